Source: an optimization exercise on an open RTL-to-GDS flow (aim: small area). Production flows keep margins and buffers that such runs may drop.
Where RTL was checked, it was by simulation tests only, not by an equivalence proof against the original.
Order is by start time. A run may have started before the one above it ended, and the first run may already hold edits.
Some runs may be left out. An edit can pass the tests and still lose a function that they never use.
Only the layout flow was run in run 1; the RTL was not checked for function there.
No activity file was given, so power comes from the tool's default toggle rates.

**flow/design.v**
```verilog
module dp_engine (
    input  wire        clk,
    input  wire        rst,         
    input  wire        wr_en,
    input  wire [7:0]  wr_addr,
    input  wire [31:0] wr_data,
    input  wire [7:0]  rd_addr,
    output reg  [31:0] rd_data,
    output wire        busy,
    input  wire [7:0]  line_in,
    output reg  [7:0]  line_oe,
    output reg  [7:0]  line_out,
    output reg  [7:0]  line_pu,
    output reg  [7:0]  line_pd
);
    localparam NUM_LINES   = 8;
    localparam MAX_DEV     = 32;
    localparam IR_FLOOD    = 128;
    localparam IR_ZERO     = 128;
    localparam LRST_CYC    = 52;
    localparam SWD_IDLE    = 2;
    localparam [3:0] E_NONE    = 4'd0;
    localparam [3:0] E_ILLEGAL = 4'd1;
    localparam [3:0] E_UNBOUND = 4'd2;
    localparam [3:0] E_RANGE   = 4'd3;
    localparam [3:0] E_BIND    = 4'd4;
    localparam [3:0] E_SWD_ACK = 4'd5;
    localparam [7:0] OP_NOP     = 8'h00;
    localparam [7:0] OP_LREL    = 8'h01;
    localparam [7:0] OP_JBIND   = 8'h02;
    localparam [7:0] OP_SBIND   = 8'h03;
    localparam [7:0] OP_JCLK    = 8'h10;
    localparam [7:0] OP_JTDI    = 8'h11;
    localparam [7:0] OP_JTMS    = 8'h12;
    localparam [7:0] OP_JRDB    = 8'h13;
    localparam [7:0] OP_JIDLE   = 8'h14;
    localparam [7:0] OP_JSDR    = 8'h15;
    localparam [7:0] OP_JSIR    = 8'h16;
    localparam [7:0] OP_JSHIFT  = 8'h17;
    localparam [7:0] OP_JSEND   = 8'h18;
    localparam [7:0] OP_JTRST   = 8'h19;
    localparam [7:0] OP_JDETECT = 8'h20;
    localparam [7:0] OP_JIDS    = 8'h21;
    localparam [7:0] OP_JBYPASS = 8'h22;
    localparam [7:0] OP_JIDCHK  = 8'h23;
    localparam [7:0] OP_SLRST   = 8'h30;
    localparam [7:0] OP_SWAKE   = 8'h31;
    localparam [7:0] OP_SJ2S    = 8'h32;
    localparam [7:0] OP_SS2J    = 8'h33;
    localparam [7:0] OP_SIDCODE = 8'h34;
    localparam [7:0] OP_SPROBE  = 8'h35;
    localparam [127:0] C_ALERT = 128'h19BC0EA2_E3DDAFE9_86852D95_6209F392;
    localparam [7:0]   C_ACT   = 8'h1A;
    localparam [15:0]  C_J2S   = 16'hE79E;
    localparam [15:0]  C_S2J   = 16'hE73C;
    localparam [7:0]   C_HDR   = 8'hA5;
    localparam [2:0] SRC_ONES  = 3'd0;
    localparam [2:0] SRC_ZERO  = 3'd1;
    localparam [2:0] SRC_ALERT = 3'd2;
    localparam [2:0] SRC_ACT   = 3'd3;
    localparam [2:0] SRC_J2S   = 3'd4;
    localparam [2:0] SRC_S2J   = 3'd5;
    localparam [2:0] SRC_HDR   = 3'd6;
    localparam [1:0] SW_WRITE = 2'd0;
    localparam [1:0] SW_READ  = 2'd1;
    localparam [1:0] SW_TURN  = 2'd2;
    localparam [1:0] TMS_NONE = 2'd0;    
    localparam [1:0] TMS_SEQ  = 2'd1;    
    localparam [1:0] TMS_LAST = 2'd2;    
    localparam [2:0] CAP_NONE = 3'd0;
    localparam [2:0] CAP_ACC  = 3'd1;    
    localparam [2:0] CAP_RAW  = 3'd2;    
    localparam [2:0] CAP_IDS  = 3'd3;    
    localparam [2:0] CAP_DET  = 3'd4;    
    localparam [3:0] S_IDLE  = 4'd0;
    localparam [3:0] S_DEC   = 4'd1;
    localparam [3:0] S_SEQ   = 4'd2;
    localparam [3:0] S_LOOP  = 4'd3;
    localparam [3:0] J_TMS   = 4'd4;
    localparam [3:0] J_TDI   = 4'd5;
    localparam [3:0] J_RISE  = 4'd6;
    localparam [3:0] J_HW    = 4'd7;
    localparam [3:0] J_FALL  = 4'd8;
    localparam [3:0] J_LW    = 4'd9;
    localparam [3:0] W_DRV   = 4'd10;
    localparam [3:0] W_RISE  = 4'd11;
    localparam [3:0] W_HW    = 4'd12;
    localparam [3:0] W_FALL  = 4'd13;
    localparam [3:0] W_LW    = 4'd14;
    reg [31:0] cmd_r;
    reg [3:0]  err;
    reg        valid, echo, swd_ok, swd_par, sbit, jbound, sbound;
    reg [2:0]  swd_ack;
    reg [15:0] shadow;
    reg [31:0] pat, acc, swd_idcode;
    reg [5:0]  cnt;
    reg [7:0]  cand;
    reg [1:0]  pull;
    reg [4:0]  pm_tck, pm_tms, pm_tdi, pm_tdo;
    reg [4:0]  pm_trst, pm_swclk, pm_swdio;
    reg        trst_en;
    reg [31:0] idbuf [0:MAX_DEV-1];
    reg [3:0]  state;
    reg [4:0]  ph;           
    reg [2:0]  lidx;         
    reg [16:0] seg_len;      
    reg [16:0] bidx;         
    reg [1:0]  tms_mode;
    reg [6:0]  tms_seq;
    reg        tdi_pat;      
    reg [2:0]  cap;
    reg [1:0]  sw_kind;
    reg [2:0]  sw_src;
    reg [31:0] shreg;
    reg [5:0]  det_c;
    assign busy = (state != S_IDLE);
    wire [7:0]  opc  = cmd_r[7:0];
    wire        bop  = cmd_r[8];
    wire [15:0] nop_ = cmd_r[31:16];
    wire [2:0] r_tck   = pm_tck[2:0];
    wire [2:0] r_tms   = pm_tms[2:0];
    wire [2:0] r_tdi   = pm_tdi[2:0];
    wire [2:0] r_tdo   = pm_tdo[2:0];
    wire [2:0] r_trst  = pm_trst[2:0];
    wire [2:0] r_swclk = pm_swclk[2:0];
    wire [2:0] r_swdio = pm_swdio[2:0];
    wire [7:0] w_opc = cmd_r[7:0];
    reg        opc_known, uses_b, uses_n, need_j, need_s;
    always @(*) begin
        opc_known = 1'b0; uses_b = 1'b0; uses_n = 1'b0; need_j = 1'b0; need_s = 1'b0;
        case (w_opc)
            OP_NOP, OP_LREL, OP_JBIND, OP_SBIND, OP_JIDCHK: opc_known = 1'b1;
            OP_JCLK, OP_JRDB, OP_JIDLE, OP_JSDR, OP_JSIR, OP_JDETECT: begin
                opc_known = 1'b1; need_j = 1'b1;
            end
            OP_JTDI, OP_JTMS, OP_JTRST: begin
                opc_known = 1'b1; need_j = 1'b1; uses_b = 1'b1;
            end
            OP_JSHIFT, OP_JSEND, OP_JIDS, OP_JBYPASS: begin
                opc_known = 1'b1; need_j = 1'b1; uses_n = 1'b1;
            end
            OP_SLRST, OP_SWAKE, OP_SJ2S, OP_SS2J, OP_SIDCODE, OP_SPROBE: begin
                opc_known = 1'b1; need_s = 1'b1;
            end
            default: ;
        endcase
    end
    wire illegal = !opc_known || (cmd_r[15:9] != 7'd0) ||
                   (!uses_b && cmd_r[8]) || (!uses_n && cmd_r[31:16] != 16'd0);
    wire unbound = (need_j && !jbound) || (need_s && !sbound) ||
                   (w_opc == OP_JTRST && !trst_en);
    wire range_bad = (w_opc == OP_JSEND && nop_ == 16'd0) ||
                     ((w_opc == OP_JIDS || w_opc == OP_JBYPASS) && nop_ > MAX_DEV);
    wire jroles_distinct = (pm_tck != pm_tms) && (pm_tck != pm_tdi) && (pm_tck != pm_tdo) &&
                           (pm_tms != pm_tdi) && (pm_tms != pm_tdo) && (pm_tdi != pm_tdo) &&
                           (!trst_en || ((pm_trst != pm_tck) && (pm_trst != pm_tms) &&
                                         (pm_trst != pm_tdi) && (pm_trst != pm_tdo)));
    wire jroles_cand = (pm_tck < NUM_LINES) && cand[r_tck] &&
                       (pm_tms < NUM_LINES) && cand[r_tms] &&
                       (pm_tdi < NUM_LINES) && cand[r_tdi] &&
                       (pm_tdo < NUM_LINES) && cand[r_tdo] &&
                       (!trst_en || ((pm_trst < NUM_LINES) && cand[r_trst]));
    wire sroles_ok = (pm_swclk != pm_swdio) &&
                     (pm_swclk < NUM_LINES) && cand[r_swclk] &&
                     (pm_swdio < NUM_LINES) && cand[r_swdio];
    wire [15:0] s = shadow;
    wire [15:0] nxt0 = { 1'b0, 1'b0, (s[12] | s[13]), 1'b0, (s[10] | s[11] | s[14]), s[9],
                         1'b0, 1'b0, 1'b0, (s[5] | s[6]), 1'b0, (s[3] | s[4] | s[7]),
                         s[2], 1'b0, (s[0] | s[1] | s[8] | s[15]), 1'b0 };
    wire [15:0] nxt1 = { (s[12] | s[14]), s[13], 1'b0, (s[10] | s[11]), 1'b0, 1'b0,
                         s[2], (s[5] | s[7]), s[6], 1'b0, (s[3] | s[4]), 1'b0,
                         1'b0, (s[1] | s[8] | s[15]), 1'b0, (s[0] | s[9]) };
    wire        tms_now   = line_out[r_tms];
    wire        trst_low  = trst_en && !line_out[r_trst];
    wire [15:0] shadow_nx = trst_low ? 16'h0001 : (tms_now ? nxt1 : nxt0);
    wire       pat_bit = (bidx < 17'd32) ? pat[bidx[4:0]] : 1'b0;
    reg        sw_bit;
    always @(*) begin
        case (sw_src)
            SRC_ONES:  sw_bit = 1'b1;
            SRC_ZERO:  sw_bit = 1'b0;
            SRC_ALERT: sw_bit = C_ALERT[bidx[6:0]];
            SRC_ACT:   sw_bit = C_ACT[bidx[2:0]];
            SRC_J2S:   sw_bit = C_J2S[bidx[3:0]];
            SRC_S2J:   sw_bit = C_S2J[bidx[3:0]];
            SRC_HDR:   sw_bit = C_HDR[bidx[2:0]];
            default:   sw_bit = 1'b0;
        endcase
    end
    wire tdo_in   = line_in[r_tdo];
    wire swdio_in = line_in[r_swdio];
    wire seg_last = (bidx + 17'd1 == seg_len);
    wire [31:0] raw_rev;
    genvar gi;
    generate
        for (gi = 0; gi < 32; gi = gi + 1) begin : g_rev
            assign raw_rev[gi] = shreg[31-gi];
        end
    endgenerate
    wire [31:0] status_w = { shadow, 2'b00, sbound, jbound, sbit, swd_ack,
                             swd_par, swd_ok, echo, valid, err };
    always @(*) begin
        rd_data = 32'd0;
        if (rd_addr[7]) begin
            if (rd_addr[6:5] == 2'b00) rd_data = idbuf[rd_addr[4:0]];
        end else begin
            case (rd_addr)
                8'h00: rd_data = cmd_r;
                8'h01: rd_data = status_w;
                8'h02: rd_data = pat;
                8'h03: rd_data = acc;
                8'h04: rd_data = {26'd0, cnt};
                8'h05: rd_data = {24'd0, cand};
                8'h06: rd_data = {30'd0, pull};
                8'h07: rd_data = {3'd0, pm_tdo, 3'd0, pm_tdi, 3'd0, pm_tms, 3'd0, pm_tck};
                8'h08: rd_data = {11'd0, pm_swdio, 3'd0, pm_swclk, trst_en, 2'd0, pm_trst};
                8'h09: rd_data = swd_idcode;
                default: rd_data = 32'd0;
            endcase
        end
    end
    integer k;
    always @(posedge clk) begin
        if (rst) begin
            state <= S_IDLE;
            ph <= 5'd0; lidx <= 3'd0;
            seg_len <= 17'd0; bidx <= 17'd0;
            tms_mode <= TMS_NONE; tms_seq <= 7'd0; tdi_pat <= 1'b0; cap <= CAP_NONE;
            sw_kind <= SW_WRITE; sw_src <= SRC_ONES;
            shreg <= 32'd0; det_c <= 6'd0;
            cmd_r <= 32'd0; err <= E_NONE;
            valid <= 1'b0; echo <= 1'b0; swd_ok <= 1'b0; swd_par <= 1'b0;
            swd_ack <= 3'd0; sbit <= 1'b0; jbound <= 1'b0; sbound <= 1'b0;
            shadow <= 16'hFFFF;
            pat <= 32'd0; acc <= 32'd0; cnt <= 6'd0; swd_idcode <= 32'd0;
            cand <= 8'd0; pull <= 2'd0;
            pm_tck <= 5'd0; pm_tms <= 5'd0; pm_tdi <= 5'd0; pm_tdo <= 5'd0;
            pm_trst <= 5'd0; trst_en <= 1'b0; pm_swclk <= 5'd0; pm_swdio <= 5'd0;
            for (k = 0; k < MAX_DEV; k = k + 1) idbuf[k] <= 32'd0;
            line_oe <= 8'd0; line_out <= 8'd0; line_pu <= 8'd0; line_pd <= 8'd0;
        end else begin
            case (state)
            S_IDLE: begin
                if (wr_en) begin
                    case (wr_addr)
                        8'h00: begin cmd_r <= wr_data; ph <= 5'd0; state <= S_DEC; end
                        8'h02: pat <= wr_data;
                        8'h05: begin cand <= wr_data[7:0]; jbound <= 1'b0; sbound <= 1'b0; end
                        8'h06: pull <= (wr_data[1:0] == 2'd3) ? 2'd0 : wr_data[1:0];
                        8'h07: begin
                            pm_tck <= wr_data[4:0];   pm_tms <= wr_data[12:8];
                            pm_tdi <= wr_data[20:16]; pm_tdo <= wr_data[28:24];
                            jbound <= 1'b0;
                        end
                        8'h08: begin
                            pm_trst <= wr_data[4:0];   trst_en <= wr_data[7];
                            pm_swclk <= wr_data[12:8]; pm_swdio <= wr_data[20:16];
                            jbound <= 1'b0; sbound <= 1'b0;
                        end
                        default: ;
                    endcase
                end
            end
            S_DEC: begin
                if (illegal) begin
                    err <= E_ILLEGAL; state <= S_IDLE;
                end else if (unbound) begin
                    err <= E_UNBOUND; state <= S_IDLE;
                end else if (range_bad) begin
                    err <= E_RANGE; state <= S_IDLE;
                end else if (w_opc == OP_JBIND && !(jroles_distinct && jroles_cand)) begin
                    err <= E_BIND; state <= S_IDLE;
                end else if (w_opc == OP_SBIND && !sroles_ok) begin
                    err <= E_BIND; state <= S_IDLE;
                end else begin
                    state <= S_SEQ;
                end
            end
            S_LOOP: begin
                if (cand[lidx]) begin
                    line_oe[lidx] <= 1'b0;
                    line_pu[lidx] <= (pull == 2'd1);
                    line_pd[lidx] <= (pull == 2'd2);
                end
                lidx <= lidx + 3'd1;
                if (lidx == 3'd7) state <= S_SEQ;
            end
            J_TMS: begin
                if (tms_mode == TMS_SEQ) line_out[r_tms] <= tms_seq[0];
                else                     line_out[r_tms] <= 1'b1;
                tms_seq <= {1'b0, tms_seq[6:1]};
                state <= tdi_pat ? J_TDI : J_RISE;
            end
            J_TDI: begin
                line_out[r_tdi] <= pat_bit;
                state <= J_RISE;
            end
            J_RISE: begin
                line_out[r_tck] <= 1'b1;
                state <= J_HW;
            end
            J_HW: state <= J_FALL;
            J_FALL: begin
                sbit <= tdo_in;
                line_out[r_tck] <= 1'b0;
                shadow <= shadow_nx;
                case (cap)
                    CAP_ACC: acc <= {acc[30:0], tdo_in};
                    CAP_RAW: shreg <= {shreg[30:0], tdo_in};
                    CAP_IDS: begin
                        shreg <= {tdo_in, shreg[31:1]};
                        if (bidx[4:0] == 5'd31) idbuf[bidx[9:5]] <= {tdo_in, shreg[31:1]};
                    end
                    CAP_DET: if (!tdo_in) det_c <= det_c + 6'd1;
                    default: ;
                endcase
                state <= J_LW;
            end
            J_LW: begin
                if (seg_last || (cap == CAP_DET && sbit)) begin
                    state <= S_SEQ;
                end else begin
                    bidx <= bidx + 17'd1;
                    if (tms_mode == TMS_SEQ || (tms_mode == TMS_LAST && bidx + 17'd2 == seg_len))
                        state <= J_TMS;
                    else if (tdi_pat)
                        state <= J_TDI;
                    else
                        state <= J_RISE;
                end
            end
            W_DRV: begin
                line_out[r_swdio] <= sw_bit;
                state <= W_RISE;
            end
            W_RISE: begin
                if (sw_kind == SW_READ) begin
                    sbit <= swdio_in;
                    if (bidx < 17'd32) shreg <= {swdio_in, shreg[31:1]};
                    else               swd_par <= swdio_in;
                end
                line_out[r_swclk] <= 1'b1;
                state <= W_HW;
            end
            W_HW: state <= W_FALL;
            W_FALL: begin
                line_out[r_swclk] <= 1'b0;
                state <= W_LW;
            end
            W_LW: begin
                if (seg_last) begin
                    state <= S_SEQ;
                end else begin
                    bidx <= bidx + 17'd1;
                    state <= (sw_kind == SW_WRITE) ? W_DRV : W_RISE;
                end
            end
            S_SEQ: begin
                ph <= ph + 5'd1;
                bidx <= 17'd0;
                case (opc)
                OP_NOP: begin err <= E_NONE; state <= S_IDLE; end
                OP_LREL: case (ph)
                    5'd0: begin lidx <= 3'd0; state <= S_LOOP; end
                    default: begin
                        jbound <= 1'b0; sbound <= 1'b0;
                        err <= E_NONE; state <= S_IDLE;
                    end
                endcase
                OP_JBIND: case (ph)
                    5'd0: begin lidx <= 3'd0; state <= S_LOOP; end
                    5'd1: begin line_oe[r_tck] <= 1'b1; line_out[r_tck] <= 1'b0;
                                line_pu[r_tck] <= (pull == 2'd1); line_pd[r_tck] <= (pull == 2'd2); end
                    5'd2: begin line_oe[r_tms] <= 1'b1; line_out[r_tms] <= 1'b1;
                                line_pu[r_tms] <= (pull == 2'd1); line_pd[r_tms] <= (pull == 2'd2); end
                    5'd3: begin line_oe[r_tdi] <= 1'b1; line_out[r_tdi] <= 1'b0;
                                line_pu[r_tdi] <= (pull == 2'd1); line_pd[r_tdi] <= (pull == 2'd2); end
                    5'd4: if (trst_en) begin
                                line_oe[r_trst] <= 1'b1; line_out[r_trst] <= 1'b1;
                                line_pu[r_trst] <= (pull == 2'd1); line_pd[r_trst] <= (pull == 2'd2); end
                    default: begin
                        jbound <= 1'b1; sbound <= 1'b0; shadow <= 16'hFFFF;
                        err <= E_NONE; state <= S_IDLE;
                    end
                endcase
                OP_SBIND: case (ph)
                    5'd0: begin lidx <= 3'd0; state <= S_LOOP; end
                    5'd1: begin line_oe[r_swclk] <= 1'b1; line_out[r_swclk] <= 1'b0;
                                line_pu[r_swclk] <= (pull == 2'd1); line_pd[r_swclk] <= (pull == 2'd2); end
                    5'd2: begin line_oe[r_swdio] <= 1'b1; line_out[r_swdio] <= 1'b1;
                                line_pu[r_swdio] <= (pull == 2'd1); line_pd[r_swdio] <= (pull == 2'd2); end
                    default: begin
                        sbound <= 1'b1; jbound <= 1'b0; shadow <= 16'hFFFF;
                        err <= E_NONE; state <= S_IDLE;
                    end
                endcase
                OP_JCLK: case (ph)
                    5'd0: begin seg_len <= 17'd1; tms_mode <= TMS_NONE; tdi_pat <= 1'b0;
                                cap <= CAP_NONE; state <= J_RISE; end
                    default: begin err <= E_NONE; state <= S_IDLE; end
                endcase
                OP_JTDI: begin line_out[r_tdi] <= bop; err <= E_NONE; state <= S_IDLE; end
                OP_JTMS: begin line_out[r_tms] <= bop; err <= E_NONE; state <= S_IDLE; end
                OP_JRDB: begin sbit <= tdo_in; err <= E_NONE; state <= S_IDLE; end
                OP_JTRST: begin
                    line_out[r_trst] <= bop;
                    if (!bop) shadow <= 16'h0001;
                    err <= E_NONE; state <= S_IDLE;
                end
                OP_JIDLE: case (ph)
                    5'd0: begin seg_len <= 17'd7; tms_mode <= TMS_SEQ; tms_seq <= 7'b0011111;
                                tdi_pat <= 1'b0; cap <= CAP_NONE; state <= J_TMS; end
                    default: begin err <= E_NONE; state <= S_IDLE; end
                endcase
                OP_JSDR: case (ph)
                    5'd0: begin seg_len <= 17'd3; tms_mode <= TMS_SEQ; tms_seq <= 7'b0000001;
                                tdi_pat <= 1'b0; cap <= CAP_NONE; state <= J_TMS; end
                    default: begin err <= E_NONE; state <= S_IDLE; end
                endcase
                OP_JSIR: case (ph)
                    5'd0: begin seg_len <= 17'd4; tms_mode <= TMS_SEQ; tms_seq <= 7'b0000011;
                                tdi_pat <= 1'b0; cap <= CAP_NONE; state <= J_TMS; end
                    default: begin err <= E_NONE; state <= S_IDLE; end
                endcase
                OP_JSHIFT: case (ph)
                    5'd0: begin
                        acc <= 32'd0;
                        if (nop_ == 16'd0) begin
                            err <= E_NONE; state <= S_IDLE;
                        end else begin
                            seg_len <= {1'b0, nop_}; tms_mode <= TMS_LAST; tdi_pat <= 1'b1;
                            cap <= CAP_ACC;
                            state <= (nop_ == 16'd1) ? J_TMS : J_TDI;
                        end
                    end
                    default: begin err <= E_NONE; state <= S_IDLE; end
                endcase
                OP_JSEND: case (ph)
                    5'd0: begin seg_len <= 17'd3; tms_mode <= TMS_SEQ; tms_seq <= 7'b0000001;
                                tdi_pat <= 1'b0; cap <= CAP_NONE; state <= J_TMS; end
                    5'd1: begin
                        acc <= 32'd0;
                        seg_len <= {1'b0, nop_}; tms_mode <= TMS_LAST; tdi_pat <= 1'b1;
                        cap <= CAP_ACC;
                        state <= (nop_ == 16'd1) ? J_TMS : J_TDI;
                    end
                    5'd2: begin seg_len <= 17'd2; tms_mode <= TMS_SEQ; tms_seq <= 7'b0000001;
                                tdi_pat <= 1'b0; cap <= CAP_NONE; state <= J_TMS; end
                    default: begin err <= E_NONE; state <= S_IDLE; end
                endcase
                OP_JDETECT: case (ph)
                    5'd0: begin seg_len <= 17'd7; tms_mode <= TMS_SEQ; tms_seq <= 7'b0011111;
                                tdi_pat <= 1'b0; cap <= CAP_NONE; state <= J_TMS; end
                    5'd1: begin seg_len <= 17'd4; tms_mode <= TMS_SEQ; tms_seq <= 7'b0000011;
                                tdi_pat <= 1'b0; cap <= CAP_NONE; state <= J_TMS; end
                    5'd2: line_out[r_tdi] <= 1'b1;
                    5'd3: begin seg_len <= IR_FLOOD; tms_mode <= TMS_NONE; tdi_pat <= 1'b0;
                                cap <= CAP_NONE; state <= J_RISE; end
                    5'd4: line_out[r_tdi] <= 1'b0;
                    5'd5: begin seg_len <= IR_ZERO; tms_mode <= TMS_NONE; tdi_pat <= 1'b0;
                                cap <= CAP_NONE; state <= J_RISE; end
                    5'd6: begin line_out[r_tdi] <= 1'b1; det_c <= 6'd0; end
                    5'd7: begin seg_len <= MAX_DEV + 1; tms_mode <= TMS_NONE; tdi_pat <= 1'b0;
                                cap <= CAP_DET; state <= J_RISE; end
                    5'd8: begin seg_len <= 17'd7; tms_mode <= TMS_SEQ; tms_seq <= 7'b0011111;
                                tdi_pat <= 1'b0; cap <= CAP_NONE; state <= J_TMS; end
                    default: begin
                        cnt <= (det_c > MAX_DEV) ? 6'd0 : det_c;
                        err <= E_NONE; state <= S_IDLE;
                    end
                endcase
                OP_JIDS: case (ph)
                    5'd0: begin
                        for (k = 0; k < MAX_DEV; k = k + 1) idbuf[k] <= 32'd0;
                        seg_len <= 17'd7; tms_mode <= TMS_SEQ; tms_seq <= 7'b0011111;
                        tdi_pat <= 1'b0; cap <= CAP_NONE; state <= J_TMS;
                    end
                    5'd1: begin seg_len <= 17'd3; tms_mode <= TMS_SEQ; tms_seq <= 7'b0000001;
                                tdi_pat <= 1'b0; cap <= CAP_NONE; state <= J_TMS; end
                    5'd2: line_out[r_tdi] <= 1'b1;
                    5'd3: if (nop_ != 16'd0) begin
                        seg_len <= {nop_[11:0], 5'd0}; tms_mode <= TMS_NONE; tdi_pat <= 1'b0;
                        cap <= CAP_IDS; state <= J_RISE;
                    end
                    5'd4: begin seg_len <= 17'd7; tms_mode <= TMS_SEQ; tms_seq <= 7'b0011111;
                                tdi_pat <= 1'b0; cap <= CAP_NONE; state <= J_TMS; end
                    default: begin err <= E_NONE; state <= S_IDLE; end
                endcase
                OP_JBYPASS: case (ph)
                    5'd0: begin seg_len <= 17'd7; tms_mode <= TMS_SEQ; tms_seq <= 7'b0011111;
                                tdi_pat <= 1'b0; cap <= CAP_NONE; state <= J_TMS; end
                    5'd1: begin seg_len <= 17'd4; tms_mode <= TMS_SEQ; tms_seq <= 7'b0000011;
                                tdi_pat <= 1'b0; cap <= CAP_NONE; state <= J_TMS; end
                    5'd2: line_out[r_tdi] <= 1'b1;
                    5'd3: begin seg_len <= IR_FLOOD; tms_mode <= TMS_LAST; tdi_pat <= 1'b0;
                                cap <= CAP_NONE; state <= J_RISE; end
                    5'd4: begin seg_len <= 17'd2; tms_mode <= TMS_SEQ; tms_seq <= 7'b0000001;
                                tdi_pat <= 1'b0; cap <= CAP_NONE; state <= J_TMS; end
                    5'd5: begin seg_len <= 17'd3; tms_mode <= TMS_SEQ; tms_seq <= 7'b0000001;
                                tdi_pat <= 1'b0; cap <= CAP_NONE; state <= J_TMS; end
                    5'd6: begin
                        shreg <= 32'd0;
                        seg_len <= 17'd32 + {1'b0, nop_}; tms_mode <= TMS_LAST; tdi_pat <= 1'b1;
                        cap <= CAP_RAW; state <= J_TDI;
                    end
                    5'd7: begin seg_len <= 17'd7; tms_mode <= TMS_SEQ; tms_seq <= 7'b0011111;
                                tdi_pat <= 1'b0; cap <= CAP_NONE; state <= J_TMS; end
                    default: begin
                        acc <= raw_rev;
                        echo <= (raw_rev == pat);
                        err <= E_NONE; state <= S_IDLE;
                    end
                endcase
                OP_JIDCHK: begin
                    valid <= (pat[7:1] != 7'd0) && (pat[7:1] != 7'd1) && (pat[11:8] <= 4'd8);
                    err <= E_NONE; state <= S_IDLE;
                end
                OP_SLRST: case (ph)
                    5'd0: begin seg_len <= LRST_CYC; sw_kind <= SW_WRITE; sw_src <= SRC_ONES; state <= W_DRV; end
                    default: begin err <= E_NONE; state <= S_IDLE; end
                endcase
                OP_SWAKE: case (ph)
                    5'd0: begin seg_len <= 17'd128; sw_kind <= SW_WRITE; sw_src <= SRC_ALERT; state <= W_DRV; end
                    5'd1: begin seg_len <= 17'd4;   sw_kind <= SW_WRITE; sw_src <= SRC_ZERO;  state <= W_DRV; end
                    5'd2: begin seg_len <= 17'd8;   sw_kind <= SW_WRITE; sw_src <= SRC_ACT;   state <= W_DRV; end
                    default: begin err <= E_NONE; state <= S_IDLE; end
                endcase
                OP_SJ2S, OP_SS2J: case (ph)
                    5'd0: begin seg_len <= LRST_CYC; sw_kind <= SW_WRITE; sw_src <= SRC_ONES; state <= W_DRV; end
                    5'd1: begin seg_len <= 17'd16; sw_kind <= SW_WRITE;
                                sw_src <= (opc == OP_SJ2S) ? SRC_J2S : SRC_S2J; state <= W_DRV; end
                    default: begin err <= E_NONE; state <= S_IDLE; end
                endcase
                OP_SIDCODE, OP_SPROBE: begin
                    case ((opc == OP_SIDCODE && ph == 5'd0) ? 5'd8 : ph)
                    5'd0: begin seg_len <= LRST_CYC; sw_kind <= SW_WRITE; sw_src <= SRC_ONES;  state <= W_DRV; end
                    5'd1: begin seg_len <= 17'd128;  sw_kind <= SW_WRITE; sw_src <= SRC_ALERT; state <= W_DRV; end
                    5'd2: begin seg_len <= 17'd4;    sw_kind <= SW_WRITE; sw_src <= SRC_ZERO;  state <= W_DRV; end
                    5'd3: begin seg_len <= 17'd8;    sw_kind <= SW_WRITE; sw_src <= SRC_ACT;   state <= W_DRV; end
                    5'd4: begin seg_len <= LRST_CYC; sw_kind <= SW_WRITE; sw_src <= SRC_ONES;  state <= W_DRV; end
                    5'd5: begin seg_len <= 17'd16;   sw_kind <= SW_WRITE; sw_src <= SRC_J2S;   state <= W_DRV; end
                    5'd6: begin seg_len <= LRST_CYC; sw_kind <= SW_WRITE; sw_src <= SRC_ONES;  state <= W_DRV; end
                    5'd7: begin seg_len <= SWD_IDLE; sw_kind <= SW_WRITE; sw_src <= SRC_ZERO;  state <= W_DRV; end
                    5'd8: begin
                        ph <= 5'd9;
                        swd_ok <= 1'b0;
                        seg_len <= 17'd8; sw_kind <= SW_WRITE; sw_src <= SRC_HDR; state <= W_DRV;
                    end
                    5'd9: begin
                        line_oe[r_swdio] <= 1'b0;
                        line_pu[r_swdio] <= (pull == 2'd1); line_pd[r_swdio] <= (pull == 2'd2);
                    end
                    5'd10: begin seg_len <= 17'd1; sw_kind <= SW_TURN; state <= W_RISE; end
                    5'd11: begin seg_len <= 17'd3; sw_kind <= SW_READ; state <= W_RISE; end
                    5'd12: begin
                        swd_ack <= shreg[31:29];
                        if (shreg[31:29] != 3'b001) begin
                            seg_len <= 17'd1; sw_kind <= SW_TURN; state <= W_RISE;
                        end else begin
                            ph <= 5'd14;
                            seg_len <= 17'd33; sw_kind <= SW_READ; state <= W_RISE;
                        end
                    end
                    5'd13: begin
                        line_oe[r_swdio] <= 1'b1; line_out[r_swdio] <= 1'b0;
                        line_pu[r_swdio] <= (pull == 2'd1); line_pd[r_swdio] <= (pull == 2'd2);
                        swd_idcode <= 32'd0; swd_par <= 1'b0;
                        err <= E_SWD_ACK; state <= S_IDLE;
                    end
                    5'd14: begin
                        swd_idcode <= shreg;
                        seg_len <= 17'd1; sw_kind <= SW_TURN; state <= W_RISE;
                    end
                    default: begin
                        line_oe[r_swdio] <= 1'b1; line_out[r_swdio] <= 1'b0;
                        line_pu[r_swdio] <= (pull == 2'd1); line_pd[r_swdio] <= (pull == 2'd2);
                        swd_ok <= 1'b1;
                        err <= E_NONE; state <= S_IDLE;
                    end
                    endcase
                end
                default: begin err <= E_ILLEGAL; state <= S_IDLE; end
                endcase
            end
            default: state <= S_IDLE;
            endcase
        end
    end
endmodule
```
**flow/run.sh**
```bash
#!/bin/bash
# synth_recipe.tcl (not shown) runs the flow's synth.tcl, then flattens the netlist and writes it again
# the make line also repeats each setting of config.mk as NAME=value (left out here)
make -C /OpenROAD-flow-scripts/flow DESIGN_CONFIG=/design/flow/config.mk WORK_HOME=/design/flow/orfs CLKGATE_MAP_FILE= SYNTH_SCRIPT=/design/flow/synth_recipe.tcl finish
```
**flow/config.mk**
```make
export PLATFORM = sky130hd
export DESIGN_NAME = dp_engine
export DESIGN_NICKNAME = dp_engine
export VERILOG_FILES = /design/flow/design.v
export SDC_FILE = /design/flow/constraint.sdc
export NUM_CORES = 4
export LEC_CHECK = 0
export CAP_MARGIN = 20
export CORE_MARGIN = 2
export CORE_UTILIZATION = 40
export SLEW_MARGIN = 20
```
**flow/constraint.sdc**
```tcl
create_clock -name core_clock -period 10.0 [get_ports {clk}]
set_input_delay 2.0000 -clock core_clock [delete_from_list [all_inputs] [get_ports {clk}]]
set_output_delay 2.0000 -clock core_clock [all_outputs]
set_load 0.01 [all_outputs]
```
==> metrics.md, run 1 <==
| Metric | Value |
|---|---|
| CTS clk-pin slew, worst paths | 0.05 ns |
| Initial Util | 0.402 |
| GPL Wtd Cong | 0.986 |
| Seq/Total Area, Yosys | 0.518 |
| Layout cell share with drive strength beyond 1 | 0.142 |
| Worst min path class | flop to flop |
| Crit Path Category | input pin to output pin |
| Hold Vio Cnt, Final | 0 |
| Startpoint types | input pin |
| Pre-Repair DR Iteration Count | 13 |
| GRT Overall Usage | 0.294 |
| Final nets | 6283 |
| Post CTS Setup Buffer Count | 0 |
| H-tree lvl count | 4 |
| Synth top area cells | edfxtp_1 (42%), mux4_2 (11%), dfxtp_1 (9.5%), and2_1 (4.5%), and3_1 (4.5%) |
| Slew Limit Fails | 0 |
| Largest net degree at the start of global routing | 156 |
| Static Leakage | 28.2 nW |
| Worst clock skew | 0.0388 ns |
| Mapped Nets | 6503 |
| Cells after Synth | 6395 |
| Outcome | finished clean |
| First-pass GRT wire length | 397000 um |
| Tot Pwr | 12.5 mW |
| CTS Sinks | 1370 |
| CTS tree | built |
| Most frequent cell after synthesis | edfxtp_1 |
| Crit path required time | 8.00 ns |
| Cts repair resizes | 0 |
| Footprint of the multi-input gates | 32600 um^2 |
| FMAX | 123 MHz |
| Die Height | 430 um |
| HPWL after DPL | 174000 um |
| Setup TNS | 0 ns |
| Crit-path max cell delay | 0.78 ns |
| Post-synth EDFFs | 1024 |
| Worst skew pair latency | 0.82 ns |
| Detail Route Antenna Nets | 0 |
| Pwr dens | 155 nW/um^2 |
| Cell area after synthesis | 72700 um^2 |
| Clk root buf | clkbuf_16 |
| Tcrit/Tclk final | 0.814 |
| CTS Buf Count | 151 |
| Synth top cells by count | edfxtp_1 (1024), clkbuf_1 (537), and2_1 (521) |
| Wire per inst | 32.0 um |
| Post-synth top area share | 0.423 |
| Vias in the first global route | 53655 |
| Final min period | 8.14 ns |
| Starting DRT DRC Count | 8237 |
| Arr. time, crit path | 6.14 ns |
| Register area | 37700 um^2 |
| Drt drc | 0 |
| Vias | 56158 |
| Unique masters post-synth | 105 |
| Area Growth Syn to Fin | 11.3% |
| Die W | 430 um |
| Final Routed Wirelength | 278000 um |
| Final hold slack | 0.456 ns |
| Clock buffer depth | 3 |
| VDD IR-drop max | 0.000148 V |
| Relative slew slack | 0.170 |
| RSZ-0062 raised after global routing | no |
| Post-synthesis average cell area | 11.4 um^2 |
| Main synth FF type | edfxtp_1 |
| CP cell instances | clkdlybuf4s50_1, nor4_1, nor2b_1, nor2b_1, and2_0, buf_4, a22oi_1, nand2_1, a221oi_1, o21ai_0, clkdlybuf4s50_1 |
| IO Port Bufs | 123 |
| MaxCap Viol Count | 0 |
| Max FO, Critical Path | 22 |
| Initial antenna violation count | 6 |
| Die area | 185000 um^2 |
| CP endpoint kind | output pin |
| DP Worst Slack | 1.89 ns |
| Final worst setup slack | 1.86 ns |
| Total gr overflow | 0 |
| Post-synth top area cell | edfxtp_1 |
| Final setup violation count | 0 |
| Via/cell ratio | 6.48 |
| Asr flop ratio synth | 0 |
| Hold_buf cts | 0 |
| CP max-delay cell | nor2b_1 |
| Core area | 181000 um^2 |
| Yosys warns | 1 |
| Flops & latches, synth | 1370 |
| IO Pins | 124 |
| Worst-margin pin slew | 1.23 ns |
| Fillers | 16526 |
| Row count | 156 |
==> layer usage <==
layer / part of all wire / up-vias / GRT usage
met5: 0.000047 / - / 0
li1: - / 23692 / -
met2: 0.46 / 3463 / 0.458
met4: 0.066 / 2 / 0.168
met1: 0.38 / 28249 / 0.387
met3: 0.095 / 752 / 0.0523
==> layout make-up <==
type,count,area share
clock buffer,198,0.0497
inverter,55,0.00255
antenna,5,0.000155
multi-input combinational,4280,0.403
sequential,1370,0.466
tap,2370,0.0367
timing repair buffer,317,0.0347
clock inverter,68,0.00796
==> report_power, final <==
group | internal [mW] | total, mW | switching, mW
Combinational | 0.302 | 0.756 | 0.454
Clock | 2.94 | 5.40 | 2.46
Sequential | 6.30 | 6.37 | 0.0633
Total | 9.55 | 12.5 | 2.97
==> worst paths after layout <==
check | from | to | slack (ns) | depth (start not counted)
max | rd_addr[5] | rd_data[26] | 1.86 | 11
min reg2reg | tms_seq[1] | tms_seq[1] | 0.46 | 2
min | tms_seq[1] | tms_seq[1] | 0.46 | 2
max reg2reg | bidx[2] | idbuf[11][19] | 4.83 | 9
==> worst max-delay path: cells and delay by family <==
kind	cells	cell delay [ns]
simple gates	5	2.26
buf+inv	3	1.37
compound gates	3	0.51
==> flip-flops by register name, summed over array words and instances, names as in the netlist, 6 cells and up, named ones only <==
register,cells
line_out,8
shadow,16
cand,8
line_oe,8
det_c,6
seg_len,17
idbuf,1024
cmd_r,32
line_pd,8
bidx,17
line_pu,8
swd_idcode,32
shreg,32
pat,32
acc,32
cnt,6
==> logic make-up after synthesis <==
group                    share of synthesized area
buffers and inverters                       0.0406
flip-flops                                   0.518
multiplexers                                 0.125
XOR/XNOR                                    0.0161
AND/OR/NAND/NOR                              0.180
AO/OA/AOI/OAI                                0.112
adder cells (fa/ha/maj)                    0.00843
==> layout by cell type (no fill, tap or decap), drive strengths merged, types with 21 or more instances in the layout <==
cell	Yosys	layout
a211oi	53	53
a21oi	288	288
a221oi	46	46
a22o	24	24
a22oi	159	159
a311oi	43	43
a31oi	36	36
a32oi	26	26
and2	523	523
and3	520	520
buf	150	200
clkbuf	540	198
clkdlybuf4s50	0	117
clkinv	2	58
dfxtp	346	346
edfxtp	1024	1024
ha	49	49
inv	53	60
mux2i	99	99
mux4	354	354
nand2	483	483
nand2b	55	55
nand3	133	133
nand4	34	34
nor2	398	398
nor2b	37	37
nor3	79	79
nor4	38	38
o211ai	21	21
o21ai	206	206
o221ai	24	24
o22ai	69	69
o31ai	25	25
or3	25	25
xnor2	84	84
xor2	50	50
==> metrics by stage <==
stage                     instances  area [um^2]   util
after global placement         8390        76200  0.421
after floorplan                6395        72700      -
after global routing           8659        80900  0.448
after detailed placement       8391        76200  0.422
final                          8663        80900  0.448
after CTS                      8657        80900  0.447
==> run 2, diff against run 1 <==
==> flow/design.v (replaced) <==
module dp_engine (
    input  wire        clk,
    input  wire        rst,         
    input  wire        wr_en,
    input  wire [7:0]  wr_addr,
    input  wire [31:0] wr_data,
    input  wire [7:0]  rd_addr,
    output reg  [31:0] rd_data,
    output wire        busy,
    input  wire [7:0]  line_in,
    output reg  [7:0]  line_oe,
    output reg  [7:0]  line_out,
    output reg  [7:0]  line_pu,
    output reg  [7:0]  line_pd
);
    localparam [3:0] E_NONE    = 4'd0;
    localparam [3:0] E_ILLEGAL = 4'd1;
    localparam [3:0] E_UNBOUND = 4'd2;
    localparam [3:0] E_RANGE   = 4'd3;
    localparam [3:0] E_BIND    = 4'd4;
    localparam [3:0] E_SWD_ACK = 4'd5;
    localparam [7:0] OP_NOP     = 8'h00;
    localparam [7:0] OP_LREL    = 8'h01;
    localparam [7:0] OP_JBIND   = 8'h02;
    localparam [7:0] OP_SBIND   = 8'h03;
    localparam [7:0] OP_JCLK    = 8'h10;
    localparam [7:0] OP_JTDI    = 8'h11;
    localparam [7:0] OP_JTMS    = 8'h12;
    localparam [7:0] OP_JRDB    = 8'h13;
    localparam [7:0] OP_JIDLE   = 8'h14;
    localparam [7:0] OP_JSDR    = 8'h15;
    localparam [7:0] OP_JSIR    = 8'h16;
    localparam [7:0] OP_JSHIFT  = 8'h17;
    localparam [7:0] OP_JSEND   = 8'h18;
    localparam [7:0] OP_JTRST   = 8'h19;
    localparam [7:0] OP_JDETECT = 8'h20;
    localparam [7:0] OP_JIDS    = 8'h21;
    localparam [7:0] OP_JBYPASS = 8'h22;
    localparam [7:0] OP_JIDCHK  = 8'h23;
    localparam [7:0] OP_SLRST   = 8'h30;
    localparam [7:0] OP_SWAKE   = 8'h31;
    localparam [7:0] OP_SJ2S    = 8'h32;
    localparam [7:0] OP_SS2J    = 8'h33;
    localparam [7:0] OP_SIDCODE = 8'h34;
    localparam [7:0] OP_SPROBE  = 8'h35;
    localparam [127:0] C_ALERT = 128'h19BC0EA2_E3DDAFE9_86852D95_6209F392;
    localparam [7:0]   C_ACT   = 8'h1A;
    localparam [15:0]  C_J2S   = 16'hE79E;
    localparam [15:0]  C_S2J   = 16'hE73C;
    localparam [7:0]   C_HDR   = 8'hA5;
    localparam [2:0] CAP_NONE = 3'd0;
    localparam [2:0] CAP_ACC  = 3'd1;    
    localparam [2:0] CAP_RAW  = 3'd2;    
    localparam [2:0] CAP_IDS  = 3'd3;    
    localparam [2:0] CAP_DET  = 3'd4;    
    localparam [2:0] K_NEXT = 3'd0;      
    localparam [2:0] K_SEG  = 3'd1;      
    localparam [2:0] K_LOOP = 3'd2;      
    localparam [2:0] K_DONE = 3'd3;      
    localparam [2:0] R_TCK   = 3'd0;
    localparam [2:0] R_TMS   = 3'd1;
    localparam [2:0] R_TDI   = 3'd2;
    localparam [2:0] R_TRST  = 3'd3;
    localparam [2:0] R_SWCLK = 3'd4;
    localparam [2:0] R_SWDIO = 3'd5;
    localparam [2:0] R_LOOP  = 3'd6;
    localparam [3:0] S_IDLE = 4'd0;
    localparam [3:0] S_DEC  = 4'd1;
    localparam [3:0] S_SEQ  = 4'd2;
    localparam [3:0] S_LOOP = 4'd3;
    localparam [3:0] P_TMS  = 4'd4;
    localparam [3:0] P_DRV  = 4'd5;
    localparam [3:0] P_RISE = 4'd6;
    localparam [3:0] P_HW   = 4'd7;
    localparam [3:0] P_FALL = 4'd8;
    localparam [3:0] P_LW   = 4'd9;
    localparam [3:0] P_GAP  = 4'd10;
    reg [31:0] cmd_r;
    reg [3:0]  err;
    reg        valid, echo, swd_ok, swd_par, sbit, jbound, sbound;
    reg [2:0]  swd_ack;
    reg [15:0] shadow;
    reg [31:0] pat, acc, swd_idcode;
    reg [5:0]  cnt;
    reg [7:0]  cand;
    reg [1:0]  pull;
    reg [4:0]  pm_tck, pm_tms, pm_tdi, pm_tdo;
    reg [4:0]  pm_trst, pm_swclk, pm_swdio;
    reg        trst_en;
    reg [1023:0] ring;           
    reg [4:0]    rot;
    reg [5:0]    ids_n;
    reg [3:0]  state;
    reg [4:0]  ph;           
    reg [15:0] bidx;         
    assign busy = (state != S_IDLE);
    wire [7:0]  opc  = cmd_r[7:0];
    wire        bop  = cmd_r[8];
    wire [15:0] nop_ = cmd_r[31:16];
    wire        swd  = opc[5] & opc[4];
    wire [2:0] r_tdo   = pm_tdo[2:0];
    wire [2:0] r_swdio = pm_swdio[2:0];
    reg        opc_known, uses_b, uses_n, need_j, need_s;
    always @(*) begin
        opc_known = 1'b0; uses_b = 1'b0; uses_n = 1'b0; need_j = 1'b0; need_s = 1'b0;
        case (opc)
            OP_NOP, OP_LREL, OP_JBIND, OP_SBIND, OP_JIDCHK: opc_known = 1'b1;
            OP_JCLK, OP_JRDB, OP_JIDLE, OP_JSDR, OP_JSIR, OP_JDETECT: begin
                opc_known = 1'b1; need_j = 1'b1;
            end
            OP_JTDI, OP_JTMS, OP_JTRST: begin
                opc_known = 1'b1; need_j = 1'b1; uses_b = 1'b1;
            end
            OP_JSHIFT, OP_JSEND, OP_JIDS, OP_JBYPASS: begin
                opc_known = 1'b1; need_j = 1'b1; uses_n = 1'b1;
            end
            OP_SLRST, OP_SWAKE, OP_SJ2S, OP_SS2J, OP_SIDCODE, OP_SPROBE: begin
                opc_known = 1'b1; need_s = 1'b1;
            end
            default: ;
        endcase
    end
    wire illegal = !opc_known || (cmd_r[15:9] != 7'd0) ||
                   (!uses_b && cmd_r[8]) || (!uses_n && cmd_r[31:16] != 16'd0);
    wire unbound = (need_j && !jbound) || (need_s && !sbound) ||
                   (opc == OP_JTRST && !trst_en);
    wire range_bad = (opc == OP_JSEND && nop_ == 16'd0) ||
                     ((opc == OP_JIDS || opc == OP_JBYPASS) && nop_ > 16'd32);
    wire jroles_distinct = (pm_tck != pm_tms) && (pm_tck != pm_tdi) && (pm_tck != pm_tdo) &&
                           (pm_tms != pm_tdi) && (pm_tms != pm_tdo) && (pm_tdi != pm_tdo) &&
                           (!trst_en || ((pm_trst != pm_tck) && (pm_trst != pm_tms) &&
                                         (pm_trst != pm_tdi) && (pm_trst != pm_tdo)));
    wire jroles_cand = !pm_tck[4] && !pm_tck[3] && cand[pm_tck[2:0]] &&
                       !pm_tms[4] && !pm_tms[3] && cand[pm_tms[2:0]] &&
                       !pm_tdi[4] && !pm_tdi[3] && cand[pm_tdi[2:0]] &&
                       !pm_tdo[4] && !pm_tdo[3] && cand[pm_tdo[2:0]] &&
                       (!trst_en || (!pm_trst[4] && !pm_trst[3] && cand[pm_trst[2:0]]));
    wire sroles_ok = (pm_swclk != pm_swdio) &&
                     !pm_swclk[4] && !pm_swclk[3] && cand[pm_swclk[2:0]] &&
                     !pm_swdio[4] && !pm_swdio[3] && cand[pm_swdio[2:0]];
    wire bind_bad = (opc == OP_JBIND && !(jroles_distinct && jroles_cand)) ||
                    (opc == OP_SBIND && !sroles_ok);
    reg  [2:0]  kind;
    reg         l_en;        
    reg  [2:0]  l_role;
    reg         l_cfg, l_oe, l_drv, l_val;
    reg  [15:0] seg_l;       
    reg  [2:0]  walk;        
    reg         walk_en, tms_last, tdi_pat;
    reg  [2:0]  cap;
    reg         sw_wr, sw_rd;
    reg         sw_bit;
    wire [6:0] b7 = bidx[6:0];
    always @(*) begin
        kind = K_NEXT;
        l_en = 1'b0; l_role = R_TDI; l_cfg = 1'b0; l_oe = 1'b1; l_drv = 1'b0; l_val = 1'b0;
        seg_l = 16'd1; walk = 3'd0; walk_en = 1'b0; tms_last = 1'b0; tdi_pat = 1'b0;
        cap = CAP_NONE; sw_wr = 1'b0; sw_rd = 1'b0; sw_bit = 1'b0;
        case (opc)
        OP_NOP: kind = K_DONE;
        OP_LREL: kind = (ph == 5'd0) ? K_LOOP : K_DONE;
        OP_JBIND: case (ph)
            5'd0: kind = K_LOOP;
            5'd1: begin l_en = 1'b1; l_role = R_TCK; l_cfg = 1'b1; l_drv = 1'b1; l_val = 1'b0; end
            5'd2: begin l_en = 1'b1; l_role = R_TMS; l_cfg = 1'b1; l_drv = 1'b1; l_val = 1'b1; end
            5'd3: begin l_en = 1'b1; l_role = R_TDI; l_cfg = 1'b1; l_drv = 1'b1; l_val = 1'b0; end
            5'd4: begin l_en = trst_en; l_role = R_TRST; l_cfg = 1'b1; l_drv = 1'b1; l_val = 1'b1; end
            default: kind = K_DONE;
        endcase
        OP_SBIND: case (ph)
            5'd0: kind = K_LOOP;
            5'd1: begin l_en = 1'b1; l_role = R_SWCLK; l_cfg = 1'b1; l_drv = 1'b1; l_val = 1'b0; end
            5'd2: begin l_en = 1'b1; l_role = R_SWDIO; l_cfg = 1'b1; l_drv = 1'b1; l_val = 1'b1; end
            default: kind = K_DONE;
        endcase
        OP_JCLK: kind = (ph == 5'd0) ? K_SEG : K_DONE;
        OP_JTDI: begin kind = K_DONE; l_en = 1'b1; l_role = R_TDI;  l_drv = 1'b1; l_val = bop; end
        OP_JTMS: begin kind = K_DONE; l_en = 1'b1; l_role = R_TMS;  l_drv = 1'b1; l_val = bop; end
        OP_JTRST: begin kind = K_DONE; l_en = 1'b1; l_role = R_TRST; l_drv = 1'b1; l_val = bop; end
        OP_JRDB: kind = K_DONE;
        OP_JIDLE: begin
            kind = (ph == 5'd0) ? K_SEG : K_DONE; seg_l = 16'd7; walk_en = 1'b1; walk = 3'd5;
        end
        OP_JSDR: begin
            kind = (ph == 5'd0) ? K_SEG : K_DONE; seg_l = 16'd3; walk_en = 1'b1; walk = 3'd1;
        end
        OP_JSIR: begin
            kind = (ph == 5'd0) ? K_SEG : K_DONE; seg_l = 16'd4; walk_en = 1'b1; walk = 3'd2;
        end
        OP_JSHIFT: begin
            kind = (ph == 5'd0 && nop_ != 16'd0) ? K_SEG : K_DONE;
            seg_l = nop_; tms_last = 1'b1; tdi_pat = 1'b1; cap = CAP_ACC;
        end
        OP_JSEND: case (ph)
            5'd0: begin kind = K_SEG; seg_l = 16'd3; walk_en = 1'b1; walk = 3'd1; end
            5'd1: begin kind = K_SEG; seg_l = nop_; tms_last = 1'b1; tdi_pat = 1'b1; cap = CAP_ACC; end
            5'd2: begin kind = K_SEG; seg_l = 16'd2; walk_en = 1'b1; walk = 3'd1; end
            default: kind = K_DONE;
        endcase
        OP_JDETECT: case (ph)
            5'd0, 5'd8: begin kind = K_SEG; seg_l = 16'd7; walk_en = 1'b1; walk = 3'd5; end
            5'd1: begin kind = K_SEG; seg_l = 16'd4; walk_en = 1'b1; walk = 3'd2; end
            5'd2, 5'd6: begin l_en = 1'b1; l_role = R_TDI; l_drv = 1'b1; l_val = 1'b1; end
            5'd3, 5'd5: begin kind = K_SEG; seg_l = 16'd128; end
            5'd4: begin l_en = 1'b1; l_role = R_TDI; l_drv = 1'b1; l_val = 1'b0; end
            5'd7: begin kind = K_SEG; seg_l = 16'd33; cap = CAP_DET; end
            default: kind = K_DONE;
        endcase
        OP_JIDS: case (ph)
            5'd0, 5'd4: begin kind = K_SEG; seg_l = 16'd7; walk_en = 1'b1; walk = 3'd5; end
            5'd1: begin kind = K_SEG; seg_l = 16'd3; walk_en = 1'b1; walk = 3'd1; end
            5'd2: begin l_en = 1'b1; l_role = R_TDI; l_drv = 1'b1; l_val = 1'b1; end
            5'd3: begin
                kind = (nop_ != 16'd0) ? K_SEG : K_NEXT;
                seg_l = {nop_[10:0], 5'd0}; cap = CAP_IDS;
            end
            default: kind = K_DONE;
        endcase
        OP_JBYPASS: case (ph)
            5'd0, 5'd7: begin kind = K_SEG; seg_l = 16'd7; walk_en = 1'b1; walk = 3'd5; end
            5'd1: begin kind = K_SEG; seg_l = 16'd4; walk_en = 1'b1; walk = 3'd2; end
            5'd2: begin l_en = 1'b1; l_role = R_TDI; l_drv = 1'b1; l_val = 1'b1; end
            5'd3: begin kind = K_SEG; seg_l = 16'd128; tms_last = 1'b1; end
            5'd4: begin kind = K_SEG; seg_l = 16'd2; walk_en = 1'b1; walk = 3'd1; end
            5'd5: begin kind = K_SEG; seg_l = 16'd3; walk_en = 1'b1; walk = 3'd1; end
            5'd6: begin
                kind = K_SEG; seg_l = {9'd0, nop_[5], ~nop_[5], nop_[4:0]};
                tms_last = 1'b1; tdi_pat = 1'b1; cap = CAP_RAW;
            end
            default: kind = K_DONE;
        endcase
        OP_JIDCHK: kind = K_DONE;
        OP_SLRST: begin
            kind = (ph == 5'd0) ? K_SEG : K_DONE; seg_l = 16'd52; sw_wr = 1'b1; sw_bit = 1'b1;
        end
        OP_SWAKE: case (ph)
            5'd0: begin kind = K_SEG; seg_l = 16'd128; sw_wr = 1'b1; sw_bit = C_ALERT[b7]; end
            5'd1: begin kind = K_SEG; seg_l = 16'd4;   sw_wr = 1'b1; sw_bit = 1'b0; end
            5'd2: begin kind = K_SEG; seg_l = 16'd8;   sw_wr = 1'b1; sw_bit = C_ACT[b7[2:0]]; end
            default: kind = K_DONE;
        endcase
        OP_SJ2S, OP_SS2J: case (ph)
            5'd0: begin kind = K_SEG; seg_l = 16'd52; sw_wr = 1'b1; sw_bit = 1'b1; end
            5'd1: begin
                kind = K_SEG; seg_l = 16'd16; sw_wr = 1'b1;
                sw_bit = opc[0] ? C_S2J[b7[3:0]] : C_J2S[b7[3:0]];
            end
            default: kind = K_DONE;
        endcase
        OP_SIDCODE, OP_SPROBE: case (ph)
            5'd0, 5'd4, 5'd6: begin kind = K_SEG; seg_l = 16'd52; sw_wr = 1'b1; sw_bit = 1'b1; end
            5'd1: begin kind = K_SEG; seg_l = 16'd128; sw_wr = 1'b1; sw_bit = C_ALERT[b7]; end
            5'd2: begin kind = K_SEG; seg_l = 16'd4;   sw_wr = 1'b1; sw_bit = 1'b0; end
            5'd3: begin kind = K_SEG; seg_l = 16'd8;   sw_wr = 1'b1; sw_bit = C_ACT[b7[2:0]]; end
            5'd5: begin kind = K_SEG; seg_l = 16'd16;  sw_wr = 1'b1; sw_bit = C_J2S[b7[3:0]]; end
            5'd7: begin kind = K_SEG; seg_l = 16'd2;   sw_wr = 1'b1; sw_bit = 1'b0; end
            5'd8: begin kind = K_SEG; seg_l = 16'd8;   sw_wr = 1'b1; sw_bit = C_HDR[b7[2:0]]; end
            5'd9: begin l_en = 1'b1; l_role = R_SWDIO; l_cfg = 1'b1; l_oe = 1'b0; end
            5'd10: begin kind = K_SEG; seg_l = 16'd1; end
            5'd11: begin kind = K_SEG; seg_l = 16'd3; sw_rd = 1'b1; end
            5'd12: begin kind = (swd_ack == 3'b001) ? K_NEXT : K_SEG; seg_l = 16'd1; end
            5'd14: begin kind = K_SEG; seg_l = 16'd33; sw_rd = 1'b1; end
            5'd15: begin kind = K_SEG; seg_l = 16'd1; end
            default: begin
                kind = K_DONE;
                l_en = 1'b1; l_role = R_SWDIO; l_cfg = 1'b1; l_drv = 1'b1; l_val = 1'b0;
            end
        endcase
        default: kind = K_DONE;
        endcase
    end
    wire       last_now = (bidx + 16'd1 == seg_l);
    wire       pat_bit  = (bidx[15:5] == 11'd0) ? pat[bidx[4:0]] : 1'b0;
    reg        lw_en, lw_cfg, lw_oe, lw_drv, lw_val;
    reg  [2:0] lw_role;
    always @(*) begin
        lw_en = 1'b0; lw_role = l_role; lw_cfg = 1'b0; lw_oe = l_oe; lw_drv = 1'b1; lw_val = 1'b1;
        case (state)
            S_SEQ: begin
                lw_en = l_en && (kind == K_NEXT || kind == K_DONE);
                lw_cfg = l_cfg; lw_drv = l_drv; lw_val = l_val;
            end
            S_LOOP: begin
                lw_en = cand[bidx[2:0]]; lw_role = R_LOOP; lw_cfg = 1'b1; lw_oe = 1'b0; lw_drv = 1'b0;
            end
            P_TMS: begin
                lw_en = !swd && (walk_en || (tms_last && last_now)); lw_role = R_TMS;
                lw_val = !walk_en || (bidx[2:0] < walk);
            end
            P_DRV: begin
                lw_en = swd ? sw_wr : tdi_pat; lw_role = swd ? R_SWDIO : R_TDI;
                lw_val = swd ? sw_bit : pat_bit;
            end
            P_RISE: begin lw_en = 1'b1; lw_role = swd ? R_SWCLK : R_TCK; lw_val = 1'b1; end
            P_FALL: begin lw_en = 1'b1; lw_role = swd ? R_SWCLK : R_TCK; lw_val = 1'b0; end
            default: ;
        endcase
    end
    reg [2:0] lw_line;
    always @(*) begin
        case (lw_role)
            R_TCK:   lw_line = pm_tck[2:0];
            R_TMS:   lw_line = pm_tms[2:0];
            R_TDI:   lw_line = pm_tdi[2:0];
            R_TRST:  lw_line = pm_trst[2:0];
            R_SWCLK: lw_line = pm_swclk[2:0];
            R_SWDIO: lw_line = pm_swdio[2:0];
            default: lw_line = bidx[2:0];
        endcase
    end
    wire [15:0] s = shadow;
    wire [15:0] nxt0 = { 1'b0, 1'b0, (s[12] | s[13]), 1'b0, (s[10] | s[11] | s[14]), s[9],
                         1'b0, 1'b0, 1'b0, (s[5] | s[6]), 1'b0, (s[3] | s[4] | s[7]),
                         s[2], 1'b0, (s[0] | s[1] | s[8] | s[15]), 1'b0 };
    wire [15:0] nxt1 = { (s[12] | s[14]), s[13], 1'b0, (s[10] | s[11]), 1'b0, 1'b0,
                         s[2], (s[5] | s[7]), s[6], 1'b0, (s[3] | s[4]), 1'b0,
                         1'b0, (s[1] | s[8] | s[15]), 1'b0, (s[0] | s[9]) };
    wire        tms_now   = line_out[pm_tms[2:0]];
    wire        trst_low  = trst_en && !line_out[pm_trst[2:0]];
    wire [15:0] shadow_nx = trst_low ? 16'h0001 : (tms_now ? nxt1 : nxt0);
    wire tdo_in   = line_in[r_tdo];
    wire swdio_in = line_in[r_swdio];
    wire ids_fall = (state == P_FALL) && (cap == CAP_IDS);
    genvar gi, gj;
    generate
        for (gj = 0; gj < 32; gj = gj + 1) begin : g_ring
            for (gi = 0; gi < 32; gi = gi + 1) begin : g_slot
                if (gi == ((6 * gj) % 32)) begin : g_ins
                    always @(posedge clk)
                        ring[32*gi + gj] <= (ids_fall && bidx[4:0] == gj) ? tdo_in
                                                                           : ring[32*((gi+31)%32) + gj];
                end else begin : g_mov
                    always @(posedge clk)
                        ring[32*gi + gj] <= ring[32*((gi+31)%32) + gj];
                end
            end
        end
    endgenerate
    always @(posedge clk) begin
        if (rst) rot <= 5'd0;
        else     rot <= rot + 5'd1;
    end
    wire [4:0]  rd_slot = rot - rd_addr[4:0];
    reg  [31:0] ring_rd;
    integer ri;
    always @(*) begin
        ring_rd = 32'd0;
        for (ri = 0; ri < 32; ri = ri + 1)
            ring_rd = ring_rd | (ring[32*ri +: 32] & {32{rd_slot == ri}});
    end
    wire ids_ok = ({1'b0, rd_addr[4:0]} < ids_n);
    wire [31:0] status_w = { shadow, 2'b00, sbound, jbound, sbit, swd_ack,
                             swd_par, swd_ok, echo, valid, err };
    always @(*) begin
        rd_data = 32'd0;
        if (rd_addr[7]) begin
            if (rd_addr[6:5] == 2'b00 && ids_ok) rd_data = ring_rd;
        end else begin
            case (rd_addr)
                8'h00: rd_data = cmd_r;
                8'h01: rd_data = status_w;
                8'h02: rd_data = pat;
                8'h03: rd_data = acc;
                8'h04: rd_data = {26'd0, cnt};
                8'h05: rd_data = {24'd0, cand};
                8'h06: rd_data = {30'd0, pull};
                8'h07: rd_data = {3'd0, pm_tdo, 3'd0, pm_tdi, 3'd0, pm_tms, 3'd0, pm_tck};
                8'h08: rd_data = {11'd0, pm_swdio, 3'd0, pm_swclk, trst_en, 2'd0, pm_trst};
                8'h09: rd_data = swd_idcode;
                default: rd_data = 32'd0;
            endcase
        end
    end
    integer li;
    always @(posedge clk) begin
        if (rst) begin
            line_oe <= 8'd0; line_out <= 8'd0; line_pu <= 8'd0; line_pd <= 8'd0;
        end else if (lw_en) begin
            for (li = 0; li < 8; li = li + 1) begin
                if (lw_line == li) begin
                    if (lw_cfg) begin
                        line_oe[li] <= lw_oe;
                        line_pu[li] <= (pull == 2'd1);
                        line_pd[li] <= (pull == 2'd2);
                    end
                    if (lw_drv) line_out[li] <= lw_val;
                end
            end
        end
    end
    always @(posedge clk) begin
        if (rst) begin
            state <= S_IDLE;
            ph <= 5'd0; bidx <= 16'd0;
            cmd_r <= 32'd0; err <= E_NONE;
            valid <= 1'b0; echo <= 1'b0; swd_ok <= 1'b0; swd_par <= 1'b0;
            swd_ack <= 3'd0; sbit <= 1'b0; jbound <= 1'b0; sbound <= 1'b0;
            shadow <= 16'hFFFF;
            pat <= 32'd0; acc <= 32'd0; cnt <= 6'd0; swd_idcode <= 32'd0;
            cand <= 8'd0; pull <= 2'd0;
            pm_tck <= 5'd0; pm_tms <= 5'd0; pm_tdi <= 5'd0; pm_tdo <= 5'd0;
            pm_trst <= 5'd0; trst_en <= 1'b0; pm_swclk <= 5'd0; pm_swdio <= 5'd0;
            ids_n <= 6'd0;
        end else begin
            case (state)
            S_IDLE: begin
                if (wr_en) begin
                    case (wr_addr)
                        8'h00: begin cmd_r <= wr_data; state <= S_DEC; end
                        8'h02: pat <= wr_data;
                        8'h05: begin cand <= wr_data[7:0]; jbound <= 1'b0; sbound <= 1'b0; end
                        8'h06: pull <= (wr_data[1:0] == 2'd3) ? 2'd0 : wr_data[1:0];
                        8'h07: begin
                            pm_tck <= wr_data[4:0];   pm_tms <= wr_data[12:8];
                            pm_tdi <= wr_data[20:16]; pm_tdo <= wr_data[28:24];
                            jbound <= 1'b0;
                        end
                        8'h08: begin
                            pm_trst <= wr_data[4:0];   trst_en <= wr_data[7];
                            pm_swclk <= wr_data[12:8]; pm_swdio <= wr_data[20:16];
                            jbound <= 1'b0; sbound <= 1'b0;
                        end
                        default: ;
                    endcase
                end
            end
            S_DEC: begin
                ph <= (opc == OP_SIDCODE) ? 5'd8 : 5'd0;
                if (illegal) begin
                    err <= E_ILLEGAL; state <= S_IDLE;
                end else if (unbound) begin
                    err <= E_UNBOUND; state <= S_IDLE;
                end else if (range_bad) begin
                    err <= E_RANGE; state <= S_IDLE;
                end else if (bind_bad) begin
                    err <= E_BIND; state <= S_IDLE;
                end else begin
                    state <= S_SEQ;
                end
            end
            S_LOOP: begin
                bidx <= bidx + 16'd1;
                if (bidx[2:0] == 3'd7) begin
                    ph <= ph + 5'd1; bidx <= 16'd0; state <= S_SEQ;
                end
            end
            P_TMS: state <= P_DRV;
            P_DRV: state <= P_RISE;
            P_RISE: begin
                if (swd && sw_rd) begin
                    sbit <= swdio_in;
                    if (ph[0])           swd_ack <= {swdio_in, swd_ack[2:1]};
                    else if (!bidx[5])   swd_idcode <= {swdio_in, swd_idcode[31:1]};
                    else                 swd_par <= swdio_in;
                end
                state <= P_HW;
            end
            P_HW: state <= P_FALL;
            P_FALL: begin
                if (!swd) begin
                    sbit <= tdo_in;
                    shadow <= shadow_nx;
                    case (cap)
                        CAP_ACC: acc <= {acc[30:0], tdo_in};
                        CAP_RAW: acc <= {tdo_in, acc[31:1]};
                        default: ;
                    endcase
                end
                state <= P_LW;
            end
            P_LW: begin
                if (last_now || (cap == CAP_DET && sbit)) begin
                    ph <= ph + 5'd1; state <= S_SEQ;
                end else begin
                    bidx <= bidx + 16'd1;
                    state <= (cap == CAP_IDS && bidx[4:0] == 5'd31) ? P_GAP : P_TMS;
                end
            end
            P_GAP: state <= P_TMS;
            S_SEQ: begin
                bidx <= 16'd0;
                case (kind)
                    K_SEG: begin
                        if (cap != CAP_IDS || rot == 5'd26) state <= P_TMS;
                    end
                    K_LOOP: state <= S_LOOP;
                    K_DONE: begin err <= E_NONE; state <= S_IDLE; end
                    default: ph <= ph + 5'd1;
                endcase
                case (opc)
                OP_LREL: if (ph != 5'd0) begin jbound <= 1'b0; sbound <= 1'b0; end
                OP_JBIND: if (ph == 5'd5) begin
                    jbound <= 1'b1; sbound <= 1'b0; shadow <= 16'hFFFF;
                end
                OP_SBIND: if (ph == 5'd3) begin
                    sbound <= 1'b1; jbound <= 1'b0; shadow <= 16'hFFFF;
                end
                OP_JRDB: sbit <= tdo_in;
                OP_JTRST: if (!bop) shadow <= 16'h0001;
                OP_JSHIFT: if (ph == 5'd0) acc <= 32'd0;
                OP_JSEND: if (ph == 5'd1) acc <= 32'd0;
                OP_JDETECT: if (ph == 5'd8) cnt <= sbit ? bidx[5:0] : 6'd0;
                OP_JIDS: if (ph == 5'd0) ids_n <= nop_[5:0];
                OP_JBYPASS: if (ph == 5'd8) echo <= (acc == pat);
                OP_JIDCHK: valid <= (pat[7:1] != 7'd0) && (pat[7:1] != 7'd1) && (pat[11:8] <= 4'd8);
                OP_SIDCODE, OP_SPROBE: begin
                    if (ph == 5'd8) swd_ok <= 1'b0;
                    if (ph == 5'd12 && swd_ack == 3'b001) ph <= 5'd14;
                    if (ph == 5'd13) begin
                        swd_idcode <= 32'd0; swd_par <= 1'b0; err <= E_SWD_ACK;
                    end
                    if (ph == 5'd16) swd_ok <= 1'b1;
                end
                default: ;
                endcase
            end
            default: state <= S_IDLE;
            endcase
        end
    end
endmodule
==> run 2 against run 1 <==
  * Maximum frequency down 16%
  * Critical path depth up 4
  * Setup slack worse by 1.6 ns
  * Worst hold slack worse by 0.16 ns
  * Synthesized area down 37%
  * Sequential cell count down 53
  * Combinational power down 49%
  * Sequential power down 17%
  * Non-clock buffer count down 64
  * Largest power group unchanged
  * Highest routed layer unchanged
==> metrics.md, run 2 <==
| Metric | Value |
|---|---|
| Outcome | finished clean (unchanged) |
| Worst skew pair latency | 0.75 ns (was 0.82 ns) |
| Most frequent cells in the layout | dfxtp_1 (1317), nand2_1 (357), a22oi_1 (286), nor2_1 (246), a21oi_1 (236) (was edfxtp_1 (1024), and2_1 (520), and3_1 (519), nand2_1 (467), nor2_1 (373)) |
| Largest net degree at the start of global routing | 102 (was 156) |
| CP max-delay cell | nor2_4 (was nor2b_1) |
| Pre-Repair DR Iteration Count | 8 (was 13) |
| Ant. Diodes | 0 (was 5) |
| GRT Overall Usage | 0.286 (was 0.294) |
| Seq/Total Area, Yosys | 0.571 (was 0.518) |
| Post CTS Setup Buffer Count | 0 (unchanged) |
| Clock buffer depth | 3 (unchanged) |
| First-pass GRT wire length | 250000 um (was 397000 um) |
| Final Routed Wirelength | 174000 um (was 278000 um) |
| Yosys warns | 1 (unchanged) |
| Row count | 124 (was 156) |
| Drt drc | 0 (unchanged) |
| Final nets | 4555 (was 6283) |
| Static Leakage | 19.4 nW (was 28.2 nW) |
| Total gr overflow | 0 (unchanged) |
| Main synth FF type | dfxtp_1 (was edfxtp_1) |
| CTS Buf Count | 121 (was 151) |
| CP cell instances | clkdlybuf4s50_1, clkinv_1, fa_1, a21o_1, a21oi_1, xor2_1, nand4_1, nor2_4, buf_4, a22oi_1, nand4_1, nor3_1, buf_4, o2111ai_1, clkdlybuf4s50_1 (was clkdlybuf4s50_1, nor4_1, nor2b_1, nor2b_1, and2_0, buf_4, a22oi_1, nand2_1, a221oi_1, o21ai_0, clkdlybuf4s50_1) |
| Relative slew slack | 0.154 (was 0.170) |
| Via/cell ratio | 6.24 (was 6.48) |
| Final worst setup slack | 0.254 ns (was 1.86 ns) |
| Initial antenna violation count | 3 (was 6) |
| Post-synth top area cell | dfxtp_1 (was edfxtp_1) |
| Post-synthesis average cell area | 10.5 um^2 (was 11.4 um^2) |
| Tot Pwr | 10.4 mW (was 12.5 mW) |
| Flops & latches, synth | 1317 (was 1370) |
| Synth top area cells | dfxtp_1 (57%), a22oi_1 (4.7%), a221oi_1 (3.1%), a22o_1 (3.1%), nand2_1 (2.9%) (was edfxtp_1 (42%), mux4_2 (11%), dfxtp_1 (9.5%), and2_1 (4.5%), and3_1 (4.5%)) |
| Slew Limit Fails | 0 (unchanged) |
| Vias in the first global route | 36173 (was 53655) |
| Area Growth Syn to Fin | 16.1% (was 11.3%) |
| RSZ-0062 raised after global routing | no (unchanged) |
| Vias | 37873 (was 56158) |
| Top Family by Delay on Critical Path | buffers and inverters (was simple AND/OR/NAND/NOR gates) |
| Cells after Synth | 4390 (was 6395) |
| Asr flop ratio synth | 0 (unchanged) |
| GPL Wtd Cong | 1.00 (was 0.986) |
| MaxCap Viol Count | 0 (unchanged) |
| CTS clk-pin slew, worst paths | 0.06 ns (was 0.05 ns) |
| Most common cell after layout, fill and taps aside | dfxtp_1 (was edfxtp_1) |
| Startpoint types | input pin (unchanged) |
| Max FO, Critical Path | 16 (was 22) |
| Hold Vio Cnt, Final | 0 (unchanged) |
| CTS tree | built (unchanged) |
| Pwr dens | 194 nW/um^2 (was 155 nW/um^2) |
| CP endpoint kind | output pin (unchanged) |
| IO Port Bufs | 123 (unchanged) |
| Mapped Nets | 4489 (was 6503) |
| Tcrit/Tclk final | 0.975 (was 0.814) |
| Internal Pwr Total | 8.03 mW (was 9.55 mW) |
| Clock network fraction of total power | 0.458 (was 0.431) |
| VDD IR-drop max | 0.000174 V (was 0.000148 V) |
| Clk root buf | clkbuf_16 (unchanged) |
| HPWL after DPL | 114000 um (was 174000 um) |
| Worst-margin pin slew | 1.26 ns (was 1.23 ns) |
| Worst clock skew | 0.0868 ns (was 0.0388 ns) |
| Unique masters post-synth | 98 (was 105) |
| Layout cell share with drive strength beyond 1 | 0.108 (was 0.142) |
| Die area | 118000 um^2 (was 185000 um^2) |
| Combinational fraction of design power | 0.037 (was 0.060) |
| DP Worst Slack | 0.367 ns (was 1.89 ns) |
| Final setup violation count | 0 (unchanged) |
| Most frequent cell after synthesis | dfxtp_1 (was edfxtp_1) |
| Sequential share of power | 0.505 (was 0.508) |
| Cts repair resizes | 0 (unchanged) |
| Crit path required time | 8.00 ns (about the same) |
| Synth top cells by count | dfxtp_1 (1317), nand2_1 (357), a22oi_1 (286) (was edfxtp_1 (1024), clkbuf_1 (537), and2_1 (521)) |
| Core area | 114000 um^2 (was 181000 um^2) |
| Initial Util | 0.403 (was 0.402) |
| WP buf/inv | 5 (was 3) |
| Cell area after synthesis | 46100 um^2 (was 72700 um^2) |
| Switching Share | 0.228 (was 0.238) |
| CTS Sinks | 1317 (was 1370) |
| Detail Route Antenna Nets | 0 (unchanged) |
| Hold_buf cts | 0 (unchanged) |
| FMAX | 103 MHz (was 123 MHz) |
| Starting DRT DRC Count | 5347 (was 8237) |
| Post-synth top area share | 0.571 (was 0.423) |
| Setup TNS | 0 ns (unchanged) |
| Wire per inst | 28.6 um (was 32.0 um) |
| Largest Register | ring (was idbuf) |
| Final min period | 9.75 ns (was 8.14 ns) |
| Post-synth EDFFs | 0 (was 1024) |
| Die W | 344 um (was 430 um) |
| Max FFs per register | 1024 (unchanged) |
| Crit-path max cell delay | 0.83 ns (was 0.78 ns) |
| Arr. time, crit path | 7.75 ns (was 6.14 ns) |
| IO Pins | 124 (unchanged) |
| Net Sw Power | 2.37 mW (was 2.97 mW) |
| Crit Path Category | input pin to output pin (unchanged) |
| Die Height | 344 um (was 430 um) |
| H-tree lvl count | 3 (was 4) |
| Worst min path class | flop to flop (unchanged) |
-- run 2: cell types whose count changed after synthesis, sizes merged, moves of 126 or more --
cell | previous run | this run
a22o | 24 | 161
edfxtp | 1024 | 0
clkbuf | 540 | 263
dfxtp | 346 | 1317
mux4 | 354 | 31
nand2 | 483 | 357
a22oi | 159 | 286
and2 | 523 | 20
and3 | 520 | 12
nor2 | 398 | 265
-- run 2: through the flow --
step / util / hold slack [ns] / cells / cell area (um^2)
floorplan: - / 0.331 / 4390 / 46100
global placement: 0.432 / 0.333 / 5845 / 49400
detailed placement: 0.432 / 0.336 / 5845 / 49400
CTS: 0.468 / 0.287 / 6066 / 53600
global route: 0.469 / 0.298 / 6066 / 53600
finish: 0.469 / 0.299 / 6066 / 53600
-- run 2: layout make-up --
cell class	count	area (um^2)
clock buffer	176	3540
fill	10512	60800
tap	1512	1890
clock inverter	45	599
sequential	1317	26400
multi-input combinational	2717	18700
inverter	46	173
timing repair buffer	253	2310
-- run 2: power groups by stage --
stage | registers (mW) | clock network [mW] | logic (mW)
4_1_cts | 5.26 | 4.80 | 0.370
3_5_place_dp | 5.37 | 0 | 0.369
3_3_place_gp | 5.37 | 0 | 0.366
5_1_grt | 5.25 | 5.01 | 0.385
6_report | 5.26 | 4.77 | 0.385
2_1_floorplan | 5.37 | 0 | 0.138
-- run 2: path summary, 6_finish.rpt --
path / from / to / slack (ns) / depth (start not counted)
min: ring[771] / ring[803] / 0.30 / 0
max reg2reg: ph[0] / line_out[7] / 3.72 / 11
max: rd_addr[1] / rd_data[28] / 0.25 / 15
min reg2reg: ring[771] / ring[803] / 0.30 / 0
-- run 2: layer usage --
layer | vias to the layer above | GRT usage | part of all wire
li1 | 16399 | - | -
met1 | 18570 | 0.406 | 0.43
met2 | 2454 | 0.417 | 0.42
met3 | 446 | 0.0604 | 0.11
met4 | 4 | 0.127 | 0.047
met5 | - | 0 | 0.00033
-- run 2: cells by family after synthesis --
logic type,count (synthesis),share of synthesized area
flip-flops,1317,0.571
AND/OR/NAND/NOR,1202,0.129
AO/OA/AOI/OAI,1167,0.185
buffers and inverters,356,0.0296
multiplexers,194,0.0519
XOR/XNOR,114,0.0219
adder cells (fa/ha/maj),40,0.0110
==> run 3, diff against run 2 <==
--- a/flow/design.v
+++ b/flow/design.v
@@ -127,8 +127,9 @@
     wire range_bad = (opc == OP_JSEND && nop_ == 16'd0) ||
                      ((opc == OP_JIDS || opc == OP_JBYPASS) && nop_ > 16'd32);
-    wire jroles_distinct = (pm_tck != pm_tms) && (pm_tck != pm_tdi) && (pm_tck != pm_tdo) &&
-                           (pm_tms != pm_tdi) && (pm_tms != pm_tdo) && (pm_tdi != pm_tdo) &&
-                           (!trst_en || ((pm_trst != pm_tck) && (pm_trst != pm_tms) &&
-                                         (pm_trst != pm_tdi) && (pm_trst != pm_tdo)));
+    wire [2:0] r_tck = pm_tck[2:0], r_tms = pm_tms[2:0], r_tdi = pm_tdi[2:0], r_trst = pm_trst[2:0];
+    wire jroles_distinct = (r_tck != r_tms) && (r_tck != r_tdi) && (r_tck != r_tdo) &&
+                           (r_tms != r_tdi) && (r_tms != r_tdo) && (r_tdi != r_tdo) &&
+                           (!trst_en || ((r_trst != r_tck) && (r_trst != r_tms) &&
+                                         (r_trst != r_tdi) && (r_trst != r_tdo)));
     wire jroles_cand = !pm_tck[4] && !pm_tck[3] && cand[pm_tck[2:0]] &&
                        !pm_tms[4] && !pm_tms[3] && cand[pm_tms[2:0]] &&
@@ -136,5 +137,5 @@
                        !pm_tdo[4] && !pm_tdo[3] && cand[pm_tdo[2:0]] &&
                        (!trst_en || (!pm_trst[4] && !pm_trst[3] && cand[pm_trst[2:0]]));
-    wire sroles_ok = (pm_swclk != pm_swdio) &&
+    wire sroles_ok = (pm_swclk[2:0] != pm_swdio[2:0]) &&
                      !pm_swclk[4] && !pm_swclk[3] && cand[pm_swclk[2:0]] &&
                      !pm_swdio[4] && !pm_swdio[3] && cand[pm_swdio[2:0]];
@@ -157,5 +158,5 @@
         seg_l = 16'd1; walk = 3'd0; walk_en = 1'b0; tms_last = 1'b0; tdi_pat = 1'b0;
         cap = CAP_NONE; sw_wr = 1'b0; sw_rd = 1'b0; sw_bit = 1'b0;
-        case (opc)
+        case ({2'b00, opc[5:0]})
         OP_NOP: kind = K_DONE;
         OP_LREL: kind = (ph == 5'd0) ? K_LOOP : K_DONE;
@@ -222,4 +223,5 @@
             5'd2: begin l_en = 1'b1; l_role = R_TDI; l_drv = 1'b1; l_val = 1'b1; end
             5'd3: begin kind = K_SEG; seg_l = 16'd128; tms_last = 1'b1; end
+            5'd8: kind = K_LOOP;
             5'd4: begin kind = K_SEG; seg_l = 16'd2; walk_en = 1'b1; walk = 3'd1; end
             5'd5: begin kind = K_SEG; seg_l = 16'd3; walk_en = 1'b1; walk = 3'd1; end
@@ -272,4 +274,5 @@
     wire       last_now = (bidx + 16'd1 == seg_l);
     wire       pat_bit  = (bidx[15:5] == 11'd0) ? pat[bidx[4:0]] : 1'b0;
+    wire       loop_echo = opc[5];
     reg        lw_en, lw_cfg, lw_oe, lw_drv, lw_val;
     reg  [2:0] lw_role;
@@ -282,5 +285,5 @@
             end
             S_LOOP: begin
-                lw_en = cand[bidx[2:0]]; lw_role = R_LOOP; lw_cfg = 1'b1; lw_oe = 1'b0; lw_drv = 1'b0;
+                lw_en = !loop_echo && cand[bidx[2:0]]; lw_role = R_LOOP; lw_cfg = 1'b1; lw_oe = 1'b0; lw_drv = 1'b0;
             end
             P_TMS: begin
@@ -392,5 +395,4 @@
         if (rst) begin
             state <= S_IDLE;
-            ph <= 5'd0; bidx <= 16'd0;
             cmd_r <= 32'd0; err <= E_NONE;
             valid <= 1'b0; echo <= 1'b0; swd_ok <= 1'b0; swd_par <= 1'b0;
@@ -441,5 +443,9 @@
             S_LOOP: begin
                 bidx <= bidx + 16'd1;
-                if (bidx[2:0] == 3'd7) begin
+                if (loop_echo) begin
+                    acc <= {acc[0], acc[31:1]};
+                    if (acc[0] != pat_bit) echo <= 1'b0;
+                end
+                if (bidx[2:0] == 3'd7 && (!loop_echo || bidx[4:3] == 2'd3)) begin
                     ph <= ph + 5'd1; bidx <= 16'd0; state <= S_SEQ;
                 end
@@ -502,5 +508,5 @@
                 OP_JDETECT: if (ph == 5'd8) cnt <= sbit ? bidx[5:0] : 6'd0;
                 OP_JIDS: if (ph == 5'd0) ids_n <= nop_[5:0];
-                OP_JBYPASS: if (ph == 5'd8) echo <= (acc == pat);
+                OP_JBYPASS: if (ph == 5'd8) echo <= 1'b1;
                 OP_JIDCHK: valid <= (pat[7:1] != 7'd0) && (pat[7:1] != 7'd1) && (pat[11:8] <= 4'd8);
                 OP_SIDCODE, OP_SPROBE: begin
--- a/flow/config.mk
+++ b/flow/config.mk
@@ -9,3 +9,5 @@
 export CORE_MARGIN = 2
 export CORE_UTILIZATION = 40
+export CTS_CLUSTER_DIAMETER = 80
+export CTS_CLUSTER_SIZE = 25
 export SLEW_MARGIN = 20
==> run 3 against run 2 <==
  * Total power fell by 16%
  * Clock skew is 0.032 ns lower
  * Synthesized cell count shrank 1.8%
  * Sequential share of layout area rose by 3.1 points
  * Count of clock-buffer cells in the layout down 102
  * Design area decreased by 5.1%
  * Critical path type unchanged
  * Die area shrank 1.4%
  * Setup slack gained 0.21 ns
  * Critical path depth up 2
  * Wire length shrank 5.0%
==> metrics.md, run 3 <==
| Metric | Value |
|---|---|
| Outcome | finished clean (unchanged) |
| Top Family by Delay on Critical Path | buffers and inverters (unchanged) |
| CTS clk-pin slew, worst paths | 0.10 ns (was 0.06 ns) |
| FF-to-FF End | line_out[7] (unchanged) |
| Worst min path class | flop to flop (unchanged) |
| Main synth FF type | dfxtp_1 (unchanged) |
| Vias in the first global route | 33871 (was 36173) |
| Post-synth top area cell | dfxtp_1 (unchanged) |
| Switching Share | 0.239 (was 0.228) |
| CTS Sinks | 1317 (unchanged) |
| Startpoint types | input pin (unchanged) |
| Max FFs per register | 1024 (unchanged) |
| Final Routed Wirelength | 165000 um (was 174000 um) |
| Fillers | 10645 (was 10512) |
| CP most frequent cell | buf_4 |
| First-pass GRT wire length | 238000 um (was 250000 um) |
| H-tree lvl count | 3 (unchanged) |
| Crit-path max cell delay | 0.66 ns (was 0.83 ns) |
| HPWL after DPL | 110000 um (was 114000 um) |
| CTS Buf Count | 68 (was 121) |
| Pwr dens | 173 nW/um^2 (was 194 nW/um^2) |
| CP max-delay cell | clkdlybuf4s50_1 (was nor2_4) |
| Die Height | 341 um (was 344 um) |
| Final Util | 0.451 (was 0.469) |
| Most frequent cell after synthesis | dfxtp_1 (unchanged) |
| Tcrit/Tclk final | 0.953 (was 0.975) |
| IO Pins | 124 (unchanged) |
| Post-synthesis average cell area | 10.6 um^2 (was 10.5 um^2) |
| Die area | 116000 um^2 (was 118000 um^2) |
| Asr flop ratio synth | 0 (unchanged) |
| Synth top cells by count | dfxtp_1 (1296), nand2_1 (504), clkbuf_1 (247) (was dfxtp_1 (1317), nand2_1 (357), a22oi_1 (286)) |
| Detail Route Antenna Nets | 0 (unchanged) |
| Static Leakage | 17.9 nW (was 19.4 nW) |
| Vias | 36183 (was 37873) |
| MaxCap Viol Count | 0 (unchanged) |
| Cell area after synthesis | 45500 um^2 (was 46100 um^2) |
| Area Growth Syn to Fin | 11.8% (was 16.1%) |
| IO Port Bufs | 123 (unchanged) |
| Largest Register | ring (unchanged) |
| Initial antenna violation count | 6 (was 3) |
| Most common cell after layout, fill and taps aside | dfxtp_1 (unchanged) |
| Arr. time, crit path | 7.53 ns (was 7.75 ns) |
| Footprint of the multi-input gates | 17900 um^2 (was 18700 um^2) |
| Post-synth EDFFs | 21 (was 0) |
| Worst skew pair latency | 0.69 ns (was 0.75 ns) |
| Setup TNS | 0 ns (unchanged) |
| Hold Path Depth | 0 (unchanged) |
| Clk root buf | clkbuf_16 (unchanged) |
| Core area | 113000 um^2 (was 114000 um^2) |
| Relative slew slack | 0.146 (was 0.154) |
| Internal Pwr Total | 6.68 mW (was 8.03 mW) |
| Hold Vio Cnt, Final | 0 (unchanged) |
| R2R Setup Slk | 4.48 ns (was 3.72 ns) |
| Pre-Repair DR Iteration Count | 8 (unchanged) |
| FF-to-FF Start | ph[0] (unchanged) |
| Max FO, Critical Path | 16 (unchanged) |
| Register area | 26600 um^2 (was 26400 um^2) |
| FMAX | 105 MHz (was 103 MHz) |
| Initial Util | 0.404 (was 0.403) |
| Slew Limit Fails | 0 (unchanged) |
| Worst clock skew | 0.0547 ns (was 0.0868 ns) |
| Sequential share of power | 0.600 (was 0.505) |
| CP cell instances | clkdlybuf4s50_1, clkinv_1, fa_1, a21o_1, a21oi_1, xor2_2, o21ai_0, buf_4, nor2_4, buf_4, buf_4, a22oi_1, nand4_1, nor3_1, a31oi_1, nand3b_1, clkdlybuf4s50_1 (was clkdlybuf4s50_1, clkinv_1, fa_1, a21o_1, a21oi_1, xor2_1, nand4_1, nor2_4, buf_4, a22oi_1, nand4_1, nor3_1, buf_4, o2111ai_1, clkdlybuf4s50_1) |
| Die W | 341 um (was 344 um) |
| Cts repair resizes | 0 (unchanged) |
| Mapped Nets | 4409 (was 4489) |
| RSZ-0062 raised after global routing | no (unchanged) |
| Clock buffer depth | 3 (unchanged) |
| Final min period | 9.53 ns (was 9.75 ns) |
| Final nets | 4430 (was 4555) |
| Most frequent cells in the layout | dfxtp_1 (1296), nand2_1 (503), a21oi_1 (227), a22oi_1 (217), nor2_1 (191) (was dfxtp_1 (1317), nand2_1 (357), a22oi_1 (286), nor2_1 (246), a21oi_1 (236)) |
| Synth top area cells | dfxtp_1 (57%), nand2_1 (4.2%), a22oi_1 (3.6%), a221oi_1 (3.5%), a22o_1 (3.3%) (was dfxtp_1 (57%), a22oi_1 (4.7%), a221oi_1 (3.1%), a22o_1 (3.1%), nand2_1 (2.9%)) |
| DP Worst Slack | 0.610 ns (was 0.367 ns) |
| VDD IR-drop max | 0.000139 V (was 0.000174 V) |
| Total gr overflow | 0 (unchanged) |
| Drt drc | 0 (unchanged) |
| Hold Path Sink | ring[102] (was ring[803]) |
| Final worst setup slack | 0.468 ns (was 0.254 ns) |
| Combinational fraction of design power | 0.042 (was 0.037) |
| GRT Overall Usage | 0.273 (was 0.286) |
| Flops & latches, synth | 1317 (unchanged) |
| Crit path required time | 8.00 ns (about the same) |
| CP endpoint kind | output pin (unchanged) |
| Via/cell ratio | 6.18 (was 6.24) |
| CTS tree | built (unchanged) |
| Layout cell share with drive strength beyond 1 | 0.0871 (was 0.108) |
| Row count | 123 (was 124) |
| Crit Path Category | input pin to output pin (unchanged) |
| Starting DRT DRC Count | 4950 (was 5347) |
| Crit path launch | rd_addr[1] (unchanged) |
| Clock network fraction of total power | 0.358 (was 0.458) |
| Yosys warns | 1 (unchanged) |
| Net Sw Power | 2.10 mW (was 2.37 mW) |
| WP buf/inv | 6 (was 5) |
| GPL Wtd Cong | 0.963 (was 1.00) |
| Post-synth top area share | 0.571 (about the same) |
| R2r worst-path depth | 15 (was 11) |
| Final hold slack | 0.337 ns (was 0.299 ns) |
| Cells after Synth | 4310 (was 4390) |
| Hold_buf cts | 0 (unchanged) |
| Post CTS Setup Buffer Count | 0 (unchanged) |
| Unique masters post-synth | 98 (unchanged) |
| HP Start | ring[70] (was ring[771]) |
| Largest net degree at the start of global routing | 123 (was 102) |
| Seq/Total Area, Yosys | 0.584 (was 0.571) |
| Wire per inst | 28.2 um (was 28.6 um) |
| Worst-margin pin slew | 1.28 ns (was 1.26 ns) |
| Final setup violation count | 0 (unchanged) |
-- run 3: how the worst max path moves through the flow --
stage,endpoint,cells past startpoint
global route,rd_data[31],14
finish,rd_data[14],17
detailed placement,rd_data[31],14
CTS,rd_data[31],14
floorplan,rd_data[30],15
global placement,rd_data[14],17
-- run 3: area by class of cell --
type                       count  area share
inverter                      44     0.00325
multi-input combinational   2648       0.351
clock buffer                  74      0.0347
tap                         1500      0.0369
sequential                  1317       0.523
timing repair buffer         252      0.0446
clock inverter                18     0.00655
antenna                        1   0.0000492
-- run 3: cells by family after synthesis --
kind of cell               count (synthesis)  share of synthesized area
xor gates and xnor gates                  62                     0.0119
and+or+nand+nor                         1245                      0.132
buffers and inverters                    345                     0.0305
adders and majority gates                 40                     0.0112
muxes                                    155                     0.0456
AOI/OAI and AO/OA                       1146                      0.185
DFF                                     1317                      0.584
-- run 3: worst register-to-register path: stages, from the launching register on --
cell       delay [ns]
edfxtp_1         0.60
inv_1            0.32
ha_1             0.74
nor3b_1          0.79
o2bb2ai_2        0.26
nor2_1           0.10
o21ai_0          0.20
o311a_1          0.23
nand3_1          0.21
ha_1             0.37
o32ai_1          0.29
nor4_1           0.15
or3_1            0.42
and2_4           0.21
or4_1            0.40
o211a_1          0.14
-- run 3: stage by stage --
step	instance area [um^2]	cells	power, mW
global placement	48700	5759	5.74
CTS	50800	5852	8.79
global route	50800	5854	8.99
floorplan	45500	4310	5.52
detailed placement	48700	5760	5.74
finish	50800	5854	8.77
-- run 3: routing by layer --
layer	vias to the layer above	routed length (um)	track usage
li1	15970	-	-
met1	17809	69300	0.379
met2	2052	72800	0.420
met3	346	15600	0.0505
met4	6	7320	0.111
met5	-	35	0
-- run 3: power by group through the flow --
stage / combinational, mW / sequential [mW] / clock, mW
after global routing: 0.371 / 5.27 / 3.35
after CTS: 0.358 / 5.26 / 3.17
final: 0.369 / 5.26 / 3.14
after floorplan: 0.139 / 5.38 / 0
after detailed placement: 0.357 / 5.39 / 0
after global placement: 0.357 / 5.39 / 0
==> run 4, diff against run 3 <==
==> flow/flow/run.sh (new file) <==
#!/bin/bash
# The standard layout, with the port buffers made of the smallest buffer cell.
set -euo pipefail
export BUFFER_PORTS_ARGS="-buffer_cell sky130_fd_sc_hd__buf_1"
bash standard.sh > standard.log 2>&1
==> flow/standard.sh (new file) <==
#!/bin/bash
# synth_recipe.tcl (not shown) runs the flow's synth.tcl, then flattens the netlist and writes it again
# the make line also repeats each setting of config.mk as NAME=value (left out here)
make -C /OpenROAD-flow-scripts/flow DESIGN_CONFIG=/design/flow/config.mk WORK_HOME=/design/flow/orfs CLKGATE_MAP_FILE= SYNTH_SCRIPT=/design/flow/synth_recipe.tcl "${@:-finish}"
removed: flow/run.sh
==> run 4 against run 3 <==
  * Utilization fell by 1.0 points
  * Synthesized area stayed put
  * Critical endpoint is now rd_data[28]
  * Clock power shrank 9.9%
  * Sequential share of layout area increased by 1.2 points
  * Critical path type unchanged
  * Highest routed layer unchanged
  * Die area is the same
  * Total power down 3.7%
  * First-iteration DRC count is 3.0% lower
  * Combinational power fell by 4%
  * Non-clock buffer count is 7 lower
  * Critical path depth down 1
  * Clock skew grew 0.0047 ns
==> metrics.md, run 4 <==
| Metric | Value |
|---|---|
| Flops & latches, synth | 1317 (unchanged) |
| Cell area after synthesis | 45500 um^2 (unchanged) |
| Setup crit end | rd_data[28] (was rd_data[14]) |
| Pre-Repair DR Iteration Count | 8 (unchanged) |
| Crit Path Category | input pin to output pin (unchanged) |
| Crit path required time | 8.00 ns (about the same) |
| Via/cell ratio | 6.25 (was 6.18) |
| Max FFs per register | 1024 (unchanged) |
| Mapped Nets | 4409 (unchanged) |
| CTS Buf Count | 61 (was 68) |
| CTS tree | built (unchanged) |
| CTS clk-pin slew, worst paths | 0.10 ns (about the same) |
| Final min period | 8.99 ns (was 9.53 ns) |
| Post-synth top area share | 0.571 (unchanged) |
| Wire per inst | 28.2 um (about the same) |
| GRT Overall Usage | 0.273 (about the same) |
| Final setup violation count | 0 (unchanged) |
| Post-route insts no fill | 5830 (was 5854) |
| Outcome | finished clean (unchanged) |
| RSZ-0062 raised after global routing | no (unchanged) |
| Worst clock skew | 0.0594 ns (was 0.0547 ns) |
| Met1 WL | 69200 um (was 69300 um) |
| Worst skew pair latency | 0.72 ns (was 0.69 ns) |
| MaxCap Viol Count | 0 (unchanged) |
| Synth top area cells | dfxtp_1 (57%), nand2_1 (4.2%), a22oi_1 (3.6%), a221oi_1 (3.5%), a22o_1 (3.3%) (unchanged) |
| CTS Sinks | 1317 (unchanged) |
| Clock buffer depth | 3 (unchanged) |
| Worst-margin pin slew | 1.33 ns (was 1.28 ns) |
| Worst min path class | flop to flop (unchanged) |
| Cells after Synth | 4310 (unchanged) |
| Most common cell after layout, fill and taps aside | dfxtp_1 (unchanged) |
| IO Pins | 124 (unchanged) |
| Most frequent cell after synthesis | dfxtp_1 (unchanged) |
| Largest net degree at the start of global routing | 87 (was 123) |
| Crit path launch | rd_addr[1] (unchanged) |
| Post-synth top area cell | dfxtp_1 (unchanged) |
| VDD IR-drop max | 0.000141 V (was 0.000139 V) |
| Die area | 116000 um^2 (unchanged) |
| R2r worst-path depth | 15 (unchanged) |
| Arr. time, crit path | 6.99 ns (was 7.53 ns) |
| DP Worst Slack | 0.976 ns (was 0.610 ns) |
| Yosys warns | 1 (unchanged) |
| Met2 WL | 70600 um (was 72800 um) |
| H-tree lvl count | 2 (was 3) |
| Row count | 123 (unchanged) |
| Seq/Total Area, Yosys | 0.584 (unchanged) |
| Slew Limit Fails | 0 (unchanged) |
| Fillers | 10750 (was 10645) |
| GPL Wtd Cong | 1.00 (was 0.963) |
| Initial antenna violation count | 5 (was 6) |
| Relative slew slack | 0.116 (was 0.146) |
| Hold_buf cts | 0 (unchanged) |
| FMAX | 111 MHz (was 105 MHz) |
| Drt drc | 0 (unchanged) |
| FF-to-FF Start | ph[0] (unchanged) |
| Most frequent cells in the layout | dfxtp_1 (1296), nand2_1 (503), a21oi_1 (227), a22oi_1 (217), nor2_1 (190) (was dfxtp_1 (1296), nand2_1 (503), a21oi_1 (227), a22oi_1 (217), nor2_1 (191)) |
| IO Port Bufs | 123 (unchanged) |
| Core area | 113000 um^2 (unchanged) |
| Die Height | 341 um (unchanged) |
| Startpoint types | input pin (unchanged) |
| Starting DRT DRC Count | 4803 (was 4950) |
| Tcrit/Tclk final | 0.899 (was 0.953) |
| Placed cells | 5754 (was 5760) |
| Final nets | 4416 (was 4430) |
| Asr flop ratio synth | 0 (unchanged) |
| HPWL after DPL | 110000 um (about the same) |
| Cts repair resizes | 0 (unchanged) |
| Main synth FF type | dfxtp_1 (unchanged) |
| Pwr dens | 170 nW/um^2 (was 173 nW/um^2) |
| Final Routed Wirelength | 165000 um (about the same) |
| Unique masters post-synth | 98 (unchanged) |
| Routed wl met3 | 16300 um (was 15600 um) |
| Detail Route Antenna Nets | 0 (unchanged) |
| Post-synthesis average cell area | 10.6 um^2 (unchanged) |
| CP endpoint kind | output pin (unchanged) |
| Static Leakage | 17.4 nW (was 17.9 nW) |
| Total gr overflow | 0 (unchanged) |
| Setup TNS | 0 ns (unchanged) |
| R2R Setup Slk | 4.44 ns (was 4.48 ns) |
| Hold Vio Cnt, Final | 0 (unchanged) |
| Synth top cells by count | dfxtp_1 (1296), nand2_1 (504), clkbuf_1 (247) (unchanged) |
| Die W | 341 um (unchanged) |
| DR top layer | met5 (unchanged) |
| Final worst setup slack | 1.01 ns (was 0.468 ns) |
| Max FO, Critical Path | 14 (was 16) |
| Vias | 36430 (was 36183) |
| Post CTS Setup Buffer Count | 0 (unchanged) |
| Area Growth Syn to Fin | 9.24% (was 11.8%) |
| First-pass GRT wire length | 238000 um (about the same) |
| Post-synth EDFFs | 21 (unchanged) |
| Largest Register | ring (unchanged) |
| Initial Util | 0.404 (unchanged) |
| Layout cell share with drive strength beyond 1 | 0.0820 (was 0.0871) |
| Clk root buf | clkbuf_16 (unchanged) |
| Vias in the first global route | 34155 (was 33871) |
| FF-to-FF End | line_out[5] (was line_out[7]) |
==> run 4: cell counts after synthesis <==
No cell type changed its count.
==> run 4: critical path, cell delays in order <==
cell and delay, ns:
buf_1 0.30, clkinv_1 0.23, buf_4 0.23, ha_1 0.28, nor2b_1 0.13, o21a_1 0.21, or3_1 0.67, a211oi_4 1.13
buf_4 0.45, a22o_1 0.18, a221oi_1 0.05, nand4_1 0.14, nor3_1 0.07, a31oi_1 0.34, nand4b_1 0.38, buf_1 0.20
==> run 4: how the worst min path moves through the flow <==
stage	endpoint	startpoint	depth (start not counted)	slack (ns)
2_1_floorplan	ring[1003]	ring[971]	0	0.33
3_3_place_gp	ring[539]	ring[507]	0	0.33
3_5_place_dp	ring[1011]	ring[979]	0	0.34
4_1_cts	ring[3]	ring[995]	0	0.31
5_1_grt	ring[3]	ring[995]	0	0.32
6_report	ring[3]	ring[995]	0	0.32
==> run 4: cell type report <==
| class | instances | area [um^2] | share of cell area |
|---|---|---|---|
| sequential | 1317 | 26600 | 0.535 |
| multi-input combinational | 2648 | 17900 | 0.360 |
| tap | 1500 | 1880 | 0.0378 |
| clock buffer | 65 | 1560 | 0.0315 |
| timing repair buffer | 245 | 1460 | 0.0293 |
| inverter | 44 | 165 | 0.00332 |
| clock inverter | 9 | 144 | 0.00290 |
| antenna | 2 | 5.00 | 0.000101 |
==> run 4: routing by layer <==
metal,up-vias,track usage
met3,432,0.0488
met4,2,0.127
met5,-,0
met2,2213,0.410
li1,15946,-
met1,17837,0.380
==> run 4: power breakdown <==
part	internal [mW]	switching (mW)
sequential	5.26	0.00625
clock	1.14	1.69
combinational	0.0681	0.288
total	6.47	1.98
==> run 4: kinds of logic after synthesis <==
kind of cell / after synthesis / share of synthesized area
compound gates: 1146 / 0.185
flops: 1317 / 0.584
buf+inv: 345 / 0.0305
fa+ha+maj: 40 / 0.0112
mux: 155 / 0.0456
xor+xnor: 62 / 0.0119
simple gates: 1245 / 0.132
==> run 4: stage by stage <==
stage	hold WS [ns]	area (um^2)	total power [mW]	utilization
final	0.325	49700	8.45	0.441
after global routing	0.318	49700	8.66	0.441
after CTS	0.308	49600	8.46	0.441
after detailed placement	0.336	47900	5.73	0.426
after global placement	0.332	47900	5.72	0.425
after floorplan	0.331	45500	5.52	-
==> run 5, diff against run 4 <==
--- a/flow/design.v
+++ b/flow/design.v
@@ -76,4 +76,5 @@
     localparam [3:0] P_LW   = 4'd9;
     localparam [3:0] P_GAP  = 4'd10;
+    localparam [3:0] S_CHK  = 4'd11;
     reg [31:0] cmd_r;
     reg [3:0]  err;
@@ -127,19 +128,18 @@
     wire range_bad = (opc == OP_JSEND && nop_ == 16'd0) ||
                      ((opc == OP_JIDS || opc == OP_JBYPASS) && nop_ > 16'd32);
-    wire [2:0] r_tck = pm_tck[2:0], r_tms = pm_tms[2:0], r_tdi = pm_tdi[2:0], r_trst = pm_trst[2:0];
-    wire jroles_distinct = (r_tck != r_tms) && (r_tck != r_tdi) && (r_tck != r_tdo) &&
-                           (r_tms != r_tdi) && (r_tms != r_tdo) && (r_tdi != r_tdo) &&
-                           (!trst_en || ((r_trst != r_tck) && (r_trst != r_tms) &&
-                                         (r_trst != r_tdi) && (r_trst != r_tdo)));
-    wire jroles_cand = !pm_tck[4] && !pm_tck[3] && cand[pm_tck[2:0]] &&
-                       !pm_tms[4] && !pm_tms[3] && cand[pm_tms[2:0]] &&
-                       !pm_tdi[4] && !pm_tdi[3] && cand[pm_tdi[2:0]] &&
-                       !pm_tdo[4] && !pm_tdo[3] && cand[pm_tdo[2:0]] &&
-                       (!trst_en || (!pm_trst[4] && !pm_trst[3] && cand[pm_trst[2:0]]));
-    wire sroles_ok = (pm_swclk[2:0] != pm_swdio[2:0]) &&
-                     !pm_swclk[4] && !pm_swclk[3] && cand[pm_swclk[2:0]] &&
-                     !pm_swdio[4] && !pm_swdio[3] && cand[pm_swdio[2:0]];
-    wire bind_bad = (opc == OP_JBIND && !(jroles_distinct && jroles_cand)) ||
-                    (opc == OP_SBIND && !sroles_ok);
+    wire jbind = !opc[0];        
+    wire roles_hi = jbind ? ((pm_tck[4:3] != 2'd0) || (pm_tms[4:3] != 2'd0) ||
+                             (pm_tdi[4:3] != 2'd0) || (pm_tdo[4:3] != 2'd0) ||
+                             (trst_en && pm_trst[4:3] != 2'd0))
+                          : ((pm_swclk[4:3] != 2'd0) || (pm_swdio[4:3] != 2'd0));
+    wire [2:0] chk_l = bidx[2:0];
+    wire h_a = (jbind ? pm_tck[2:0] : pm_swclk[2:0]) == chk_l;
+    wire h_b = (jbind ? pm_tms[2:0] : pm_swdio[2:0]) == chk_l;
+    wire h_c = jbind && (pm_tdi[2:0] == chk_l);
+    wire h_d = jbind && (pm_tdo[2:0] == chk_l);
+    wire h_e = jbind && trst_en && (pm_trst[2:0] == chk_l);
+    wire chk_bad = (h_a && (h_b || h_c || h_d || h_e)) || (h_b && (h_c || h_d || h_e)) ||
+                   (h_c && (h_d || h_e)) || (h_d && h_e) ||
+                   ((h_a || h_b || h_c || h_d || h_e) && !cand[chk_l]);
     reg  [2:0]  kind;
     reg         l_en;        
@@ -435,9 +435,19 @@
                 end else if (range_bad) begin
                     err <= E_RANGE; state <= S_IDLE;
-                end else if (bind_bad) begin
-                    err <= E_BIND; state <= S_IDLE;
+                end else if (opc == OP_JBIND || opc == OP_SBIND) begin
+                    bidx <= 16'd0;
+                    if (roles_hi) begin err <= E_BIND; state <= S_IDLE; end
+                    else          state <= S_CHK;
                 end else begin
                     state <= S_SEQ;
                 end
+            end
+            S_CHK: begin
+                bidx <= bidx + 16'd1;
+                if (chk_bad) begin
+                    err <= E_BIND; state <= S_IDLE;
+                end else if (chk_l == 3'd7) begin
+                    state <= S_SEQ;
+                end
             end
             S_LOOP: begin
==> run 5 against run 4 <==
  * First-iteration DRC count shrank 7.3%
  * Largest power group unchanged
  * Largest cell class unchanged
  * Global-route usage grew 0.52 points
  * Die area shrank 1.0%
  * Cell count shrank 1.0%
  * Highest routed layer unchanged
  * Maximum frequency grew 2.8%
  * Worst hold slack gained 0.018 ns
  * Clock power grew 9.5%
  * Combinational power grew to 2.8 times the previous value
  * Critical path type unchanged
==> metrics.md, run 5 <==
| Metric | Value |
|---|---|
| Setup crit end | rd_data[10] (was rd_data[28]) |
| Initial antenna violation count | 4 (was 5) |
| XOR/XNOR Fraction of Synth Area | 0.00993 (was 0.0119) |
| Post-route insts no fill | 5770 (was 5830) |
| Net Sw Power | 2.61 mW (was 1.98 mW) |
| MaxCap Viol Count | 0 (unchanged) |
| Final setup violation count | 0 (unchanged) |
| Worst min path class | flop to flop (unchanged) |
| Die W | 339 um (was 341 um) |
| Tot Pwr | 9.59 mW (was 8.45 mW) |
| Slew Limit Fails | 0 (unchanged) |
| CP Depth | 14 (was 16) |
| Final worst setup slack | 1.25 ns (was 1.01 ns) |
| IO Port Bufs | 123 (unchanged) |
| Worst skew pair latency | 0.67 ns (was 0.72 ns) |
| Pre-Repair DR Iteration Count | 6 (was 8) |
| Most frequent cell after synthesis | dfxtp_1 (unchanged) |
| HPWL after DPL | 112000 um (was 110000 um) |
| Placed Area | 47500 um^2 (was 47900 um^2) |
| R2R Setup Slk | 4.39 ns (was 4.44 ns) |
| Drt drc | 0 (unchanged) |
| Synth top area cells | dfxtp_1 (58%), a22oi_1 (4.1%), a221oi_1 (3.5%), a22o_1 (3.1%), nand2_1 (3.1%) (was dfxtp_1 (57%), nand2_1 (4.2%), a22oi_1 (3.6%), a221oi_1 (3.5%), a22o_1 (3.3%)) |
| Clock buffer depth | 3 (unchanged) |
| Asr flop ratio synth | 0 (unchanged) |
| Row count | 123 (unchanged) |
| CP endpoint kind | output pin (unchanged) |
| Tcrit/Tclk final | 0.875 (was 0.899) |
| Largest net degree at the start of global routing | 111 (was 87) |
| Die area | 115000 um^2 (was 116000 um^2) |
| Post-synth top area cell | dfxtp_1 (unchanged) |
| First-pass GRT wire length | 240000 um (was 238000 um) |
| GRT Overall Usage | 0.278 (was 0.273) |
| Final Util | 0.442 (was 0.441) |
| WP buf/inv | 4 (was 5) |
| Adder-cell share of the synthesized area | 0.0115 (was 0.0112) |
| Most common cell after layout, fill and taps aside | dfxtp_1 (unchanged) |
| Largest family of logic cells by synthesized area | compound AO/OA/AOI/OAI gates (unchanged) |
| Clk root buf | clkbuf_16 (unchanged) |
| Cell area after synthesis | 45000 um^2 (was 45500 um^2) |
| Placed cells | 5678 (was 5754) |
| CTS tree | built (unchanged) |
| Final Routed Wirelength | 167000 um (was 165000 um) |
| Cells after Synth | 4207 (was 4310) |
| FF-to-FF Start | ph[0] (unchanged) |
| Max FFs per register | 1024 (unchanged) |
| RSZ-0062 raised after global routing | no (unchanged) |
| Post-synthesis compound-gate area fraction | 0.186 (was 0.185) |
| Outcome | finished clean (unchanged) |
| Sequential share of power | 0.574 (was 0.623) |
| Combinational fraction of design power | 0.104 (was 0.042) |
| IO Pins | 124 (unchanged) |
| H-tree lvl count | 3 (was 2) |
| CP most frequent cell | buf_1 |
| Switching Share | 0.272 (was 0.234) |
| Final Cell Area | 49500 um^2 (was 49700 um^2) |
| Flops & latches, synth | 1317 (unchanged) |
| VDD IR-drop max | 0.000123 V (was 0.000141 V) |
| Via/cell ratio | 6.24 (was 6.25) |
| Total gr overflow | 0 (unchanged) |
| Worst-margin pin slew | 1.30 ns (was 1.33 ns) |
| Area Growth Syn to Fin | 10.0% (was 9.24%) |
| Wire per inst | 28.9 um (was 28.2 um) |
| Static Leakage | 17.7 nW (was 17.4 nW) |
| Relative slew slack | 0.126 (was 0.116) |
| Hold_buf cts | 0 (unchanged) |
| Detail Route Antenna Nets | 0 (unchanged) |
| CP cell instances | buf_1, inv_1, ha_1, o21a_1, or3_1, nand2_1, nor3_2, buf_4, a22o_1, a221oi_1, nand3_1, nor3_1, o2111ai_1, buf_1 (was buf_1, clkinv_1, buf_4, ha_1, nor2b_1, o21a_1, or3_1, a211oi_4, buf_4, a22o_1, a221oi_1, nand4_1, nor3_1, a31oi_1, nand4b_1, buf_1) |
| Crit path required time | 8.00 ns (about the same) |
| Startpoint types | input pin (unchanged) |
| Max FO, Critical Path | 24 (was 14) |
| Pwr dens | 194 nW/um^2 (was 170 nW/um^2) |
| Vias in the first global route | 34213 (was 34155) |
| Initial Util | 0.402 (was 0.404) |
| Final nets | 4346 (was 4416) |
| Yosys warns | 1 (unchanged) |
| Final min period | 8.75 ns (was 8.99 ns) |
| Arr. time, crit path | 6.75 ns (was 6.99 ns) |
| Most frequent cells in the layout | dfxtp_1 (1296), nand2_1 (366), a22oi_1 (244), nor2_1 (228), a21oi_1 (221) (was dfxtp_1 (1296), nand2_1 (503), a21oi_1 (227), a22oi_1 (217), nor2_1 (190)) |
| Top Family by Delay on Critical Path | simple AND/OR/NAND/NOR gates (was compound AO/OA/AOI/OAI gates) |
| CTS Buf Count | 67 (was 61) |
| CP max-delay cell | nor3_1 (was a211oi_4) |
| Post-synth top area share | 0.577 (was 0.571) |
| Crit-path max cell delay | 1.05 ns (was 1.13 ns) |
| Layout cell share with drive strength beyond 1 | 0.0886 (was 0.0820) |
| CTS clk-pin slew, worst paths | 0.11 ns (was 0.10 ns) |
| Main synth FF type | dfxtp_1 (unchanged) |
| CTS Sinks | 1317 (unchanged) |
| Mapped Nets | 4306 (was 4409) |
| Clock network fraction of total power | 0.323 (was 0.335) |
| R2r worst-path depth | 12 (was 15) |
| Starting DRT DRC Count | 4454 (was 4803) |
| Crit Path Category | input pin to output pin (unchanged) |
| Hold Vio Cnt, Final | 0 (unchanged) |
| FF-to-FF End | line_oe[0] (was line_out[5]) |
| DP Worst Slack | 1.58 ns (was 0.976 ns) |
| Simple-Gate Fraction of Synth Area | 0.132 (about the same) |
| Seq/Total Area, Yosys | 0.591 (was 0.584) |
| Die Height | 339 um (was 341 um) |
| Post CTS Setup Buffer Count | 0 (unchanged) |
| GPL Wtd Cong | 0.981 (was 1.00) |
| Worst clock skew | 0.0449 ns (was 0.0594 ns) |
| Crit path launch | rd_addr[2] (was rd_addr[1]) |
| Setup TNS | 0 ns (unchanged) |
| Cts repair resizes | 0 (unchanged) |
| Core area | 112000 um^2 (was 113000 um^2) |
| Internal Pwr Total | 6.98 mW (was 6.47 mW) |
| Multiplexer area fraction after synthesis | 0.0426 (was 0.0456) |
| Synth top cells by count | dfxtp_1 (1296), nand2_1 (367), clkbuf_1 (252) (was dfxtp_1 (1296), nand2_1 (504), clkbuf_1 (247)) |
| Post-synth EDFFs | 21 (unchanged) |
| Post-synthesis average cell area | 10.7 um^2 (was 10.6 um^2) |
| Final hold slack | 0.343 ns (was 0.325 ns) |
| FMAX | 114 MHz (was 111 MHz) |
| Largest Register | ring (unchanged) |
| Vias | 36018 (was 36430) |
| Unique masters post-synth | 96 (was 98) |
run 5: power by group through the flow:
stage	sequential, mW	combinational [mW]	clock [mW]
after detailed placement	5.62	0.962	0
after global routing	5.52	1.05	3.31
after CTS	5.50	0.966	3.13
after floorplan	5.54	0.612	0
final	5.50	0.993	3.10
after global placement	5.62	0.953	0
run 5: worst min-delay path by stage:
stage / endpoint / from / slack [ns] / cells after the start
2_1_floorplan: ring[1008] / ring[976] / 0.33 / 0
3_3_place_gp: ring[3] / ring[995] / 0.33 / 0
3_5_place_dp: ring[731] / ring[699] / 0.34 / 0
4_1_cts: ring[324] / ring[292] / 0.34 / 0
5_1_grt: ring[830] / ring[798] / 0.35 / 0
6_report: ring[542] / ring[510] / 0.34 / 0
run 5: final cells by class:
| cell class | instances | area (um^2) |
|---|---|---|
| Sequential cell | 1317 | 26600 |
| Fill cell | 10678 | 62500 |
| Timing Repair Buffer | 253 | 1470 |
| Multi-Input combinational cell | 2565 | 17400 |
| Clock inverter | 14 | 228 |
| Tap cell | 1500 | 1880 |
| Clock buffer | 75 | 1760 |
| Antenna cell | 3 | 7.51 |
| Inverter | 43 | 161 |
run 5: worst reg2reg max path: stages (launching register included):
cell	delay, ns
edfxtp_1	0.68
inv_1	0.31
ha_1	0.42
and2_1	0.35
o21ai_0	0.52
o211ai_1	0.39
o21ai_2	0.36
nand2_1	0.19
mux2_2	0.31
a221o_1	0.41
a211oi_1	0.73
nor4b_4	0.62
mux2i_1	0.25
run 5: logic make-up (layout without fill, tap and decap cells):
logic type / after synthesis / in the layout
multiplexers: 159 / 159
buffers and inverters: 325 / 385
AND/OR/NAND/NOR: 1180 / 1180
adder cells (fa/ha/maj): 41 / 41
other: 0 / 3
XOR/XNOR: 51 / 51
AO/OA/AOI/OAI: 1134 / 1134
flip-flops: 1317 / 1317
run 5: routing by layer:
layer,GRT usage,vias to the layer above,wire length (um),share of wire
met5,0,-,13,0.000078
met4,0.144,2,9780,0.059
met3,0.0561,445,16500,0.099
met2,0.425,2206,72100,0.43
met1,0.372,17690,68400,0.41
li1,-,15675,-,-
==> run 6, diff against run 5 <==
--- a/flow/design.v
+++ b/flow/design.v
@@ -66,15 +66,15 @@
     localparam [2:0] R_LOOP  = 3'd6;
     localparam [3:0] S_IDLE = 4'd0;
-    localparam [3:0] S_DEC  = 4'd1;
-    localparam [3:0] S_SEQ  = 4'd2;
-    localparam [3:0] S_LOOP = 4'd3;
-    localparam [3:0] P_TMS  = 4'd4;
-    localparam [3:0] P_DRV  = 4'd5;
-    localparam [3:0] P_RISE = 4'd6;
-    localparam [3:0] P_HW   = 4'd7;
-    localparam [3:0] P_FALL = 4'd8;
-    localparam [3:0] P_LW   = 4'd9;
-    localparam [3:0] P_GAP  = 4'd10;
-    localparam [3:0] S_CHK  = 4'd11;
+    localparam [3:0] S_DEC = 4'd1;
+    localparam [3:0] S_SEQ = 4'd3;
+    localparam [3:0] S_LOOP = 4'd2;
+    localparam [3:0] P_TMS = 4'd12;
+    localparam [3:0] P_DRV = 4'd13;
+    localparam [3:0] P_RISE = 4'd15;
+    localparam [3:0] P_HW = 4'd14;
+    localparam [3:0] P_FALL = 4'd10;
+    localparam [3:0] P_LW = 4'd11;
+    localparam [3:0] P_GAP = 4'd7;
+    localparam [3:0] S_CHK = 4'd6;
     reg [31:0] cmd_r;
     reg [3:0]  err;
==> run 6 against run 5 <==
  * Clock power barely moved
  * Via count decreased by 1.3%
  * Maximum frequency shrank 6.6%
  * Combinational power is 64% lower
  * Die area down 0.66%
  * Global-route usage shrank 0.088 points
  * Sequential share of layout area is 0.057 points higher
  * Still clean
  * Utilization increased by 0.44 points
==> metrics.md, run 6 <==
| Metric | Value |
|---|---|
| Outcome | finished clean (unchanged) |
| Final min period | 9.37 ns (was 8.75 ns) |
| VDD IR-drop max | 0.000150 V (was 0.000123 V) |
| Unique masters post-synth | 101 (was 96) |
| Tot Pwr | 8.72 mW (was 9.59 mW) |
| Via/cell ratio | 6.17 (was 6.24) |
| Row count | 122 (was 123) |
| Synth top cells by count | dfxtp_1 (1296), nand2_1 (420), a22oi_1 (262) (was dfxtp_1 (1296), nand2_1 (367), clkbuf_1 (252)) |
| CTS Sinks | 1317 (unchanged) |
| DP Worst Slack | 0.934 ns (was 1.58 ns) |
| Worst-margin pin slew | 1.27 ns (was 1.30 ns) |
| Startpoint types | input pin (unchanged) |
| Setup TNS | 0 ns (unchanged) |
| Pre-Repair DR Iteration Count | 6 (unchanged) |
| Hold Vio Cnt, Final | 0 (unchanged) |
| Yosys warns | 1 (unchanged) |
| Final nets | 4345 (was 4346) |
| Die area | 114000 um^2 (was 115000 um^2) |
| Detail Route Antenna Nets | 0 (unchanged) |
| Final hold slack | 0.305 ns (was 0.343 ns) |
| Static Leakage | 17.6 nW (was 17.7 nW) |
| Drt drc | 0 (unchanged) |
| Worst min path class | flop to flop (unchanged) |
| Die Height | 338 um (was 339 um) |
| Most common cell after layout, fill and taps aside | dfxtp_1 (unchanged) |
| Crit Path Category | input pin to output pin (unchanged) |
| Worst skew pair latency | 0.70 ns (was 0.67 ns) |
| Worst clock skew | 0.0652 ns (was 0.0449 ns) |
| Vias in the first global route | 33790 (was 34213) |
| CTS Buf Count | 66 (was 67) |
| Post-route insts no fill | 5756 (was 5770) |
| CTS clk-pin slew, worst paths | 0.09 ns (was 0.11 ns) |
| Post-synth top area cell | dfxtp_1 (unchanged) |
| Wire per inst | 28.7 um (was 28.9 um) |
| Final Cell Area | 49500 um^2 (about the same) |
| IO Pins | 124 (unchanged) |
| Hold_buf cts | 0 (unchanged) |
| Initial antenna violation count | 6 (was 4) |
| Most frequent cell after synthesis | dfxtp_1 (unchanged) |
| Largest net degree at the start of global routing | 165 (was 111) |
| Largest Register | ring (unchanged) |
| Tcrit/Tclk final | 0.937 (was 0.875) |
| MaxCap Viol Count | 0 (unchanged) |
| Main synth FF type | dfxtp_1 (unchanged) |
| Cells after Synth | 4185 (was 4207) |
| Most frequent cells in the layout | dfxtp_1 (1296), nand2_1 (419), a22oi_1 (262), nor2_1 (220), a21oi_1 (214) (was dfxtp_1 (1296), nand2_1 (366), a22oi_1 (244), nor2_1 (228), a21oi_1 (221)) |
| RSZ-0062 raised after global routing | no (unchanged) |
| Post-synth top area share | 0.580 (was 0.577) |
| FMAX | 107 MHz (was 114 MHz) |
| Cell area after synthesis | 44700 um^2 (was 45000 um^2) |
| Die W | 338 um (was 339 um) |
| Slew Limit Fails | 0 (unchanged) |
| H-tree lvl count | 3 (unchanged) |
| Starting DRT DRC Count | 4791 (was 4454) |
| Arr. time, crit path | 7.37 ns (was 6.75 ns) |
| Area Growth Syn to Fin | 10.7% (was 10.0%) |
| Vias | 35537 (was 36018) |
| Post-synth EDFFs | 21 (unchanged) |
| Clock buffer depth | 3 (unchanged) |
| Crit path required time | 8.00 ns (about the same) |
| Layout cell share with drive strength beyond 1 | 0.0895 (was 0.0886) |
| Final worst setup slack | 0.632 ns (was 1.25 ns) |
| GPL Wtd Cong | 0.977 (was 0.981) |
| Asr flop ratio synth | 0 (unchanged) |
| HPWL after DPL | 110000 um (was 112000 um) |
| Initial Util | 0.403 (was 0.402) |
| Seq/Total Area, Yosys | 0.595 (was 0.591) |
| Max FFs per register | 1024 (unchanged) |
| Clk root buf | clkbuf_16 (unchanged) |
| Relative slew slack | 0.153 (was 0.126) |
| Cts repair resizes | 0 (unchanged) |
| Flops & latches, synth | 1317 (unchanged) |
| IO Port Bufs | 123 (unchanged) |
| Mapped Nets | 4284 (was 4306) |
| Post CTS Setup Buffer Count | 0 (unchanged) |
| Final Util | 0.446 (was 0.442) |
| Core area | 111000 um^2 (was 112000 um^2) |
| Max FO, Critical Path | 25 (was 24) |
| Post-synthesis average cell area | 10.7 um^2 (about the same) |
| Pwr dens | 176 nW/um^2 (was 194 nW/um^2) |
| Placed cells | 5663 (was 5678) |
| GRT Overall Usage | 0.277 (was 0.278) |
| Final Routed Wirelength | 165000 um (was 167000 um) |
| Total gr overflow | 0 (unchanged) |
| CP endpoint kind | output pin (unchanged) |
| Synth top area cells | dfxtp_1 (58%), a22oi_1 (4.4%), nand2_1 (3.5%), a221oi_1 (3.4%), a22o_1 (3.1%) (was dfxtp_1 (58%), a22oi_1 (4.1%), a221oi_1 (3.5%), a22o_1 (3.1%), nand2_1 (3.1%)) |
| Placed Area | 47400 um^2 (was 47500 um^2) |
| First-pass GRT wire length | 237000 um (was 240000 um) |
| Final setup violation count | 0 (unchanged) |
| CTS tree | built (unchanged) |
run 6: changes by cell type in the layout (fill, tap and decap cells not counted), moves of 9 or more:
cell and delta:
nor3_2 +9, nand2_1 +53, a211oi_1 -17, a41oi_1 -9, a22oi_1 +18, nand2b_1 -31, nand4_1 +11, o211ai_1 +14
run 6: routing by layer:
metal | GRT usage | wire [um] | up-vias | part of all wire
met3 | 0.0546 | 15600 | 441 | 0.095
met1 | 0.366 | 67500 | 17406 | 0.41
met2 | 0.432 | 72500 | 2084 | 0.44
li1 | - | - | 15602 | -
met4 | 0.139 | 9330 | 4 | 0.057
met5 | 0 | 17 | - | 0.00010
run 6: layout make-up:
| cell class | count | area [um^2] |
|---|---|---|
| flip-flops and latches | 1317 | 26600 |
| inverters | 42 | 158 |
| clock buffers | 68 | 1670 |
| repair buffers | 270 | 1700 |
| clock inverters | 20 | 360 |
| well taps | 1488 | 1860 |
| fillers | 10568 | 61400 |
| multi-input cells | 2549 | 17100 |
| diodes | 2 | 5.00 |
run 6: worst paths after layout:
kind,start,to,slack (ns),cells after the start
setup / recovery,rd_addr[1],rd_data[28],0.63,14
hold reg to reg,ring[927],ring[959],0.31,0
hold / removal,ring[927],ring[959],0.31,0
setup reg to reg,ph[0],line_pd[4],4.29,15
run 6: critical path, stage by stage:
cell      delay [ns]
buf_1           0.19
clkinv_1        0.63
fa_1            0.72
a21o_1          0.19
a21oi_1         0.26
xor2_1          0.21
nand2_1         0.29
nor3_2          0.91
buf_4           0.64
a22oi_1         0.13
nand4_1         0.13
nor3_1          0.14
o21ai_0         0.68
buf_1           0.23
run 6: power breakdown:
group	switching (mW)	total [mW]	internal, mW
clock	1.79	3.10	1.31
combinational	0.289	0.359	0.0695
sequential	0.00527	5.26	5.26
run 6: cell families after synthesis:
logic type,after synthesis,share of synthesized area
AO/OA/AOI/OAI,1111,0.184
XOR/XNOR,51,0.00999
adder cells (fa/ha/maj),41,0.0116
buffers and inverters,319,0.0281
flip-flops,1317,0.595
multiplexers,158,0.0423
AND/OR/NAND/NOR,1188,0.130
==> run 7, diff against run 6 <==
==> flow/flow/run.sh (replaced) <==
#!/bin/bash
# The standard layout, with the port buffers made of the smallest buffer cell
# and a clock tree built without dummy balancing loads.
set -euo pipefail
export BUFFER_PORTS_ARGS="-buffer_cell sky130_fd_sc_hd__buf_1"
export CTS_ARGS="-sink_clustering_enable -repair_clock_nets -sink_clustering_size 25 -sink_clustering_max_diameter 80 -dont_use_dummy_load"
bash standard.sh > standard.log 2>&1
==> run 7 against run 6 <==
  * Still clean on timing, DRC and antenna
  * Wire length shrank 0.17%
  * Setup slack better by 0.054 ns
  * Via count fell by 0.31%
  * Cell count fell by 0.40%
  * Non-clock buffer count unchanged
  * Utilization down 0.34 points
  * Maximum frequency is 0.58% higher
  * Total power is 3.1% lower
  * Highest routed layer unchanged
==> metrics.md, run 7 <==
| Metric | Value |
|---|---|
| Unique masters post-synth | 101 (unchanged) |
| HPWL after DPL | 110000 um (unchanged) |
| Final nets | 4345 (unchanged) |
| Vias | 35426 (was 35537) |
| Synth top area cells | dfxtp_1 (58%), a22oi_1 (4.4%), nand2_1 (3.5%), a221oi_1 (3.4%), a22o_1 (3.1%) (unchanged) |
| Startpoint types | input pin (unchanged) |
| Mapped Nets | 4284 (unchanged) |
| Vias in the first global route | 33741 (was 33790) |
| Worst clock skew | 0.0674 ns (was 0.0652 ns) |
| Post CTS Setup Buffer Count | 0 (unchanged) |
| Clock network fraction of total power | 0.335 (was 0.356) |
| CP max-delay cell | nor3_2 (unchanged) |
| Top Family by Delay on Critical Path | buffers and inverters (unchanged) |
| Crit Path Category | input pin to output pin (unchanged) |
| IO Port Bufs | 123 (unchanged) |
| Post-route insts no fill | 5733 (was 5756) |
| CTS tree | built (unchanged) |
| Worst min path class | flop to flop (unchanged) |
| MaxCap Viol Count | 0 (unchanged) |
| Cell area after synthesis | 44700 um^2 (unchanged) |
| Outcome | finished clean (unchanged) |
| Footprint of the multi-input gates | 17100 um^2 (unchanged) |
| Net Sw Power | 1.94 mW (was 2.08 mW) |
| Clk root buf | clkbuf_16 (unchanged) |
| Adder-cell share of the synthesized area | 0.0116 (unchanged) |
| H-tree lvl count | 3 (unchanged) |
| Area Growth Syn to Fin | 9.82% (was 10.7%) |
| Detail Route Antenna Nets | 0 (unchanged) |
| Crit-path max cell delay | 0.87 ns (was 0.91 ns) |
| Largest family of logic cells by synthesized area | compound AO/OA/AOI/OAI gates (unchanged) |
| Post-synth EDFFs | 21 (unchanged) |
| Most frequent cell after synthesis | dfxtp_1 (unchanged) |
| Relative slew slack | 0.152 (was 0.153) |
| Die area | 114000 um^2 (unchanged) |
| XOR/XNOR Fraction of Synth Area | 0.00999 (unchanged) |
| Row count | 122 (unchanged) |
| Die Height | 338 um (unchanged) |
| Largest net degree at the start of global routing | 165 (unchanged) |
| Drt drc | 0 (unchanged) |
| Most frequent cells in the layout | dfxtp_1 (1296), nand2_1 (419), a22oi_1 (262), nor2_1 (220), a21oi_1 (214) (unchanged) |
| Slew Limit Fails | 0 (unchanged) |
| Asr flop ratio synth | 0 (unchanged) |
| Max FFs per register | 1024 (unchanged) |
| Sequential share of power | 0.623 (was 0.603) |
| Main synth FF type | dfxtp_1 (unchanged) |
| Arr. time, crit path | 7.31 ns (was 7.37 ns) |
| Internal Pwr Total | 6.51 mW (was 6.64 mW) |
| Tcrit/Tclk final | 0.931 (was 0.937) |
| Yosys warns | 1 (unchanged) |
| Post-synth top area cell | dfxtp_1 (unchanged) |
| CP cell instances | buf_1, clkinv_1, fa_1, a21o_1, a21oi_1, xor2_1, nand2_1, nor3_2, buf_4, a22oi_1, nand4_1, nor3_1, o21ai_0, buf_1 (unchanged) |
| Via/cell ratio | 6.18 (was 6.17) |
| Pwr dens | 172 nW/um^2 (was 176 nW/um^2) |
| Final min period | 9.31 ns (was 9.37 ns) |
| Die W | 338 um (unchanged) |
| WP buf/inv | 4 (unchanged) |
| First-pass GRT wire length | 237000 um (about the same) |
| Initial Util | 0.403 (unchanged) |
| Total gr overflow | 0 (unchanged) |
| Cts repair resizes | 0 (unchanged) |
| GPL Wtd Cong | 0.977 (unchanged) |
| FMAX | 107 MHz (about the same) |
| Worst-margin pin slew | 1.27 ns (about the same) |
| CTS Buf Count | 66 (unchanged) |
| Wire per inst | 28.7 um (about the same) |
| CTS Sinks | 1317 (unchanged) |
| VDD IR-drop max | 0.000135 V (was 0.000150 V) |
| Most common cell after layout, fill and taps aside | dfxtp_1 (unchanged) |
| Largest Register | ring (unchanged) |
| Final setup violation count | 0 (unchanged) |
| CP most frequent cell | buf_1 (unchanged) |
| CTS clk-pin slew, worst paths | 0.09 ns (about the same) |
| Placed cells | 5663 (unchanged) |
| Clock buffer depth | 3 (unchanged) |
| Register area | 26600 um^2 (unchanged) |
| Combinational fraction of design power | 0.042 (was 0.041) |
| CP endpoint kind | output pin (unchanged) |
| Hold Vio Cnt, Final | 0 (unchanged) |
| Switching Share | 0.229 (was 0.239) |
| Initial antenna violation count | 5 (was 6) |
| Setup TNS | 0 ns (unchanged) |
| Synth top cells by count | dfxtp_1 (1296), nand2_1 (420), a22oi_1 (262) (unchanged) |
| Crit path required time | 8.00 ns (about the same) |
| Post-synth top area share | 0.580 (unchanged) |
| RSZ-0062 raised after global routing | no (unchanged) |
| IO Pins | 124 (unchanged) |
| Pre-Repair DR Iteration Count | 9 (was 6) |
| GRT Overall Usage | 0.276 (was 0.277) |
| Starting DRT DRC Count | 4588 (was 4791) |
| Layout cell share with drive strength beyond 1 | 0.0851 (was 0.0895) |
| Worst skew pair latency | 0.68 ns (was 0.70 ns) |
| Seq/Total Area, Yosys | 0.595 (unchanged) |
| Multiplexer area fraction after synthesis | 0.0423 (unchanged) |
| Post-synthesis compound-gate area fraction | 0.184 (unchanged) |
| Final Routed Wirelength | 165000 um (about the same) |
| Static Leakage | 17.4 nW (was 17.6 nW) |
| Post-synthesis average cell area | 10.7 um^2 (unchanged) |
| Simple-Gate Fraction of Synth Area | 0.130 (unchanged) |
| Max FO, Critical Path | 25 (unchanged) |
| Hold_buf cts | 0 (unchanged) |
| Fillers | 10604 (was 10568) |
| Flops & latches, synth | 1317 (unchanged) |
| Core area | 111000 um^2 (unchanged) |
| Cells after Synth | 4185 (unchanged) |
==> run 7: cell counts after synthesis <==
No cell type changed its count.
==> run 7: logic make-up (layout without fill, tap and decap cells) <==
| kind of cell | Yosys count | in the layout |
|---|---|---|
| adder cells (fa/ha/maj) | 41 | 41 |
| AO/OA/AOI/OAI | 1111 | 1111 |
| buffers and inverters | 319 | 378 |
| AND/OR/NAND/NOR | 1188 | 1188 |
| other | 0 | 1 |
| flip-flops | 1317 | 1317 |
| multiplexers | 158 | 158 |
| XOR/XNOR | 51 | 51 |
==> run 7: metal layers <==
| layer | wire, um | vias up | track usage |
|---|---|---|---|
| li1 | - | 15600 | - |
| met4 | 9140 | 8 | 0.137 |
| met2 | 72700 | 2017 | 0.432 |
| met3 | 15400 | 425 | 0.0583 |
| met5 | 45 | - | 0 |
| met1 | 67400 | 17376 | 0.363 |
==> run 7: layout make-up <==
class                      instances  share of cell area
sequential                      1317               0.541
antenna                            1           0.0000510
multi-input combinational       2549               0.349
inverter                          42             0.00321
tap                             1488              0.0379
clock buffer                      66              0.0336
timing repair buffer             270              0.0347
==> run 7: final timing paths <==
kind                            slack [ns]  startpoint  cells after the start           to
worst max-delay path                  0.69  rd_addr[1]                     14  rd_data[28]
worst min-delay path                  0.29  ring[1015]                      0     ring[23]
worst max register to register        4.29       ph[0]                     15   line_pd[4]
worst min register to register        0.29  ring[1015]                      0     ring[23]
==> run 7: power groups by stage <==
stage	Clock (mW)	Sequential [mW]	Combinational, mW
2_1_floorplan	0	5.38	0.134
3_3_place_gp	0	5.39	0.342
3_5_place_dp	0	5.39	0.343
4_1_cts	2.85	5.26	0.344
5_1_grt	3.03	5.27	0.360
6_report	2.83	5.26	0.359
==> run 7: metrics by stage <==
stage / setup slack [ns] / instance area [um^2] / power [mW] / hold WS (ns) / util
after global placement: 0.977 / 47400 / 5.73 / 0.332 / 0.428
after CTS: 0.924 / 49100 / 8.46 / 0.291 / 0.443
after floorplan: 2.93 / 44700 / 5.52 / 0.331 / -
final: 0.686 / 49100 / 8.45 / 0.286 / 0.443
after detailed placement: 0.934 / 47400 / 5.73 / 0.336 / 0.428
after global routing: 0.536 / 49100 / 8.66 / 0.290 / 0.443
==> run 8, diff against run 7 <==
==> flow/flow/run.sh (replaced) <==
#!/bin/bash
# The standard layout, with the port buffers made of the smallest buffer cell
# and a clock tree built without dummy balancing loads.
set -euo pipefail
export BUFFER_PORTS_ARGS="-buffer_cell sky130_fd_sc_hd__buf_1"
export CTS_ARGS="-sink_clustering_enable -repair_clock_nets -sink_clustering_size 28 -sink_clustering_max_diameter 90 -dont_use_dummy_load"
bash standard.sh > standard.log 2>&1
==> run 8 against run 7 <==
  * Cell count is 0.23% lower
  * Worst hold slack better by 0.018 ns
  * Design area fell by 0.58%
  * Synthesized area is the same
  * Largest power group unchanged
  * Highest routed layer unchanged
==> metrics.md, run 8 <==
| Metric | Value |
|---|---|
| First-pass GRT wire length | 236000 um (was 237000 um) |
| Ant. Diodes | 0 (was 1) |
| GPL Wtd Cong | 0.977 (unchanged) |
| Post-synthesis average cell area | 10.7 um^2 (unchanged) |
| Initial Util | 0.403 (unchanged) |
| Clk root buf | clkbuf_16 (unchanged) |
| Post-synth top area cell | dfxtp_1 (unchanged) |
| Initial antenna violation count | 7 (was 5) |
| Vias in the first global route | 33781 (was 33741) |
| Asr flop ratio synth | 0 (unchanged) |
| GRT Overall Usage | 0.276 (about the same) |
| WP buf/inv | 6 (was 4) |
| H-tree lvl count | 2 (was 3) |
| RSZ-0062 raised after global routing | no (unchanged) |
| Slew Limit Fails | 0 (unchanged) |
| Max FFs per register | 1024 (unchanged) |
| Cell area after synthesis | 44700 um^2 (unchanged) |
| Cells after Synth | 4185 (unchanged) |
| Static Leakage | 17.3 nW (was 17.4 nW) |
| IO Pins | 124 (unchanged) |
| HPWL after DPL | 110000 um (unchanged) |
| Post-route insts no fill | 5720 (was 5733) |
| Setup TNS | 0 ns (unchanged) |
| Arr. time, crit path | 7.28 ns (was 7.31 ns) |
| Hold Vio Cnt, Final | 0 (unchanged) |
| Row count | 122 (unchanged) |
| CP most frequent cell | buf_4 (was buf_1) |
| Pwr dens | 168 nW/um^2 (was 172 nW/um^2) |
| Total gr overflow | 0 (unchanged) |
| Outcome | finished clean (unchanged) |
| Cts repair resizes | 0 (unchanged) |
| Starting DRT DRC Count | 4879 (was 4588) |
| Detail Route Antenna Nets | 0 (unchanged) |
| Adder-cell share of the synthesized area | 0.0116 (unchanged) |
| Mapped Nets | 4284 (unchanged) |
| Area Growth Syn to Fin | 9.18% (was 9.82%) |
| Final worst setup slack | 0.715 ns (was 0.686 ns) |
| Most frequent cells in the layout | dfxtp_1 (1296), nand2_1 (419), a22oi_1 (262), nor2_1 (220), a21oi_1 (214) (unchanged) |
| Core area | 111000 um^2 (unchanged) |
| Worst-margin pin slew | 1.32 ns (was 1.27 ns) |
| Most frequent cell after synthesis | dfxtp_1 (unchanged) |
| Startpoint types | input pin (unchanged) |
| Max FO, Critical Path | 13 (was 25) |
| Vias | 35426 (unchanged) |
| Fillers | 10642 (was 10604) |
| Wire per inst | 28.7 um (about the same) |
| Final nets | 4333 (was 4345) |
| Die W | 338 um (unchanged) |
| Footprint of the multi-input gates | 17100 um^2 (unchanged) |
| Multiplexer area fraction after synthesis | 0.0423 (unchanged) |
| Crit path required time | 8.00 ns (about the same) |
| Drt drc | 0 (unchanged) |
| Tot Pwr | 8.20 mW (was 8.45 mW) |
| Post CTS Setup Buffer Count | 0 (unchanged) |
| Synth top cells by count | dfxtp_1 (1296), nand2_1 (420), a22oi_1 (262) (unchanged) |
| Simple-Gate Fraction of Synth Area | 0.130 (unchanged) |
| Largest net degree at the start of global routing | 165 (unchanged) |
| Final Routed Wirelength | 164000 um (was 165000 um) |
| Crit Path Category | input pin to output pin (unchanged) |
| IO Port Bufs | 123 (unchanged) |
| CTS clk-pin slew, worst paths | 0.10 ns (was 0.09 ns) |
| CTS tree | built (unchanged) |
| Die area | 114000 um^2 (unchanged) |
| Flops & latches, synth | 1317 (unchanged) |
| CP max-delay cell | nor3_2 (unchanged) |
| Tcrit/Tclk final | 0.928 (was 0.931) |
| MaxCap Viol Count | 0 (unchanged) |
| Top Family by Delay on Critical Path | buffers and inverters (unchanged) |
| Clock buffer depth | 3 (unchanged) |
| Pre-Repair DR Iteration Count | 6 (was 9) |
| Worst skew pair latency | 0.71 ns (was 0.68 ns) |
| VDD IR-drop max | 0.000152 V (was 0.000135 V) |
| Final min period | 9.28 ns (was 9.31 ns) |
| Final setup violation count | 0 (unchanged) |
| DP Worst Slack | 0.934 ns (unchanged) |
| Post-synthesis compound-gate area fraction | 0.184 (unchanged) |
| Largest Register | ring (unchanged) |
| Relative slew slack | 0.123 (was 0.152) |
| Unique masters post-synth | 101 (unchanged) |
| Placed cells | 5663 (unchanged) |
| FMAX | 108 MHz (was 107 MHz) |
| Post-synth EDFFs | 21 (unchanged) |
| Post-synth top area share | 0.580 (unchanged) |
| Largest family of logic cells by synthesized area | compound AO/OA/AOI/OAI gates (unchanged) |
| Crit-path max cell delay | 0.85 ns (was 0.87 ns) |
| Main synth FF type | dfxtp_1 (unchanged) |
| Via/cell ratio | 6.19 (was 6.18) |
| Register area | 26600 um^2 (unchanged) |
| Worst clock skew | 0.106 ns (was 0.0674 ns) |
| CTS Buf Count | 55 (was 66) |
| Layout cell share with drive strength beyond 1 | 0.0825 (was 0.0851) |
| Die Height | 338 um (unchanged) |
| XOR/XNOR Fraction of Synth Area | 0.00999 (unchanged) |
| Most common cell after layout, fill and taps aside | dfxtp_1 (unchanged) |
| Yosys warns | 1 (unchanged) |
| Final Util | 0.440 (was 0.443) |
| CP endpoint kind | output pin (unchanged) |
| Seq/Total Area, Yosys | 0.595 (unchanged) |
| Synth top area cells | dfxtp_1 (58%), a22oi_1 (4.4%), nand2_1 (3.5%), a221oi_1 (3.4%), a22o_1 (3.1%) (unchanged) |
| Hold_buf cts | 0 (unchanged) |
| Worst min path class | flop to flop (unchanged) |
| CP cell instances | buf_1, clkinv_1, fa_1, a21o_1, a21oi_1, xor2_1, nand2_1, nor3_2, buf_4, buf_4, a22o_1, a221oi_1, nand4_1, nor3_1, buf_4, o21ai_0, buf_1 (was buf_1, clkinv_1, fa_1, a21o_1, a21oi_1, xor2_1, nand2_1, nor3_2, buf_4, a22oi_1, nand4_1, nor3_1, o21ai_0, buf_1) |
| CTS Sinks | 1317 (unchanged) |
[run 8: cell counts after synthesis]
No cell type changed its count.
[run 8: kinds of logic after synthesis]
kind of cell	count (synthesis)
AND/OR/NAND/NOR	1188
flip-flops	1317
XOR/XNOR	51
AO/OA/AOI/OAI	1111
buffers and inverters	319
multiplexers	158
adder cells (fa/ha/maj)	41
[run 8: cell type report]
type,instances,share of cell area
flip-flops and latches,1317,0.545
multi-input cells,2549,0.351
well taps,1488,0.0382
repair buffers,269,0.0347
clock buffers,55,0.0282
inverters,42,0.00323
[run 8: path summary, 6_finish.rpt]
kind,from,endpoint,slack (ns),cells past startpoint
worst max-delay path,rd_addr[1],rd_data[3],0.72,17
worst min-delay path,ring[92],ring[124],0.30,0
worst max register to register,ph[0],line_pd[4],4.34,15
worst min register to register,ring[92],ring[124],0.30,0
[run 8: stage by stage]
| stage | hold slack [ns] | cell area [um^2] |
|---|---|---|
| floorplan | 0.331 | 44700 |
| global placement | 0.332 | 47400 |
| detailed placement | 0.336 | 47400 |
| CTS | 0.292 | 48800 |
| global route | 0.300 | 48800 |
| finish | 0.305 | 48800 |
[run 8: power breakdown]
part | switching, mW | total [mW] | leakage (nW) | internal (mW)
registers | 0.00526 | 5.27 | 10.7 | 5.26
logic | 0.289 | 0.358 | 5.91 | 0.0694
clock network | 1.59 | 2.58 | 0.678 | 0.986
[run 8: per-layer routing]
metal  routed length (um)  track usage  vias to the layer above
met3                14700       0.0517                      389
met5                   67            0                        -
li1                     -            -                    15541
met2                73400        0.435                     2034
met4                 8540        0.127                       10
met1                67600        0.365                    17452

==> afterwards: timing with drivers on the ports <==
The results above use ideal ports. As a check the final layouts listed here were re-extracted and re-timed, cells and wires unchanged.
Step 1 sets driving cells, clkbuf_16 on the clock port and buf_2 on the other inputs (assumed; they add their load-dependent delay and slew).
Step 2 also shifts input and output timing later by t, the mid clock arrival at the registers, as if the neighbouring blocks saw the same clock.
a / b / c = no drivers / after step 1 / after step 2; a / b = the first two.
| run | t (ns) | slack for setup (ns) | pins driven straight from the clock port |
|---|---|---|---|
| run 1 | 0.882 | 1.858 / 1.829 / 1.829 | 1 |
| run 2 | 0.783 | 0.254 / 0.228 / 0.228 | 1 |
| run 3 | 0.740 | 0.468 / 0.439 / 0.439 | 1 |
| run 4 | 0.770 | 1.007 / 0.980 / 0.980 | 1 |
| run 5 | 0.730 | 1.253 / 1.170 / 1.170 | 1 |
| run 6 | 0.744 | 0.632 / 0.581 / 0.581 | 1 |
| run 7 | 0.702 | 0.686 / 0.634 / 0.634 | 1 |
| run 8 | 0.731 | 0.715 / 0.671 / 0.671 | 1 |
After both steps setup and hold are still met in every run listed. The setup slack of run 5, which loses most, moves by -0.083 ns with the drivers and by -0.083 ns with both steps.
